What follows belongs to an exercise in optimizing a design on an open flow for small area; a production flow would make more cautious choices.
Where RTL was checked, it was by simulation tests only, not by an equivalence proof against the original.
Order is by start time. A run may have started before the one above it ended, and the first run may already hold edits.
Not every run is shown, and edits may drop behaviour that the tests do not exercise.
Function not checked in runs 2 to 5 and 7: the RTL went through the layout flow alone.
No activity file was given, so power comes from the tool's default toggle rates.

## design/flow/config.mk

```make
export PLATFORM = sky130hd
export DESIGN_NAME = iolu_framer
export DESIGN_NICKNAME = iolu_framer
export VERILOG_FILES = /design/flow/design.v
export SDC_FILE = /design/flow/constraint.sdc
export NUM_CORES = 4
export LEC_CHECK = 0
export CAP_MARGIN = 20
export CORE_MARGIN = 2
export CORE_UTILIZATION = 40
export SLEW_MARGIN = 20
```

## design/flow/design.v

```verilog
module iolu_framer (
    input  wire        clk,
    input  wire        rst,
    input  wire [1:0]  cfg_bitrate,       
    input  wire [7:0]  cfg_preop_pdout,
    input  wire [7:0]  cfg_preop_od,
    input  wire [7:0]  cfg_preop_pdin,
    input  wire [7:0]  cfg_op_pdout,
    input  wire [7:0]  cfg_op_od,
    input  wire [7:0]  cfg_op_pdin,
    input  wire        cmd_valid,
    input  wire [11:0] cmd,
    input  wire [63:0] cmd_ts,
    input  wire [63:0] cmd_te,
    output reg         oct_v,
    output reg         oct_dev,
    output reg  [9:0]  oct_idx,
    output reg         msg_v,
    output reg         msg_kind,          
    output reg  [63:0] msg_t_start,
    output reg  [63:0] msg_t_end,
    output reg         msg_valid,
    output reg  [5:0]  msg_chk_calc,
    output reg  [7:0]  msg_mc,
    output reg  [7:0]  msg_ck,            
    output reg  [7:0]  msg_pd_len,
    output reg  [7:0]  msg_od_len,
    output reg         drop,
    output reg         fatal,
    output reg  [1:0]  fatal_stage,
    output reg  [3:0]  fatal_code,
    output reg  [15:0] fatal_info
);
    localparam [3:0] OP_NOP  = 4'h0;
    localparam [3:0] OP_OCT  = 4'h1;
    localparam [3:0] OP_RSTF = 4'h2;
    localparam [3:0] OP_RSTI = 4'h3;
    localparam [3:0] OP_RSTC = 4'h4;
    localparam [3:0] OP_RSTA = 4'h5;
    localparam [1:0] ST_IDLE   = 2'd0;
    localparam [1:0] ST_MASTER = 2'd1;
    localparam [1:0] ST_DRD    = 2'd2;    
    localparam [1:0] ST_DEVICE = 2'd3;
    localparam [3:0] E_INVALID_MSEQ_TYPE = 4'd3;
    localparam [3:0] E_TIME_ORDER        = 4'd10;
    localparam [3:0] E_BITRATE_UNDEFINED = 4'd11;
    localparam [3:0] E_ILLEGAL_COMMAND   = 4'd12;
    localparam [7:0] CHK_SEED = 8'h52;
    localparam [11:0] TBIT_COM1 = 12'd208;
    localparam [11:0] TBIT_COM2 = 12'd26;
    localparam [11:0] TBIT_COM3 = 12'd4;
    reg  [1:0]  fr_state;
    reg  [63:0] fr_last_end;
    reg         fr_last_end_v;
    reg  [63:0] fr_t_start;
    reg  [9:0]  fr_len;
    reg  [7:0]  fr_mc;         
    reg  [7:0]  fr_ckt;        
    reg  [7:0]  fr_xor;        
    reg         fr_lm_dir;
    reg  [1:0]  fr_lm_mode;
    function [5:0] compress;
        input [7:0] x;
        begin
            compress[5] = x[7] ^ x[5] ^ x[3] ^ x[1];
            compress[4] = x[6] ^ x[4] ^ x[2] ^ x[0];
            compress[3] = x[7] ^ x[6];
            compress[2] = x[5] ^ x[4];
            compress[1] = x[3] ^ x[2];
            compress[0] = x[1] ^ x[0];
        end
    endfunction
    wire [3:0] op  = cmd[11:8];
    wire [7:0] arg = cmd[7:0];
    reg illegal;
    always @(*) begin
        case (op)
            OP_NOP, OP_RSTF, OP_RSTI, OP_RSTA: illegal = (arg != 8'h00);
            OP_OCT:                            illegal = 1'b0;
            OP_RSTC:                           illegal = (arg[7:2] != 6'd0);
            default:                           illegal = 1'b1;
        endcase
    end
    reg [11:0] t_bit;
    reg [11:0] gap_limit;
    always @(*) begin
        case (cfg_bitrate)
            2'd1:    t_bit = TBIT_COM1;
            2'd2:    t_bit = TBIT_COM2;
            default: t_bit = TBIT_COM3;
        endcase
        case (fr_state)
            ST_MASTER: gap_limit = t_bit;
            ST_DRD:    gap_limit = t_bit * 12'd10;
            default:   gap_limit = t_bit * 12'd3;
        endcase
    end
    wire [63:0] gap = cmd_ts - fr_last_end;
    wire err_bitrate = (cfg_bitrate == 2'd0);
    wire err_order1  = (cmd_te < cmd_ts);
    wire err_order2  = fr_last_end_v && (cmd_ts < fr_last_end);
    wire restart     = (fr_state != ST_IDLE) && (gap > {52'd0, gap_limit});
    reg [7:0] len_pd_out, len_od, len_pd_in;
    reg [1:0] len_mode;
    always @(*) begin
        case (len_mode)
            2'd0: begin len_pd_out = 8'd0;            len_od = 8'd1;         len_pd_in = 8'd0;           end
            2'd1: begin len_pd_out = cfg_preop_pdout; len_od = cfg_preop_od; len_pd_in = cfg_preop_pdin; end
            2'd2: begin len_pd_out = cfg_op_pdout;    len_od = cfg_op_od;    len_pd_in = cfg_op_pdin;    end
            default: begin len_pd_out = 8'd0;         len_od = 8'd0;         len_pd_in = 8'd0;           end
        endcase
    end
    reg  [1:0]  n_state;
    reg  [63:0] n_t_start;
    reg  [9:0]  n_len;
    reg  [7:0]  n_mc;
    reg  [7:0]  n_ckt;
    reg  [7:0]  n_xor;
    reg         n_lm_dir;
    reg  [1:0]  n_lm_mode;
    reg  [9:0]  idx;            
    reg         is_dev;         
    reg         err_mseq;
    reg         done;
    reg  [7:0]  pd_len, od_len;
    reg  [9:0]  expect_len;
    reg  [1:0]  cur_state;
    always @(*) begin
        cur_state = restart ? ST_IDLE : fr_state;
        n_state   = cur_state;
        n_t_start = fr_t_start;
        n_len     = fr_len;
        n_mc      = fr_mc;
        n_ckt     = fr_ckt;
        n_xor     = fr_xor;
        n_lm_dir  = fr_lm_dir;
        n_lm_mode = fr_lm_mode;
        idx       = 10'd0;
        is_dev    = 1'b0;
        err_mseq  = 1'b0;
        done      = 1'b0;
        pd_len    = 8'd0;
        od_len    = 8'd0;
        expect_len = 10'd0;
        len_mode  = 2'd0;
        case (cur_state)
            ST_IDLE: begin
                idx       = 10'd0;
                n_state   = ST_MASTER;
                n_t_start = cmd_ts;
                n_len     = 10'd1;
                n_mc      = arg;
                n_xor     = arg;
            end
            ST_MASTER: begin
                idx   = fr_len;
                n_len = fr_len + 10'd1;
                n_xor = fr_xor ^ arg;
                if (fr_len == 10'd1)
                    n_ckt = arg;
            end
            ST_DRD: begin
                idx       = 10'd0;
                is_dev    = 1'b1;
                n_state   = ST_DEVICE;
                n_t_start = cmd_ts;
                n_len     = 10'd1;
                n_xor     = arg;
            end
            default: begin
                idx    = fr_len;
                is_dev = 1'b1;
                n_len  = fr_len + 10'd1;
                n_xor  = fr_xor ^ arg;
            end
        endcase
        if (n_state == ST_MASTER && n_len >= 10'd2) begin
            len_mode = n_ckt[7:6];
            if (n_ckt[7:6] == 2'd3) begin
                err_mseq = 1'b1;
            end else begin
                pd_len     = len_pd_out;
                od_len     = n_mc[7] ? 8'd0 : len_od;
                expect_len = 10'd2 + {2'b00, pd_len} + {2'b00, od_len};
                if (n_len == expect_len) begin
                    done      = 1'b1;
                    n_lm_dir  = n_mc[7];
                    n_lm_mode = n_ckt[7:6];
                    n_state   = ST_DRD;
                    n_len     = 10'd0;
                end
            end
        end else if (n_state == ST_DEVICE) begin
            len_mode   = fr_lm_mode;
            pd_len     = len_pd_in;
            od_len     = fr_lm_dir ? len_od : 8'd0;
            expect_len = {2'b00, od_len} + {2'b00, pd_len} + 10'd1;
            if (n_len == expect_len) begin
                done    = 1'b1;
                n_state = ST_IDLE;
                n_len   = 10'd0;
            end
        end
    end
    wire [7:0] chk_byte = is_dev ? arg : n_ckt;
    wire [5:0] chk_calc = compress(CHK_SEED ^ n_xor ^ {2'b00, chk_byte[5:0]});
    task framer_reset;
        begin
            fr_state      <= ST_IDLE;
            fr_last_end   <= 64'd0;
            fr_last_end_v <= 1'b0;
            fr_t_start    <= 64'd0;
            fr_len        <= 10'd0;
            fr_mc         <= 8'd0;
            fr_ckt        <= 8'd0;
            fr_xor        <= 8'd0;
            fr_lm_dir     <= 1'b0;
            fr_lm_mode    <= 2'd0;
        end
    endtask
    task fatal_clear;
        begin
            fatal       <= 1'b0;
            fatal_stage <= 2'd0;
            fatal_code  <= 4'd0;
            fatal_info  <= 16'd0;
        end
    endtask
    task raise;
        input [1:0]  stage;
        input [3:0]  code;
        input [15:0] info;
        begin
            fatal       <= 1'b1;
            fatal_stage <= stage;
            fatal_code  <= code;
            fatal_info  <= info;
        end
    endtask
    always @(posedge clk) begin
        oct_v <= 1'b0;
        msg_v <= 1'b0;
        drop  <= 1'b0;
        if (rst) begin
            framer_reset;
            fatal_clear;
            oct_dev      <= 1'b0;
            oct_idx      <= 10'd0;
            msg_kind     <= 1'b0;
            msg_t_start  <= 64'd0;
            msg_t_end    <= 64'd0;
            msg_valid    <= 1'b0;
            msg_chk_calc <= 6'd0;
            msg_mc       <= 8'd0;
            msg_ck       <= 8'd0;
            msg_pd_len   <= 8'd0;
            msg_od_len   <= 8'd0;
        end else if (cmd_valid) begin
            if (fatal) begin
                if (cmd == {OP_RSTA, 8'h00}) begin
                    framer_reset;
                    fatal_clear;
                end
            end else if (illegal) begin
                raise(2'd0, E_ILLEGAL_COMMAND, {4'd0, cmd});
            end else begin
                case (op)
                    OP_OCT: begin
                        if (err_bitrate)
                            raise(2'd1, E_BITRATE_UNDEFINED, 16'd0);
                        else if (err_order1)
                            raise(2'd1, E_TIME_ORDER, 16'd1);
                        else if (err_order2)
                            raise(2'd1, E_TIME_ORDER, 16'd2);
                        else if (err_mseq)
                            raise(2'd1, E_INVALID_MSEQ_TYPE, 16'd3);
                        else begin
                            fr_state      <= n_state;
                            fr_t_start    <= n_t_start;
                            fr_len        <= n_len;
                            fr_mc         <= n_mc;
                            fr_ckt        <= n_ckt;
                            fr_xor        <= n_xor;
                            fr_lm_dir     <= n_lm_dir;
                            fr_lm_mode    <= n_lm_mode;
                            fr_last_end   <= cmd_te;
                            fr_last_end_v <= 1'b1;
                            drop    <= restart;
                            oct_v   <= 1'b1;
                            oct_dev <= is_dev;
                            oct_idx <= idx;
                            if (done) begin
                                msg_v        <= 1'b1;
                                msg_kind     <= is_dev;
                                msg_t_start  <= n_t_start;
                                msg_t_end    <= cmd_te;
                                msg_valid    <= (chk_calc == chk_byte[5:0]);
                                msg_chk_calc <= chk_calc;
                                msg_mc       <= is_dev ? 8'd0 : n_mc;
                                msg_ck       <= chk_byte;
                                msg_pd_len   <= pd_len;
                                msg_od_len   <= od_len;
                            end
                        end
                    end
                    OP_RSTF: framer_reset;
                    OP_RSTA: begin
                        framer_reset;
                        fatal_clear;
                    end
                    default: ;    
                endcase
            end
        end
    end
endmodule
```

## design/flow/run.sh

```bash
#!/bin/bash
# synth_recipe.tcl (not shown) runs the flow's synth.tcl, then flattens the netlist and writes it again
# the make line also repeats each setting of config.mk as NAME=value (left out here)
make -C /OpenROAD-flow-scripts/flow DESIGN_CONFIG=/design/flow/config.mk WORK_HOME=/design/flow/orfs CLKGATE_MAP_FILE= SYNTH_SCRIPT=/design/flow/synth_recipe.tcl finish
```

## design/flow/constraint.sdc

```tcl
create_clock -name core_clock -period 14.0 [get_ports {clk}]
set_input_delay 2.8000 -clock core_clock [delete_from_list [all_inputs] [get_ports {clk}]]
set_output_delay 2.8000 -clock core_clock [all_outputs]
set_load 0.01 [all_outputs]
```

==> flow_results.org, run 1 <==
** Worst setup path
- Largest fanout on the critical path :: 21
- Crit-path most repeated cell :: ha_1
- Slowest cell on the critical path :: a2111oi_1
- For the worst setup path, the data required time is 14.48 ns.
- STA classifies the critical path startpoint as a primary input.
- At the worst endpoint, the arrival time is 13.47 ns.
- CP Launch Point :: cmd_ts[0]
- The worst setup path is of the in2reg kind.
- The worst setup path is captured at a register.
- Reg2Reg Launch Point :: fr_state[0]
- Worst path max stage delay :: 0.70 ns

** STA
- For this run, the top clock speed supported by timing is 77.0 MHz.
- Final setup violating endpoints :: 0
- At the pin with the least slew margin, the transition time is 1.06 ns.
- Dividing the final minimum period by the clock period gives 0.928.
- Across the routed clock network, the largest skew measured is 0.0232 ns.
- Clock period minus final worst setup slack :: 12.99 ns
- Worst-case headroom to the max-slew limit :: 0.276
- After routing, the total negative slack on setup checks comes to 0 ns.
- Final Hold Viols :: 0
- The max-slew violation count came to 0.
- RSZ-0062 raised after global routing :: false
- Slack of the critical path :: 1.01 ns

** Power
- Clock share of power :: 0.427
- Internal power :: 1890 uW
- Sequential group share of total power :: 0.401
- LEAKAGE :: 0.0115 uW
- Part of the power in combinational logic :: 0.171
- Of the total power, the share spent switching nets is 0.282.
- Net switching power of the design :: 744 uW
- Power per unit of standard cell area :: 86.6 mW/mm2
- Worst vdd rail ir drop :: 0.0642 mV

** Final layout
- Most frequent cells in the layout :: clkdlybuf4s50_1 (391), nand2_1 (389), dfxtp_1 (367)
- Commonest non-fill, non-tap cell in the layout :: clkdlybuf4s50_1
- Number of nets in the layout :: 3859
- For this run, the share of the core covered by cells in the final layout is 0.505.
- Relative to the synthesized area, the layout overhead comes to 25.0%.
- The finished cells cover 0.0305 mm2.
- In the final layout, the share of cells above drive strength 1 is 0.0646.

** Drt
- For this run, the detailed router's first-pass iteration total came to 7.
- Via total after detailed routing :: 24615
- DR iter-0 viols :: 1832
- Detailed-route wire length :: 89.8 mm
- Detailed-route vias per instance :: 5.73
- Average detailed-routed wire length per instance :: 20.9 um
- DRC violations left :: 0
- In this run the remaining antenna-violating nets after routing total 0.

** Clock tree
- Counting every sink on the clock net gives 367.
- Buffer type at the clock tree root :: clkbuf_16
- Counting the buffers created by CTS gives 43.
- For the worst-skew pair, the clock arrives at the later sink with an insertion delay of 0.58 ns.
- TritonCTS clock tree :: built
- The number of hold buffers added after CTS was 0.
- H-tree depth :: 2
- Clock Pin Slew Worst Setup and Hold Paths :: 0.06 ns
- Clock Path Buffers :: 3

** GRT
- The initial antenna violation count came to 1.
- GR Overflow Total :: 0
- The first global-routing pass estimated 140 mm of wire.
- The via count of the first global-routing pass was 24411.
- GRT Overall Usage :: 0.277
- Maximum number of pins on one net before global-route repair :: 154

** Worst hold path
- The worst hold path begins at msg_t_end[44].
- The path class of the tightest hold or removal check is reg2reg.

** Run
- Number of max-cap violations :: 0

** Yosys
- Summing every instance area after synthesis gives 0.0244 mm2.
- Main synth FF type :: dfxtp_1
- Mean instance size in the synthesized netlist :: 7.64 um2
- For this run, the number of Yosys warnings is 1.
- Proportion of register bits with asynchronous set or reset after synthesis :: 0
- The cell count after synthesis came out at 3189.
- Number of flops mapped to enable cells by yosys :: 0
- The number of different library cells used by synthesis comes to 93.
- Total of flip-flops plus latches after synthesis :: 367
- Proportion of synthesized chip area in sequential cells :: 0.301

** Floorplan
- Die Wd :: 251 um
- Initial core utilization :: 0.404
- 398 I/O pins were placed.
- Row count :: 90
- The floorplan step set the die height to 251 um.
- Placeable core region :: 0.0604 mm2
- Die ar. :: 0.0629 mm2

** Place
- After detailed placement, the total cell area comes to 0.0291 mm2.
- Placement Setup Slack :: 0.118 ns
- At the end of routability-driven placement, the weighted congestion stood at 0.947.
- The HPWL after detailed placement is 69.1 mm.
- Number of buffer cells added on primary ports :: 392

** Outcome
- Status :: timing/DRC/antenna clean
==> final cells by class <==
type / instances / area (um2)
fillers: 5861 / 29900
diodes: 3 / 7.51
flip-flops and latches: 367 / 7350
clock inverters: 14 / 180
well taps: 782 / 978
inverters: 186 / 698
repair buffers: 471 / 4650
multi-input cells: 2418 / 15400
clock buffers: 58 / 1190
==> cells in the mapped netlist (all sizes together), types with 11 or more instances <==
cell type | instances | area [um2]
nand2 | 389 | 1460
clkbuf | 129 | 484
nor3 | 53 | 265
mux2i | 93 | 931
nor2b | 17 | 106
a32oi | 12 | 105
a31oi | 15 | 93.8
or2 | 15 | 93.8
o21a | 33 | 248
nand3 | 125 | 626
nand4 | 69 | 438
a22oi | 104 | 786
buf | 93 | 510
and3 | 15 | 93.8
o31ai | 11 | 82.6
or3 | 29 | 186
o211ai | 19 | 143
xnor2 | 53 | 464
o21bai | 15 | 113
a21oi | 347 | 1760
nand2b | 24 | 150
a211oi | 106 | 956
o21ai | 108 | 548
a21o | 54 | 405
and2 | 13 | 81.3
ha | 176 | 2200
nor4 | 18 | 113
dfxtp | 367 | 7350
inv | 185 | 694
xor2 | 28 | 245
nor2 | 321 | 1210
==> state kept, by name (all words and copies together), names as in the netlist, 2 cells and up <==
signal        cells
fr_lm_mode        2
msg_t_start      64
msg_od_len        8
msg_chk_calc      6
fr_len           10
msg_ck            8
fr_ckt            8
msg_t_end        64
oct_idx          10
fr_state          2
fr_xor            8
fatal_code        4
msg_pd_len        8
msg_mc            8
fatal_info       12
fr_last_end      64
fr_t_start       64
fr_mc             8
==> cells by family (layout without fill, tap and decap cells) <==
logic type | count (synthesis) | count (layout) | share of synthesized area
compound gates | 924 | 924 | 0.252
buf+inv | 408 | 729 | 0.0694
fa+ha+maj | 179 | 179 | 0.0928
mux | 100 | 100 | 0.0414
other cells | 1 | 8 | 0.000154
flops | 367 | 367 | 0.301
simple gates | 1127 | 1127 | 0.212
xor+xnor | 83 | 83 | 0.0310
==> critical path: cells and delay by family <==
| kind | cells | cell delay [ns] |
|---|---|---|
| simple gates | 10 | 1.98 |
| mux | 1 | 0.11 |
| compound gates | 19 | 4.53 |
| buf+inv | 8 | 1.68 |
| fa+ha+maj | 6 | 1.74 |
| xor+xnor | 3 | 0.62 |
==> stage by stage <==
step                      hold WS [ns]  std cells  power, uW
final                            0.449       4299       2640
after global routing             0.465       4296       2740
after CTS                        0.451       4295       2660
after detailed placement         0.444       4223       1530
after global placement           0.438       4223       1520
after floorplan                  0.432       3193       1340
==> per-layer routing <==
layer | wire length (um) | GRT usage
met1 | 41400 | 0.374
met2 | 42300 | 0.470
met3 | 4590 | 0.0385
met4 | 1610 | 0.0633
met5 | 0 | 0
==> worst paths after layout <==
check | end | slack [ns] | depth (start not counted)
worst min register to register | msg_t_end[44] | 0.45 | 2
worst min-delay path | msg_t_end[44] | 0.45 | 2
worst max register to register | msg_chk_calc[3] | 3.28 | 43
worst max-delay path | msg_chk_calc[3] | 1.01 | 47
==> power groups by stage <==
stage                     registers [uW]  logic, uW  clock network (uW)
after global routing                1060        493                1190
after global placement              1080        442                   0
after CTS                           1060        449                1160
after floorplan                     1080        259                   0
final                               1060        452                1130
after detailed placement            1080        447                   0
==> timing repair <==
action                                  in CTS  in global routing
setup buffers                                0                  0
resized for setup                            0                  2
endpoints found under the setup margin       0                141
==> inputs of run 2 (changes only) <==
==> design/flow/design.v (replaced) <==
module iolu_framer (
    input  wire        clk,
    input  wire        rst,
    input  wire [1:0]  cfg_bitrate,
    input  wire [7:0]  cfg_preop_pdout,
    input  wire [7:0]  cfg_preop_od,
    input  wire [7:0]  cfg_preop_pdin,
    input  wire [7:0]  cfg_op_pdout,
    input  wire [7:0]  cfg_op_od,
    input  wire [7:0]  cfg_op_pdin,
    input  wire        cmd_valid,
    input  wire [11:0] cmd,
    input  wire [63:0] cmd_ts,
    input  wire [63:0] cmd_te,
    output wire        oct_v,
    output wire        oct_dev,
    output wire [9:0]  oct_idx,
    output wire        msg_v,
    output wire        msg_kind,
    output wire [63:0] msg_t_start,
    output wire [63:0] msg_t_end,
    output wire        msg_valid,
    output wire [5:0]  msg_chk_calc,
    output wire [7:0]  msg_mc,
    output wire [7:0]  msg_ck,
    output wire [7:0]  msg_pd_len,
    output wire [7:0]  msg_od_len,
    output wire        drop,
    output wire        fatal,
    output wire [1:0]  fatal_stage,
    output wire [3:0]  fatal_code,
    output wire [15:0] fatal_info
);
    localparam [1:0] ST_MASTER = 2'b00;
    localparam [1:0] ST_DRD    = 2'b01;
    localparam [1:0] ST_DEVICE = 2'b10;
    localparam [1:0] ST_IDLE   = 2'b11;
    function [5:0] compress;
        input [7:0] x;
        begin
            compress[5] = x[7] ^ x[5] ^ x[3] ^ x[1];
            compress[4] = x[6] ^ x[4] ^ x[2] ^ x[0];
            compress[3] = x[7] ^ x[6];
            compress[2] = x[5] ^ x[4];
            compress[1] = x[3] ^ x[2];
            compress[0] = x[1] ^ x[0];
        end
    endfunction
    reg  [1:0]  st;
    reg         le_v;        
    reg  [63:0] le;          
    reg  [63:0] t0;          
    reg  [8:0]  idx;         
    reg  [7:0]  mc;          
    reg  [7:0]  ck;          
    reg  [5:0]  cs;          
    reg  [7:0]  pdl, odl;    
    reg         ov, dr;
    reg         ft, fs;
    reg  [11:0] fi;
    wire [3:0] op  = cmd[11:8];
    wire [7:0] arg = cmd[7:0];
    reg illegal;
    always @(*) begin
        case (op)
            4'h0, 4'h2, 4'h3, 4'h5: illegal = (arg != 8'h00);
            4'h1:                   illegal = 1'b0;
            4'h4:                   illegal = (arg[7:2] != 6'd0);
            default:                illegal = 1'b1;
        endcase
    end
    wire [64:0] dsub = {1'b0, cmd_ts} - {1'b0, le};
    wire [63:0] gap  = dsub[63:0];
    wire        ts_lt_le = dsub[64];
    reg [11:0] lim;
    always @(*) begin
        case ({st, cfg_bitrate})
            {ST_MASTER, 2'd1}: lim = 12'd208;
            {ST_MASTER, 2'd2}: lim = 12'd26;
            {ST_DRD,    2'd1}: lim = 12'd2080;
            {ST_DRD,    2'd2}: lim = 12'd260;
            {ST_DEVICE, 2'd1}: lim = 12'd624;
            {ST_DEVICE, 2'd2}: lim = 12'd78;
            {ST_MASTER, 2'd0}, {ST_MASTER, 2'd3}: lim = 12'd4;
            {ST_DRD,    2'd0}, {ST_DRD,    2'd3}: lim = 12'd40;
            default:           lim = 12'd12;
        endcase
    end
    wire err_bitrate = (cfg_bitrate == 2'd0);
    wire err_order1  = (cmd_te < cmd_ts);
    wire err_order2  = le_v & ts_lt_le;
    wire restart     = (st != ST_IDLE) & ((|gap[63:12]) | (gap[11:0] > lim));
    wire [1:0] cur    = restart ? ST_IDLE : st;
    wire       first  = cur[0];              
    wire       is_dev = cur[1] ^ cur[0];     
    wire [8:0] nidx   = first ? 9'd0 : idx + 9'd1;
    wire       at_ckt = ~is_dev & ~first & (idx == 9'd0);
    wire [1:0] mode = at_ckt ? arg[7:6] : ck[7:6];
    function [7:0] len_p;
        input [1:0] m;
        case (m)
            2'd1:    len_p = cfg_preop_pdout;
            2'd2:    len_p = cfg_op_pdout;
            default: len_p = 8'd0;
        endcase
    endfunction
    function [7:0] len_x;
        input [1:0] m;
        case (m)
            2'd0:    len_x = 8'd1;
            2'd1:    len_x = cfg_preop_od;
            2'd2:    len_x = cfg_op_od;
            default: len_x = 8'd0;
        endcase
    endfunction
    function [7:0] len_q;
        input [1:0] m;
        case (m)
            2'd1:    len_q = cfg_preop_pdin;
            2'd2:    len_q = cfg_op_pdin;
            default: len_q = 8'd0;
        endcase
    endfunction
    wire [7:0] a_len  = is_dev ? len_q(mode) : len_p(mode);
    wire [7:0] o_len  = (mc[7] == is_dev) ? len_x(mode) : 8'd0;
    wire [8:0] target = {1'b0, a_len} + {1'b0, o_len} + {8'd0, ~is_dev};
    wire       done   = (nidx == target);
    wire       err_mseq = at_ckt & (arg[7:6] == 2'd3);
    wire       chk_byte = at_ckt | (is_dev & done);
    wire [7:0] arg_m    = chk_byte ? {arg[7:6], 6'd0} : arg;
    wire [5:0] ncs      = (first ? compress(8'h52) : cs) ^ compress(arg_m);
    wire oct_err = err_bitrate | err_order1 | err_order2 | err_mseq;
    wire [1:0] oct_info = err_bitrate ? 2'd0 : err_order1 ? 2'd1 :
                          err_order2  ? 2'd2 : 2'd3;
    wire live   = cmd_valid & ~ft;
    wire is_oct = (op == 4'h1);
    wire take   = live & is_oct & ~oct_err;
    always @(posedge clk) begin
        pdl <= a_len;
        odl <= o_len;
    end
    always @(posedge clk) begin
        ov <= 1'b0;
        dr <= 1'b0;
        if (rst || (cmd_valid && cmd == 12'h500)) begin
            st   <= ST_IDLE;
            le_v <= 1'b0;
            ft   <= 1'b0;
            fs   <= 1'b0;
            fi   <= 12'd0;
        end else if (live) begin
            if (illegal) begin
                ft <= 1'b1;
                fs <= 1'b0;
                fi <= cmd;
            end else if (cmd == 12'h200) begin
                st   <= ST_IDLE;
                le_v <= 1'b0;
            end else if (is_oct) begin
                if (oct_err) begin
                    ft <= 1'b1;
                    fs <= 1'b1;
                    fi <= {10'd0, oct_info};
                end else begin
                    ov   <= 1'b1;
                    dr   <= restart;
                    st   <= {is_dev, done};
                    le_v <= 1'b1;
                    idx  <= nidx;
                    cs   <= ncs;
                end
            end
        end
    end
    always @(posedge clk) begin
        if (take) begin
            le <= cmd_te;
            if (first)
                t0 <= cmd_ts;
            if (cur == ST_IDLE)
                mc <= arg;
            if (chk_byte)
                ck <= arg;
        end
    end
    assign oct_v        = ov;
    assign oct_dev      = st[1];
    assign oct_idx      = {1'b0, idx};
    assign msg_v        = ov & st[0];
    assign msg_kind     = st[1];
    assign msg_t_start  = t0;
    assign msg_t_end    = le;
    assign msg_chk_calc = cs;
    assign msg_valid    = (cs == ck[5:0]);
    assign msg_mc       = mc;
    assign msg_ck       = ck;
    assign msg_pd_len   = pdl;
    assign msg_od_len   = odl;
    assign drop         = dr;
    assign fatal        = ft;
    assign fatal_stage  = {1'b0, fs};
    assign fatal_code   = fs ? {~(fi[1] & fi[0]), 1'b0, 1'b1, ~(fi[1] ^ fi[0])}
                             : {ft, ft, 2'b00};
    assign fatal_info   = {4'd0, fi};
endmodule
==> flow_results.org, run 2 <==
** Drt
- Using the TritonRoute via totals, the vias-per-cell ratio works out to 5.66.
- Met1 layer wirelength in the final routing :: 22.3 mm
- Summed over all layers, the routed wires come to 51.0 mm.
- After the first detailed-routing iteration, the DRC count stood at 982.
- Routed length on met3 :: 2.90 mm
- The pre-antenna-repair detailed-routing pass consisted of 5 iterations.
- Signal routing reaches up to met4.
- After detailed routing, the average wire length per cell comes to 21.2 um.
- Met2 wire length :: 24.8 mm
- Across all layers, the routed design uses 13595 vias.
- Post-route antenna net violation count :: 0
- In the routed design, unresolved DRC markers number 0.

** Yosys
- Proportion of register bits with asynchronous set or reset after synthesis :: 0
- Synthesis produced a netlist whose cell count is 1555.
- Number of flops mapped to enable cells by yosys :: 159
- For this run, the number of Yosys warnings is 1.
- The cell area that synthesis handed to floorplanning was 0.0145 mm2.
- Biggest area consumer among synthesized cells :: edfxtp_1
- Main synth FF type :: edfxtp_1
- The synthesized netlist contains 92 unique library cells.
- Mean instance size in the synthesized netlist :: 9.30 um2
- Total of flip-flops plus latches after synthesis :: 194
- Most frequent cells after synthesis :: edfxtp_1 (159), ha_1 (158), inv_1 (158)
- Of the post-synthesis cell area, the dominant cell type holds 0.330.
- edfxtp_1 is the most common cell in the netlist.
- Proportion of synthesized chip area in sequential cells :: 0.379
- Cell types with the largest area share after synthesis :: edfxtp_1 (33%), ha_1 (14%), dfxtp_1 (4.8%)

** STA
- Pins Over Slew Limit :: 0
- Slack of the critical path :: 1.42 ns
- Period utilisation layout :: 0.899
- Transition time at the pin with the least slew margin :: 1.10 ns
- Clock period minus final worst setup slack :: 12.58 ns
- Final Hold Viols :: 0
- Setup violations remaining at the end of the flow were counted as 0.
- Based on the critical path, the design can be clocked at up to 79.5 MHz.
- RSZ-0062 raised after global routing :: false
- The worst pin sits at a relative slew slack of 0.268.
- Total negative slack :: 0 ns
- Post-Route Skew :: 0.00904 ns

** Worst setup path
- Crit start category :: primary input
- The most numerous cell type found on the critical path is ha_1.
- The largest individual stage delay along the critical path comes from the cell ha_1.
- Worst path max stage delay :: 0.69 ns
- Along the worst path, the maximum fanout reaches 24.
- Endpoint kind of the worst setup timing path :: register
- Critical path type :: in2reg
- CP Data Required Time :: 14.18 ns
- Worst path arrival time :: 12.76 ns

** Outcome
- Status :: timing/DRC/antenna clean

** GRT
- First-pass GRT wire length :: 79.6 mm
- Vias in the first global route :: 13612
- Maximum number of pins on one net before global-route repair :: 39
- Number of antenna violations at the first check in global routing :: 1
- The total overflow left after global routing is 0.
- GRT Overall Usage :: 0.268

** Final layout
- Leaving out fill and tap cells, the most frequent cell in the layout is clkdlybuf4s50_1.
- The number of antenna diodes in the final layout is 0.
- Most frequent cells in the layout :: clkdlybuf4s50_1 (391), edfxtp_1 (159), inv_1 (158), ha_1 (158), a21oi_1 (131)
- Post-Layout Cell Count :: 2403
- In the final layout, the registers with the most flip-flops are le (64), t0 (64), fi (12).
- Of the cells placed in the final design, the portion with a size suffix greater than 1 is 0.0433.
- Final cell area excluding filler cells :: 0.0194 mm2
- For this run, the post-layout net count is 2283.
- Layout overhead on the synthesized area :: 34.1%

** Clock tree
- In this run the number of H-tree levels came out at 4.
- Buffer count from post-CTS setup fixing :: 0
- Once the clock tree was built, the resizer swapped 0 gates to a different size.
- The cell sitting at the root of the clock tree is a clkbuf_16.
- Buffers inserted during clock tree synthesis total 17.
- Clock Pin Slew Worst Setup and Hold Paths :: 0.08 ns
- Clock Path Buffers :: 2
- Clock insertion delay at the later pin of the skew report :: 0.47 ns
- TritonCTS built the clock tree.
- Clk sink count :: 194
- Buffers inserted to repair hold after CTS numbered 0.

** Worst hold path
- Hold crit path type :: reg2reg

** Floorplan
- The die is 194 um tall.
- Placeable core region :: 0.0356 mm2
- Initial core utilization :: 0.407
- Die ar. :: 0.0377 mm2
- After floorplanning, the core was divided into 69 placement rows.
- Die Wd :: 194 um
- During I/O placement, the number of pins put on the boundary was 398.

** Power
- LEAKAGE :: 0.00777 uW
- Overall power of the completed layout :: 1450 uW
- Power per unit of standard cell area :: 74.5 mW/mm2
- The worst-case IR drop observed on VDD is 0.0910 mV.

** Run
- Max-cap violations in this run came to 0.

** Place
- Placement Setup Slack :: 1.04 ns
- Final RePlAce weighted congestion :: 0.957
- Number of buffer cells added on primary ports :: 391
- Placed standard-cell area :: 0.0188 mm2
- After detailed placement, the design holds a cell count of 2371.
- Detailed placement ended at an HPWL of 42.2 mm.
-- run 2: cell types whose count changed after synthesis, sizes merged, moves of 96 or more --
cell    delta
dfxtp    -332
nor2     -208
edfxtp   +159
a21oi    -205
a211oi    -96
nand2    -273
clkbuf   -113
-- run 2: path summary, 6_finish.rpt --
kind | end | cells past startpoint | slack, ns | from
max | ck[4] | 40 | 1.42 | cmd_ts[0]
min | fi[2] | 2 | 0.46 | fi[2]
max reg2reg | ck[4] | 38 | 3.87 | le[0]
min reg2reg | fi[2] | 2 | 0.46 | fi[2]
-- run 2: critical path: cells and delay by family --
| family | cells | cell delay (ns) |
|---|---|---|
| mux | 1 | 0.37 |
| fa+ha+maj | 5 | 1.76 |
| compound gates | 14 | 3.08 |
| xor+xnor | 3 | 0.66 |
| buf+inv | 6 | 1.19 |
| simple gates | 11 | 2.88 |
-- run 2: power breakdown --
group | internal, uW | total, uW | switching (uW)
Combinational | 138 | 299 | 161
Sequential | 628 | 631 | 2.98
Clock | 273 | 516 | 243
Total | 1040 | 1450 | 407
-- run 2: final cells by class --
cell class,count,area (um2)
fillers,3312,16200
repair buffers,398,3970
flip-flops and latches,194,5480
well taps,461,577
clock buffers,20,479
inverters,159,597
multi-input cells,1159,8170
clock inverters,12,129
-- run 2: metal layers --
| metal | global-route usage | up-vias |
|---|---|---|
| li1 | - | 6501 |
| met1 | 0.345 | 6575 |
| met2 | 0.464 | 471 |
| met3 | 0.0484 | 48 |
| met4 | 0.0673 | 0 |
| met5 | 0 | - |
-- run 2: cell families (layout without fill, tap and decap cells) --
kind of cell,Yosys count,count (layout),share of synthesized area
buffers and inverters,207,589,0.0590
adders and majority gates,161,161,0.141
other,1,6,0.000259
and+or+nand+nor,457,457,0.157
xor gates and xnor gates,76,76,0.0460
DFF,194,194,0.379
AOI/OAI and AO/OA,448,448,0.210
muxes,11,11,0.00813
-- run 2: stage by stage --
step	utilization	hold slack, ns
after floorplan	-	0.427
after global placement	0.528	0.439
after detailed placement	0.528	0.445
after CTS	0.545	0.460
after global routing	0.545	0.488
final	0.545	0.456
==> inputs of run 3 (changes only) <==
--- a/design/flow/design.v
+++ b/design/flow/design.v
@@ -71,5 +71,15 @@
     end
-    wire [64:0] dsub = {1'b0, cmd_ts} - {1'b0, le};
-    wire [63:0] gap  = dsub[63:0];
-    wire        ts_lt_le = dsub[64];
+    wire [64:0] lt, bw;
+    wire [63:0] gap;            
+    assign lt[0] = 1'b0;
+    assign bw[0] = 1'b0;
+    genvar gi;
+    generate
+        for (gi = 0; gi < 64; gi = gi + 1) begin : g_chain
+            assign lt[gi+1] = (cmd_te[gi] ^ cmd_ts[gi]) ? cmd_ts[gi] : lt[gi];
+            assign bw[gi+1] = (cmd_ts[gi] ^ le[gi])     ? le[gi]     : bw[gi];
+            assign gap[gi]  = cmd_ts[gi] ^ le[gi] ^ bw[gi];
+        end
+    endgenerate
+    wire ts_lt_le = bw[64];
     reg [11:0] lim;
@@ -89,3 +99,3 @@
     wire err_bitrate = (cfg_bitrate == 2'd0);
-    wire err_order1  = (cmd_te < cmd_ts);
+    wire err_order1  = lt[64];
     wire err_order2  = le_v & ts_lt_le;
==> design/flow/flow/run.sh (new file) <==
#!/bin/bash
# Standard ORFS layout, with the port buffers made from the smallest buffer.
set -e
cp standard.sh standard.sh.txt
echo 'export BUFFER_PORTS_ARGS = -buffer_cell sky130_fd_sc_hd__buf_1' >> config.mk
bash standard.sh > standard.log 2>&1
==> design/flow/standard.sh (new file) <==
#!/bin/bash
# synth_recipe.tcl (not shown) runs the flow's synth.tcl, then flattens the netlist and writes it again
# the make line also repeats each setting of config.mk as NAME=value (left out here)
make -C /OpenROAD-flow-scripts/flow DESIGN_CONFIG=/design/flow/config.mk WORK_HOME=/design/flow/orfs CLKGATE_MAP_FILE= SYNTH_SCRIPT=/design/flow/synth_recipe.tcl "${@:-finish}"
--- a/design/flow/config.mk
+++ b/design/flow/config.mk
@@ -11 +11,2 @@
 export SLEW_MARGIN = 20
+export BUFFER_PORTS_ARGS = -buffer_cell sky130_fd_sc_hd__buf_1
removed: design/flow/run.sh
==> flow_results.org, run 3 <==
** Yosys
- The commonest cells after synthesis are edfxtp_1 (159), nor2_1 (116), inv_1 (97).
- After synthesis the netlist holds a flip-flop and latch count of 194.
- The synthesized design contains 159 enable-type register cells.
- Proportion of register bits with asynchronous set or reset after synthesis :: 0
- Number of warnings printed during yosys synthesis :: 1
- For this run, the register share of the synthesized area comes to 0.434.
- Yosys mapped the design onto 98 distinct sky130hd cell types.
- Main synth FF type :: edfxtp_1
- Of all cell types, the one taking the most synthesized area is edfxtp_1.
- In the post-synthesis netlist, the biggest area contributors are edfxtp_1 (38%), dfxtp_1 (5.6%), xnor2_1 (4.0%).
- Total standard cell area after synthesis :: 0.0126 mm2
- Yosys instantiated no cell more often than edfxtp_1.
- Proportion of netlist area held by the largest area contributor :: 0.379
- Syn Inst Count :: 1323
- After synthesis, the mean cell area works out to 9.53 um2.

** Floorplan
- Die Wd :: 182 um
- From bottom edge to top edge, the die measures 182 um.
- After floorplanning, the core was divided into 65 placement rows.
- For this configuration, the core starts out at a cell density of 0.403.
- The die covers 0.0330 mm2.
- 398 I/O pins were placed.
- Placeable core region :: 0.0313 mm2

** Place
- Final RePlAce weighted congestion :: 0.876
- The count of buffers added on input and output ports is 391.
- HPWL after detailed placement :: 31.5 mm
- Cell total after placement :: 2091

** Clock tree
- Number of hold buffers added after CTS :: 0
- Clock-pin slew was measured on the worst setup and hold paths at 0.08 ns.
- The cell sitting at the root of the clock tree is a clkbuf_16.
- Clock insertion delay at the later pin of the skew report :: 0.45 ns
- # resized after CTS :: 0
- TritonCTS clock tree :: built
- In this run the post-CTS setup repair buffer count came out at 0.
- Number of clock buffers inserted by TritonCTS :: 17
- Clock Path Buffers :: 2
- The clock tree synthesis step divided the H-tree into 4 levels.
- CTS saw 194 sinks.

** Final layout
- From synthesis to final layout, the design area changed by 19.7%.
- Commonest non-fill, non-tap cell in the layout :: buf_1
- At the end of the flow, the number of nets in the layout was 1935.
- Of the cells placed in the final design, the portion with a size suffix greater than 1 is 0.0465.
- Post-Layout Cell Count :: 2127
- Most frequent cells in the layout :: buf_1 (391), edfxtp_1 (159), nor2_1 (114)
- The largest registers in the layout are le (64), t0 (64), fi (12).

** GRT
- GRT Overall Usage :: 0.236
- Entering global routing, the biggest net connects 62 pins.
- Global routing finished with a remaining overflow of 0.
- The via count of the first global-routing pass came to 11019.
- Number of antenna violations at the first check in global routing :: 6
- The first global-routing pass estimated 60.5 mm of wire.

** Worst setup path
- Worst path arrival time :: 13.09 ns
- Endpoint kind of the worst setup timing path :: register
- On the critical path, the stage with the largest delay is an instance of or2_2.
- Number of cells on the critical path :: 44
- Crit start category :: primary input
- In this run the register-to-register setup slack is 3.17 ns.
- Cells on worst reg2reg path :: 42
- In this design, the stage delay of the slowest critical-path cell is 0.51 ns.
- Among cell families on the critical path, the largest total delay comes from simple AND/OR/NAND/NOR gates.
- Along the worst path, the maximum fanout reaches 24.
- Number of buffer and inverter stages on the critical path :: 4
- Critical path type :: in2reg
- STA puts the critical path data required time at 14.15 ns.

** Drt
- Detailed-route wire length :: 39.7 mm
- DR iter-0 viols :: 805
- After detailed routing, the average wire length per cell comes to 18.6 um.
- Via total after detailed routing :: 11557
- Once detail routing completed, the nets flagged for antenna violations numbered 0.
- 1st-pass router iterations :: 8
- Detailed-route vias per instance :: 5.43
- For this run, design rule violations remaining after detail routing come to 0.

** Power
- LEAKAGE :: 0.00538 uW
- Across the VDD grid, the largest voltage drop is 0.0791 mV.
- Power per unit of standard cell area :: 89.1 mW/mm2
- Overall power of the completed layout :: 1350 uW

** Run
- Number of max-cap violations :: 0

** STA
- At the pin with the least slew margin, the transition time is 1.17 ns.
- Setup total negative slack on the finished layout was measured at 0 ns.
- Headroom to the max-slew limit came out at 0.198.
- For the final database, setup skew stands at 0.0112 ns.
- The final hold violation count came to 0.
- Hold timing on the final database bottoms out at a slack of 0.458 ns.
- Period utilisation layout :: 0.925
- RSZ-0062 raised after global routing :: false
- Fmax :: 77.2 MHz
- The clock period could shrink to 12.95 ns.
- Setup violations remaining at the end of the flow were counted as 0.
- Pins Over Slew Limit :: 0

** Worst hold path
- Hold crit path type :: reg2reg
- Counting instances, the worst hold path has a depth of 2.

** Outcome
- Status :: timing/DRC/antenna clean
-- run 3: layout make-up --
cell class	instances	area, um2
fillers	3062	16200
multi-input cells	999	6620
flip-flops and latches	194	5480
repair buffers	395	1500
well taps	402	503
clock buffers	22	497
inverters	101	379
clock inverters	10	116
diodes	4	10.0
-- run 3: path summary, 6_finish.rpt --
check                  from    end
setup / recovery  cmd_ts[0]  ck[3]
hold / removal        fi[2]  fi[2]
setup reg to reg      le[0]  ck[3]
hold reg to reg       fi[2]  fi[2]
-- run 3: logic make-up (layout without fill, tap and decap cells) --
| logic type | after synthesis | count (layout) | share of synthesized area |
|---|---|---|---|
| AND/OR/NAND/NOR | 512 | 512 | 0.213 |
| flip-flops | 194 | 194 | 0.434 |
| buffers and inverters | 135 | 528 | 0.0437 |
| AO/OA/AOI/OAI | 328 | 328 | 0.186 |
| adder cells (fa/ha/maj) | 52 | 52 | 0.0497 |
| other | 1 | 10 | 0.000297 |
| multiplexers | 17 | 17 | 0.0142 |
| XOR/XNOR | 84 | 84 | 0.0583 |
-- run 3: where the power goes --
group | internal, uW | switching [uW] | total, uW
Combinational | 73.5 | 119 | 192
Sequential | 628 | 3.59 | 632
Clock | 291 | 231 | 522
-- run 3: layer usage --
metal  vias up  routed length [um]  GRT usage
met4         4                1060     0.0862
met1      5424               17200      0.302
li1       5634                   -          -
met2       435               18600      0.387
met5         -                  23          0
met3        60                2770     0.0596
-- run 3: through the flow --
step	setup WS, ns	util	instance area, um2
2_1_floorplan	1.90	-	12600
3_3_place_gp	0.427	0.462	14500
3_5_place_dp	0.0680	0.462	14500
4_1_cts	0.504	0.482	15100
5_1_grt	0.0968	0.482	15100
6_report	1.05	0.482	15100
-- run 3: worst reg2reg max path: cells and delay by family (launching register included) --
family          cells  cell delay, ns
simple gates       15            3.31
fa+ha+maj           7            2.41
buf+inv             2            0.44
flops               1            0.43
mux                 1            0.38
compound gates     15            3.30
xor+xnor            2            0.27
==> inputs of run 4 (changes only) <==
--- a/design/flow/design.v
+++ b/design/flow/design.v
@@ -59,3 +59,2 @@
     reg         ft, fs;
-    reg  [11:0] fi;
     wire [3:0] op  = cmd[11:8];
@@ -102,8 +101,7 @@
     wire restart     = (st != ST_IDLE) & ((|gap[63:12]) | (gap[11:0] > lim));
-    wire [1:0] cur    = restart ? ST_IDLE : st;
-    wire       first  = cur[0];              
-    wire       is_dev = cur[1] ^ cur[0];     
-    wire [8:0] nidx   = first ? 9'd0 : idx + 9'd1;
-    wire       at_ckt = ~is_dev & ~first & (idx == 9'd0);
-    wire [1:0] mode = at_ckt ? arg[7:6] : ck[7:6];
+    wire       first_n  = st[0];             
+    wire       is_dev_n = st[1] ^ st[0];     
+    wire [8:0] nidx_n   = first_n ? 9'd0 : idx + 9'd1;
+    wire       at_ckt_n = (st == ST_MASTER) & (idx == 9'd0);
+    wire [1:0] mode = at_ckt_n ? arg[7:6] : ck[7:6];
     function [7:0] len_p;
@@ -133,10 +131,12 @@
     endfunction
-    wire [7:0] a_len  = is_dev ? len_q(mode) : len_p(mode);
-    wire [7:0] o_len  = (mc[7] == is_dev) ? len_x(mode) : 8'd0;
-    wire [8:0] target = {1'b0, a_len} + {1'b0, o_len} + {8'd0, ~is_dev};
-    wire       done   = (nidx == target);
-    wire       err_mseq = at_ckt & (arg[7:6] == 2'd3);
-    wire       chk_byte = at_ckt | (is_dev & done);
-    wire [7:0] arg_m    = chk_byte ? {arg[7:6], 6'd0} : arg;
-    wire [5:0] ncs      = (first ? compress(8'h52) : cs) ^ compress(arg_m);
+    wire [7:0] a_len  = is_dev_n ? len_q(mode) : len_p(mode);
+    wire [7:0] o_len  = (mc[7] == is_dev_n) ? len_x(mode) : 8'd0;
+    wire [8:0] target = {1'b0, a_len} + {1'b0, o_len} + {8'd0, ~is_dev_n};
+    wire       done_n = (nidx_n == target);
+    wire       chk_n  = at_ckt_n | (is_dev_n & done_n);
+    wire [5:0] ncs_n  = (first_n ? compress(8'h52) : cs) ^
+                        compress(chk_n ? {arg[7:6], 6'd0} : arg);
+    wire       done     = done_n & ~restart;
+    wire       err_mseq = at_ckt_n & ~restart & (arg[7:6] == 2'd3);
+    wire [5:0] ncs      = restart ? compress(8'h52 ^ arg) : ncs_n;
     wire oct_err = err_bitrate | err_order1 | err_order2 | err_mseq;
@@ -159,3 +159,2 @@
             fs   <= 1'b0;
-            fi   <= 12'd0;
         end else if (live) begin
@@ -164,3 +163,2 @@
                 fs <= 1'b0;
-                fi <= cmd;
             end else if (cmd == 12'h200) begin
@@ -172,3 +170,2 @@
                     fs <= 1'b1;
-                    fi <= {10'd0, oct_info};
                 end else begin
@@ -176,6 +173,4 @@
                     dr   <= restart;
-                    st   <= {is_dev, done};
+                    st   <= restart ? ST_MASTER : {is_dev_n, done_n};
                     le_v <= 1'b1;
-                    idx  <= nidx;
-                    cs   <= ncs;
                 end
@@ -184,12 +179,18 @@
     end
+    wire fr_en  = live & is_oct;
+    wire ill_en = live & illegal;
     always @(posedge clk) begin
-        if (take) begin
-            le <= cmd_te;
-            if (first)
+        if (fr_en) begin
+            le  <= cmd_te;
+            idx <= oct_err ? {7'd0, oct_info} : restart ? 9'd0 : nidx_n;
+            cs  <= ncs;
+            if (first_n || restart)
                 t0 <= cmd_ts;
-            if (cur == ST_IDLE)
-                mc <= arg;
-            if (chk_byte)
-                ck <= arg;
-        end
+        end
+        if ((fr_en && (st == ST_IDLE || restart)) || ill_en)
+            mc <= arg;
+        if (fr_en && chk_n && !restart)
+            ck <= arg;
+        else if (ill_en)
+            ck[3:0] <= op;
     end
@@ -211,5 +212,6 @@
     assign fatal_stage  = {1'b0, fs};
-    assign fatal_code   = fs ? {~(fi[1] & fi[0]), 1'b0, 1'b1, ~(fi[1] ^ fi[0])}
+    assign fatal_code   = fs ? {~(idx[1] & idx[0]), 1'b0, 1'b1, ~(idx[1] ^ idx[0])}
                              : {ft, ft, 2'b00};
-    assign fatal_info   = {4'd0, fi};
+    wire [11:0] fi = fs ? {10'd0, idx[1:0]} : {ck[3:0], mc};
+    assign fatal_info   = {4'd0, fi & {12{ft}}};
 endmodule
==> design/flow/flow/run.sh (replaced) <==
#!/bin/bash
# Standard ORFS layout (standard.sh) with two changes to config.mk:
# the port buffers are made from the smallest buffer, and clock tree
# synthesis uses small clock buffers and adds no dummy loads.
set -e
cat >> config.mk <<'CFG'
export BUFFER_PORTS_ARGS = -buffer_cell sky130_fd_sc_hd__buf_1
export CTS_ARGS = -sink_clustering_enable -repair_clock_nets -dont_use_dummy_load -buf_list {sky130_fd_sc_hd__clkbuf_4 sky130_fd_sc_hd__clkbuf_8}
CFG
bash standard.sh > standard.log 2>&1
--- a/design/flow/config.mk
+++ b/design/flow/config.mk
@@ -7,2 +7,3 @@
 export LEC_CHECK = 0
+export ABC_AREA = 1
 export CAP_MARGIN = 20
@@ -12 +13,2 @@
 export BUFFER_PORTS_ARGS = -buffer_cell sky130_fd_sc_hd__buf_1
+export CTS_ARGS = -sink_clustering_enable -repair_clock_nets -dont_use_dummy_load -buf_list {sky130_fd_sc_hd__clkbuf_4 sky130_fd_sc_hd__clkbuf_8}
==> flow_results.org, run 4 <==
** Outcome
- Status :: timing/DRC/antenna clean

** Yosys
- A synthesized cell averages 8.25 um2.
- Yosys mapped a number of flops with a built-in enable equal to 159.
- Number of warnings printed during yosys synthesis :: 1
- Proportion of synthesized chip area in sequential cells :: 0.453
- For this run, the leading register cell type out of synthesis is edfxtp_1.
- Of the post-synthesis cell area, the dominant cell type holds 0.413.
- Biggest area consumer among synthesized cells :: edfxtp_1
- Cell types with the largest area share after synthesis :: edfxtp_1 (41%), inv_1 (8.4%), nand2_1 (8.3%)
- Cell variety after synth :: 55
- Syn Inst Count :: 1402
- Total of flip-flops plus latches after synthesis :: 182
- After synthesis, the share of flip-flops with an asynchronous set or reset is 0.
- In the post-synthesis netlist, the cell with the most instances is inv_1.
- Total standard cell area after synthesis :: 0.0116 mm2
- Most frequent cells after synthesis :: inv_1 (260), nand2_1 (255), nor2_1 (193)

** Place
- Number of buffer cells added on primary ports :: 391
- HPWL after detailed placement :: 25.2 mm
- Final RePlAce weighted congestion :: 0.857
- Prior to clock tree synthesis, the placed netlist has a worst setup slack of 2.32 ns.

** Worst setup path
- STA classifies the critical path endpoint as a register.
- Data on the critical path is required at its endpoint by 14.09 ns.
- The most numerous cell type found on the critical path is nor2_1.
- Data arrives at the worst endpoint at 11.18 ns.
- Largest fanout on the critical path :: 64
- Crit start category :: primary input
- Critical path type :: in2reg
- Worst path max stage delay :: 0.40 ns
- The slowest stage of the critical path belongs to the cell buf_4.

** Floorplan
- The core region is 0.0286 mm2.
- For this design the top-level I/O count stands at 398.
- Initial core utilization :: 0.404
- The die covers 0.0303 mm2.
- Die Wd :: 174 um
- The floorplan has 62 rows.
- The floorplan step set the die height to 174 um.

** STA
- Period utilisation layout :: 0.792
- Measured against its own limit, the worst slew margin works out to 0.371.
- Setup total negative slack on the finished layout was measured at 0 ns.
- Fmax :: 90.2 MHz
- Transition time at the pin with the least slew margin :: 0.943 ns
- Final Hold Viols :: 0
- The clock arrives with 0.0383 ns of skew.
- RSZ-0062 raised after global routing :: false
- Slack of the critical path :: 2.91 ns
- Final setup violating endpoints :: 0
- The routed design could run at a clock period as short as 11.09 ns.
- The max-slew violation count is 0.

** Clock tree
- For this design, the CTS-stage hold fixing added 0 buffers.
- Clock Path Buffers :: 2
- Clk sink count :: 182
- After clock tree synthesis, the clock-pin slew on the worst setup and hold paths is 0.07 ns.
- Clock insertion delay at the later pin of the skew report :: 0.49 ns
- The number of gates resized after CTS was 0.
- In this run the number of H-tree levels came out at 4.
- TritonCTS clock tree :: built
- Once the clock tree was built, the setup fixing pass inserted 0 buffers.
- Number of clock buffers inserted by TritonCTS :: 17
- In this run the clock root is driven by a clkbuf_8.

** Drt
- The first routing iteration left 555 violations.
- Post-route antenna net violation count :: 0
- Detailed-route wire length :: 31.7 mm
- Via total after detailed routing :: 10335
- After detailed routing, the average wire length per cell comes to 14.5 um.
- 1st-pass router iterations :: 5
- DRC violations left :: 0
- Detailed-route vias per instance :: 4.74

** GRT
- Entering global routing, the biggest net connects 65 pins.
- First-pass GRT wire length :: 49.3 mm
- For this run, the total global-route usage over all layers was measured as 0.206.
- GR Overflow Total :: 0
- Number of antenna violations at the first check in global routing :: 0
- Vias in the first global route :: 9727

** Final layout
- Counting the fill cells in the layout gives 2935.
- Area taken by multi-input logic gates :: 0.00527 mm2
- For this run, the post-layout net count is 2029.
- Final antenna diode count :: 0
- Commonest non-fill, non-tap cell in the layout :: buf_1
- Most frequent cells in the layout :: buf_1 (391), inv_1 (259), nand2_1 (255)
- In the final layout, the share of cells above drive strength 1 is 0.0818.
- Layout overhead on the synthesized area :: 18.4%
- Across the whole layout, storage elements account for 0.00524 mm2.
- Registers with the highest flip-flop counts :: le (64), t0 (64), idx (9)

** Power
- Power per unit of standard cell area :: 78.8 mW/mm2
- The analysis attributes to cell leakage a power of 0.00580 uW.
- Worst vdd rail ir drop :: 0.0356 mV

** Run
- Number of max-cap violations :: 0

** Worst hold path
- Hold crit path type :: reg2reg
## run 4: worst paths after layout
kind / from / end / slack (ns) / depth (start not counted)
worst min register to register: le_v / le_v / 0.47 / 2
worst min-delay path: le_v / le_v / 0.47 / 2
worst max register to register: le[0] / t0[53] / 4.99 / 77
worst max-delay path: cmd_ts[0] / t0[53] / 2.91 / 79
## run 4: power by group
group	internal, uW	total, uW	switching (uW)
Clock	108	285	177
Sequential	599	605	6.00
Combinational	70.0	188	118
## run 4: cell type report
class | count | share of cell area
Sequential cell | 182 | 0.382
Tap cell | 384 | 0.0351
Inverter | 263 | 0.0723
Multi-Input combinational cell | 943 | 0.385
Clock buffer | 17 | 0.0171
Timing Repair Buffer | 393 | 0.108
## run 4: metal layers
| layer | global-route usage | routed length, um | up-vias |
|---|---|---|---|
| li1 | - | - | 5325 |
| met1 | 0.264 | 14100 | 4635 |
| met2 | 0.359 | 15200 | 347 |
| met3 | 0.0398 | 1950 | 28 |
| met4 | 0.0487 | 390 | 0 |
| met5 | 0 | 0 | - |
## run 4: cells by family (layout without fill, tap and decap cells)
logic type / count (synthesis) / in the layout / share of synthesized area
other: 1 / 6 / 0.000324
XOR/XNOR: 66 / 66 / 0.0506
adder cells (fa/ha/maj): 36 / 36 / 0.0402
AND/OR/NAND/NOR: 679 / 679 / 0.280
flip-flops: 182 / 182 / 0.453
AO/OA/AOI/OAI: 156 / 156 / 0.0820
buffers and inverters: 282 / 673 / 0.0945
## run 4: stage by stage
stage / utilization / instances / area, um2 / total power, uW / hold slack, ns
2_1_floorplan: - / 1407 / 11600 / 740 / 0.429
3_3_place_gp: 0.470 / 2165 / 13500 / 804 / 0.473
3_5_place_dp: 0.470 / 2165 / 13500 / 806 / 0.466
4_1_cts: 0.478 / 2182 / 13700 / 1090 / 0.477
5_1_grt: 0.478 / 2182 / 13700 / 1130 / 0.514
6_report: 0.478 / 2182 / 13700 / 1080 / 0.469
## run 4: worst max-delay path: cells and delay by family
kind / cells / cell delay, ns
XOR/XNOR: 1 / 0.11
AND/OR/NAND/NOR: 65 / 5.97
adder cells (fa/ha/maj): 2 / 0.53
AO/OA/AOI/OAI: 7 / 1.09
buffers and inverters: 4 / 0.65
==> inputs of run 5 (changes only) <==
--- a/design/flow/design.v
+++ b/design/flow/design.v
@@ -71,3 +71,2 @@
     wire [64:0] lt, bw;
-    wire [63:0] gap;            
     assign lt[0] = 1'b0;
@@ -79,3 +78,2 @@
             assign bw[gi+1] = (cmd_ts[gi] ^ le[gi])     ? le[gi]     : bw[gi];
-            assign gap[gi]  = cmd_ts[gi] ^ le[gi] ^ bw[gi];
         end
@@ -83,2 +81,9 @@
     wire ts_lt_le = bw[64];
+    wire [51:0] tH   = cmd_ts[63:12];
+    wire [51:0] lH   = le[63:12];
+    wire [51:0] e    = ~(tH ^ lH);
+    wire [51:0] gc   = tH | ~lH;
+    wire        eqH  = &e;
+    wire        eq1H = ~e[0] & (&(~(e[51:1] ^ gc[50:0])));
+    wire [11:0] dL   = cmd_ts[11:0] - le[11:0];
     reg [11:0] lim;
@@ -100,3 +105,3 @@
     wire err_order2  = le_v & ts_lt_le;
-    wire restart     = (st != ST_IDLE) & ((|gap[63:12]) | (gap[11:0] > lim));
+    wire restart     = (st != ST_IDLE) & ~((dL <= lim) & (eqH | (eq1H & bw[12])));
     wire       first_n  = st[0];             
==> flow_results.org, run 5 <==
** Run
- Number of max-cap violations :: 0

** Yosys
- Counting flops with an async set or reset pin after synthesis yields a share of 0.
- Cell types with the largest area share after synthesis :: edfxtp_1 (41%), nand2_1 (10%), ha_1 (10%)
- The largest total area in the synthesized netlist belongs to edfxtp_1.
- The share of synthesized area in the top cell type comes to 0.409.
- For this run, the register share of the synthesized area comes to 0.448.
- Among all flip-flop cells after synthesis, the most frequent one is edfxtp_1.
- The number of different library cells used by synthesis comes to 44.
- Cell with the most instances after synthesis :: nand2_1
- The cell count after synthesis came out at 1372.
- Total standard cell area after synthesis :: 0.0117 mm2
- Most frequent cells after synthesis :: nand2_1 (326), inv_1 (262), edfxtp_1 (159)
- Synthesis inferred 182 register bits.
- Mean instance size in the synthesized netlist :: 8.51 um2
- Number of flops mapped to enable cells by yosys :: 159
- Number of warnings printed during yosys synthesis :: 1

** Final layout
- Leaving out fill and tap cells, the most frequent cell in the layout is buf_1.
- In the final layout, the share of cells above drive strength 1 is 0.0305.
- Reg area :: 0.00524 mm2
- The layout has 2881 filler cells.
- The count of cells in the finished layout, fillers not included, comes to 2158.
- Number of nets in the layout :: 2065
- In the final layout, the registers with the most flip-flops are le (64), t0 (64), idx (9).
- In the final layout, the multi-input gates occupy 0.00537 mm2.
- Most frequent cells in the layout :: buf_1 (391), nand2_1 (326), inv_1 (262)
- The area growth from synthesis to layout is 18.5%.
- Final cell area excluding filler cells :: 0.0138 mm2

** Clock tree
- Hold repair after CTS inserted 0 buffers.
- Number of clock buffers inserted by TritonCTS :: 17
- Clock Path Buffers :: 2
- After clock tree synthesis, the clock-pin slew on the worst setup and hold paths is 0.08 ns.
- # resized after CTS :: 0
- Clk sink count :: 182
- The clock reaches the later pin of the worst-skew pair after 0.48 ns.
- Buffer type at the clock tree root :: clkbuf_8
- TritonCTS clock tree :: built
- The number of setup buffers added after CTS is 0.
- CTS built an H-tree with a depth of 4.

** Power
- For this design the static power due to leakage is 0.00607 uW.
- Sequential group share of total power :: 0.561
- Power per unit of standard cell area :: 77.9 mW/mm2
- The internal power of the cells totals 779 uW.
- Part of the power in combinational logic :: 0.175
- Of the total power, the clock network draws 0.264.
- Net switching power of the design :: 298 uW
- Of the total power, the share spent switching nets is 0.277.
- The worst-case IR drop observed on VDD is 0.0428 mV.

** GRT
- GRT Overall Usage :: 0.223
- Global routing usage on met1 :: 0.272
- The initial antenna violation count was 2.
- Layer carrying the most global-route usage :: met2
- The via count of the first global-routing pass is 10019.
- For met2 alone, demand over resource in global routing was 0.395.
- First-pass GRT wire length :: 53.1 mm
- GR Layer Usage met3 :: 0.0487
- Entering global routing, the biggest net connects 65 pins.
- GR Overflow Total :: 0

** Worst setup path
- Crit-path most repeated cell :: inv_1
- CP Data Required Time :: 14.16 ns
- On the critical path the largest part of the delay comes from compound AO/OA/AOI/OAI gates.
- Worst path arrival time :: 7.89 ns
- Endpoint kind of the worst setup timing path :: register
- The number of buffers and inverters on the critical path is 7.
- Along the worst path, the maximum fanout reaches 24.
- Slowest cell on the critical path :: ha_1
- Critical path type :: in2reg
- STA classifies the critical path startpoint as a primary input.
- On the worst path, the slowest cell contributes a delay of 0.67 ns.

** STA
- RSZ-0062 raised after global routing :: false
- Period utilisation layout :: 0.552
- Setup violations remaining at the end of the flow were counted as 0.
- Fmax :: 129 MHz
- Post-Route Hold Slack :: 0.477 ns
- Clock period minus final worst setup slack :: 7.73 ns
- Pins Over Slew Limit :: 0
- For the pin with the worst max-slew slack, the measured transition is 0.891 ns.
- In the post-route analysis, the smallest setup slack over all paths is 6.27 ns.
- Total negative slack :: 0 ns
- Worst-case headroom to the max-slew limit :: 0.406
- Final Hold Viols :: 0
- The clock arrives with 0.0331 ns of skew.

** Floorplan
- Placeable core region :: 0.0287 mm2
- Die ar. :: 0.0306 mm2
- Row count :: 62
- Measured along the y axis, the die boundary spans 175 um.
- For this configuration, the core starts out at a cell density of 0.407.
- Die Wd :: 175 um
- 398 I/O pins were placed.

** Place
- Number of buffer cells added on primary ports :: 391
- Including well taps, the total number of placed cells is 2138.
- Detailed placement ended at an HPWL of 28.3 mm.
- The placed instances occupy a cell area of 0.0136 mm2.
- Placement Setup Slack :: 5.82 ns
- At the end of routability-driven placement, the weighted congestion stood at 0.858.

** Drt
- DRC violations left :: 0
- Dividing the detail-routed via count by the number of cells gives 4.85.
- Via total after detailed routing :: 10466
- 1st-pass router iterations :: 7
- In this run, the number of DRC markers left after iteration 0 of detailed routing was 598.
- Post-route antenna net violation count :: 0
- Average detailed-routed wire length per instance :: 16.0 um
- Summed over all layers, the routed wires come to 34.5 mm.

** Worst hold path
- Hold crit path type :: reg2reg

** Outcome
- Status :: timing/DRC/antenna clean
run 5: power by group through the flow:
stage	registers, uW	clock network [uW]	logic [uW]
after floorplan	619	0	119
after global placement	616	0	186
after detailed placement	616	0	188
after CTS	604	296	189
after global routing	605	311	216
final	604	284	189
run 5: cell type report:
| class | instances | area share |
|---|---|---|
| Inverter | 267 | 0.0725 |
| Timing Repair Buffer | 395 | 0.108 |
| Multi-Input combinational cell | 910 | 0.388 |
| Tap cell | 384 | 0.0347 |
| Sequential cell | 182 | 0.379 |
| Clock buffer | 17 | 0.0169 |
| Antenna cell | 3 | 0.000543 |
run 5: routing by layer:
| metal | up-vias | part of all wire |
|---|---|---|
| li1 | 5271 | - |
| met1 | 4753 | 0.42 |
| met2 | 400 | 0.49 |
| met3 | 40 | 0.071 |
| met4 | 2 | 0.020 |
| met5 | - | 0.00046 |
run 5: worst register-to-register path: cells and delay by family, from the launching register on:
kind | cells | cell delay (ns)
DFF | 1 | 0.73
buffers and inverters | 6 | 1.03
AOI/OAI and AO/OA | 6 | 1.39
adders and majority gates | 4 | 1.68
and+or+nand+nor | 10 | 1.48
xor gates and xnor gates | 1 | 0.21
run 5: metrics by stage:
| step | utilization | power, uW |
|---|---|---|
| 2_1_floorplan | - | 739 |
| 3_3_place_gp | 0.473 | 802 |
| 3_5_place_dp | 0.473 | 804 |
| 4_1_cts | 0.482 | 1090 |
| 5_1_grt | 0.482 | 1130 |
| 6_report | 0.482 | 1080 |
run 5: cells by family (layout without fill, tap and decap cells):
kind of cell,count (synthesis),after routing,synth area share
xor+xnor,73,73,0.0548
buf+inv,285,679,0.0946
compound gates,182,182,0.0964
flops,182,182,0.448
other cells,1,9,0.000321
mux,1,1,0.000857
simple gates,549,549,0.197
fa+ha+maj,99,99,0.108
run 5: path summary, 6_finish.rpt:
check | from | slack, ns | cells after the start | to
setup / recovery | cmd[6] | 6.27 | 25 | ck[0]
hold / removal | le_v | 0.48 | 2 | le_v
setup reg to reg | st[0] | 7.17 | 27 | ck[0]
hold reg to reg | le_v | 0.48 | 2 | le_v
==> inputs of run 6 (changes only) <==
--- a/design/flow/design.v
+++ b/design/flow/design.v
@@ -71,2 +71,4 @@
     wire [64:0] lt, bw;
+    wire [63:0] eq = ~(cmd_ts ^ le);         
+    wire [63:0] bg = ~cmd_ts & le;           
     assign lt[0] = 1'b0;
@@ -77,3 +79,3 @@
             assign lt[gi+1] = (cmd_te[gi] ^ cmd_ts[gi]) ? cmd_ts[gi] : lt[gi];
-            assign bw[gi+1] = (cmd_ts[gi] ^ le[gi])     ? le[gi]     : bw[gi];
+            assign bw[gi+1] = bg[gi] | (eq[gi] & bw[gi]);
         end
@@ -81,9 +83,4 @@
     wire ts_lt_le = bw[64];
-    wire [51:0] tH   = cmd_ts[63:12];
-    wire [51:0] lH   = le[63:12];
-    wire [51:0] e    = ~(tH ^ lH);
-    wire [51:0] gc   = tH | ~lH;
-    wire        eqH  = &e;
-    wire        eq1H = ~e[0] & (&(~(e[51:1] ^ gc[50:0])));
-    wire [11:0] dL   = cmd_ts[11:0] - le[11:0];
+    wire [11:0] dL      = ~eq[11:0] ^ bw[11:0];
+    wire        hi_zero = (eq[12] ^ bw[12]) & (&(eq[63:13] ^ bg[62:12]));
     reg [11:0] lim;
@@ -105,3 +102,3 @@
     wire err_order2  = le_v & ts_lt_le;
-    wire restart     = (st != ST_IDLE) & ~((dL <= lim) & (eqH | (eq1H & bw[12])));
+    wire restart     = (st != ST_IDLE) & ~((dL <= lim) & hi_zero);
     wire       first_n  = st[0];             
@@ -141,7 +138,8 @@
     wire       chk_n  = at_ckt_n | (is_dev_n & done_n);
-    wire [5:0] ncs_n  = (first_n ? compress(8'h52) : cs) ^
-                        compress(chk_n ? {arg[7:6], 6'd0} : arg);
     wire       done     = done_n & ~restart;
     wire       err_mseq = at_ckt_n & ~restart & (arg[7:6] == 2'd3);
-    wire [5:0] ncs      = restart ? compress(8'h52 ^ arg) : ncs_n;
+    wire       new_fr   = first_n | restart;
+    wire       mask_chk = chk_n & ~restart;
+    wire [5:0] ncs      = (new_fr ? compress(8'h52) : cs) ^
+                          compress({arg[7:6], mask_chk ? 6'd0 : arg[5:0]});
     wire oct_err = err_bitrate | err_order1 | err_order2 | err_mseq;
--- a/design/flow/config.mk
+++ b/design/flow/config.mk
@@ -7,3 +7,2 @@
 export LEC_CHECK = 0
-export ABC_AREA = 1
 export CAP_MARGIN = 20
==> flow_results.org, run 6 <==
** GRT
- The initial antenna violation count came to 1.
- GRT Overall Usage :: 0.234
- The first global-routing pass estimated 50.8 mm of wire.
- Maximum number of pins on one net before global-route repair :: 47
- The total overflow left after global routing is 0.
- The via count of the first global-routing pass was 9103.

** Drt
- Signal routing reaches up to met4.
- In the detailed route, the total length drawn on met3 is 2.78 mm.
- Dividing the detail-routed via count by the number of cells gives 5.37.
- Met1 layer wirelength in the final routing :: 14.4 mm
- For this run, design rule violations remaining after detail routing come to 0.
- The first detailed-routing pass ran for 5 iterations.
- Met2 wire length :: 16.2 mm
- Average detailed-routed wire length per instance :: 20.0 um
- Post-route antenna net violation count :: 0
- Via total after detailed routing :: 9100
- DR iter-0 viols :: 536
- Detailed-route wire length :: 34.0 mm

** Worst setup path
- Largest fanout on the critical path :: 35
- Worst path arrival time :: 10.69 ns
- Reg2Reg Launch Point :: le[0]
- The critical path ends at t0[31].
- By instance count, the cell type seen most on the critical path is fa_1.
- The worst register-to-register path has a depth of 23.
- The setup check on the worst reg-to-reg path leaves a slack of 5.50 ns.
- Reg2reg end :: t0[31]
- On the worst path, the slowest cell contributes a delay of 0.99 ns.
- STA classifies the critical path endpoint as a register.
- STA puts the critical path data required time at 14.08 ns.
- The critical path is of the in2reg type.
- In this run the worst setup path begins at cmd_ts[0].
- The worst setup path is launched from a primary input.
- Slowest cell on the critical path :: a21oi_4

** Yosys
- Counting flops with an async set or reset pin after synthesis yields a share of 0.
- Of the total synthesized cell area, the portion taken by XOR and XNOR cells is 0.0582.
- The largest total area in the synthesized netlist belongs to edfxtp_1.
- After synthesis the netlist holds a flip-flop and latch count of 182.
- Cell variety after synth :: 80
- Total standard cell area after synthesis :: 0.0109 mm2
- Of the total synthesized cell area, the portion taken by AND, OR, NAND and NOR gates is 0.127.
- By count the netlist is led by edfxtp_1 (159), inv_1 (106), ha_1 (83).
- Of the post-synthesis cell area, the dominant cell type holds 0.439.
- By area, the combinational part of the netlist is dominated by compound AO/OA/AOI/OAI gates.
- Number of flops mapped to enable cells by yosys :: 159
- Multiplexer share of the synthesized area :: 0.00977
- Among all flip-flop cells after synthesis, the most frequent one is edfxtp_1.
- After synthesis, the mean cell area works out to 11.3 um2.
- Number of warnings printed during yosys synthesis :: 1
- In the post-synthesis netlist, the cell with the most instances is edfxtp_1.
- For this run, the register share of the synthesized area comes to 0.481.
- Synthesized-area fraction occupied by ao, oa, aoi and oai cells :: 0.148
- Adder and majority gate portion of the synthesized area :: 0.126
- In the synthesized netlist, the number of instances is 964.
- Ranked by total cell area, the synthesized netlist is headed by edfxtp_1 (44%), ha_1 (9.5%), dfxtp_1 (4.2%).

** Floorplan
- Initial core utilization :: 0.406
- Die Wd :: 169 um
- Die Ht :: 169 um
- After floorplanning, the core was divided into 60 placement rows.
- During I/O placement, the number of pins put on the boundary was 398.
- The die covers 0.0285 mm2.
- After floorplanning, the core was sized to cover 0.0268 mm2.

** STA
- The worst path needs 10.61 ns of the cycle, external delays included.
- Setup repair after global routing left no endpoint under its margin.
- The tightest hold path in the finished design has a slack of 0.534 ns.
- After routing, the total negative slack on setup checks comes to 0 ns.
- Static timing analysis puts the maximum clock frequency at 94.2 MHz.
- The max-slew violation count was 0.
- Transition time at the pin with the least slew margin :: 1.06 ns
- Period utilisation layout :: 0.758
- Final setup violating endpoints :: 0
- Final Hold Viols :: 0
- Slack of the critical path :: 3.39 ns
- Measured against its own limit, the worst slew margin works out to 0.292.
- Post-Route Skew :: 0.0402 ns

** Power
- Switching share of total power :: 0.267
- The analysis attributes to net switching a power of 283 uW.
- Power per unit of standard cell area :: 82.0 mW/mm2
- Clock share of power :: 0.267
- Internal power :: 777 uW
- VDD sags by at most 0.0447 mV.
- Part of the power in combinational logic :: 0.163
- The analysis attributes to cell leakage a power of 0.00474 uW.
- Overall power of the completed layout :: 1060 uW
- Sequential group share of total power :: 0.570

** Clock tree
- The clock net in this run drives a total of 182 sinks.
- TritonCTS built the clock tree.
- H-tree depth :: 4
- Clock insertion delay at the later pin of the skew report :: 0.47 ns
- Clock Pin Slew Worst Setup and Hold Paths :: 0.07 ns
- Buffer type at the clock tree root :: clkbuf_8
- In this run the post-CTS setup repair buffer count came out at 0.
- Number of clock buffers inserted by TritonCTS :: 17
- # resized after CTS :: 0
- The longest clock path from root to sink contains 2 buffers.
- Number of hold buffers added after CTS :: 0

** Final layout
- In the layout the commonest cells are buf_1 (391), edfxtp_1 (159), inv_1 (106).
- From synthesis to final layout, the design area changed by 18.8%.
- The largest registers in the layout are le (64), t0 (64), idx (9).
- Of the cells placed in the final design, the portion with a size suffix greater than 1 is 0.0310.
- Commonest non-fill, non-tap cell in the layout :: buf_1
- Final cell area excluding filler cells :: 0.0129 mm2
- In the final design database the tool counted 1646 nets.

** Place
- Number of buffer cells added on primary ports :: 391
- Timing analysis after detailed placement gives a worst setup slack of 2.93 ns.
- At the end of routability-driven placement, the weighted congestion stood at 0.939.
- Once detailed placement completed, the half-perimeter wirelength came to 27.9 mm.
- The placed instances occupy a cell area of 0.0127 mm2.

** Outcome
- The flow ran to the end and the layout has no timing, DRC or antenna violations.

** Worst hold path
- Hold crit path type :: reg2reg
- Hold wc startpoint :: le_v

** Run
- Number of max-cap violations :: 0
run 6: cell count changes after synthesis, sizes merged, moves of 13 or more:
cell    change
nand2     -296
inv       -158
nor2       -83
nand2b     +38
nor2b      +30
a21oi      -28
a21boi     -26
o22ai      -19
nand4      -16
or2        -15
a211oi     +14
a22oi      +14
nor3       +14
ha         -13
run 6: power groups by stage:
| stage | clock [uW] | sequential [uW] | combinational, uW |
|---|---|---|---|
| floorplan | 0 | 619 | 98.9 |
| global placement | 0 | 616 | 169 |
| detailed placement | 0 | 616 | 171 |
| global route | 306 | 605 | 192 |
| finish | 283 | 604 | 173 |
| CTS | 294 | 604 | 173 |
run 6: how the worst min path moves through the flow:
stage	to	slack, ns	cells after the start
after floorplan	le_v	0.45	2
after global placement	le_v	0.53	2
after detailed placement	le_v	0.53	2
after CTS	le_v	0.54	2
after global routing	le_v	0.55	2
final	le_v	0.53	2
run 6: cells by family after synthesis:
logic type,Yosys count
AOI/OAI and AO/OA,215
and+or+nand+nor,251
muxes,10
xor gates and xnor gates,69
DFF,182
adders and majority gates,102
other,1
buffers and inverters,134
run 6: worst max-delay path, delay by kind of cell:
kind                       cells  cell delay (ns)
AOI/OAI and AO/OA              3             1.72
adders and majority gates     13             4.31
buffers and inverters          6             0.90
and+or+nand+nor                3             0.87
run 6: per-stage QoR:
stage / instances / utilization
6_report: 1696 / 0.482
2_1_floorplan: 969 / -
4_1_cts: 1695 / 0.482
3_3_place_gp: 1678 / 0.474
3_5_place_dp: 1678 / 0.474
5_1_grt: 1696 / 0.482
run 6: cell type report:
type / instances / area [um2]
multi-input cells: 653 / 5130
diodes: 1 / 2.50
inverters: 108 / 407
flip-flops and latches: 182 / 5240
well taps: 341 / 427
repair buffers: 394 / 1490
clock buffers: 17 / 234
fillers: 2615 / 13900
run 6: routing by layer:
metal | vias to the layer above | GRT usage
met5 | - | 0
met4 | 0 | 0.0641
met3 | 30 | 0.0620
met2 | 372 | 0.397
met1 | 4351 | 0.297
li1 | 4347 | -
==> inputs of run 7 (changes only) <==
--- a/design/flow/design.v
+++ b/design/flow/design.v
@@ -71,4 +71,3 @@
     wire [64:0] lt, bw;
-    wire [63:0] eq = ~(cmd_ts ^ le);         
-    wire [63:0] bg = ~cmd_ts & le;           
+    wire [63:0] gap;            
     assign lt[0] = 1'b0;
@@ -79,3 +78,4 @@
             assign lt[gi+1] = (cmd_te[gi] ^ cmd_ts[gi]) ? cmd_ts[gi] : lt[gi];
-            assign bw[gi+1] = bg[gi] | (eq[gi] & bw[gi]);
+            assign bw[gi+1] = (cmd_ts[gi] ^ le[gi])     ? le[gi]     : bw[gi];
+            assign gap[gi]  = cmd_ts[gi] ^ le[gi] ^ bw[gi];
         end
@@ -83,4 +83,2 @@
     wire ts_lt_le = bw[64];
-    wire [11:0] dL      = ~eq[11:0] ^ bw[11:0];
-    wire        hi_zero = (eq[12] ^ bw[12]) & (&(eq[63:13] ^ bg[62:12]));
     reg [11:0] lim;
@@ -102,3 +100,3 @@
     wire err_order2  = le_v & ts_lt_le;
-    wire restart     = (st != ST_IDLE) & ~((dL <= lim) & hi_zero);
+    wire restart     = (st != ST_IDLE) & ((|gap[63:12]) | (gap[11:0] > lim));
     wire       first_n  = st[0];             
==> design/flow/flow/run.sh (replaced) <==
#!/bin/bash
# The standard ORFS layout (standard.sh) with three changes:
#  - synthesis maps the logic with an area-oriented ABC script (three rounds
#    of choice computation and area-oriented mapping) in place of ORFS's
#    speed script, and leaves adders to ABC instead of mapping them to
#    adder cells first; everything else in synthesis, including the
#    flip-flop mapping, is ORFS's own;
#  - the port buffers are made from the smallest buffer;
#  - clock tree synthesis uses small clock buffers and adds no dummy loads.
set -e
cat >> config.mk <<'CFG'
export BUFFER_PORTS_ARGS = -buffer_cell sky130_fd_sc_hd__buf_1
export CTS_ARGS = -sink_clustering_enable -repair_clock_nets -dont_use_dummy_load -buf_list {sky130_fd_sc_hd__clkbuf_4 sky130_fd_sc_hd__clkbuf_8}
CFG
# ORFS's scripts with only abc_speed.script replaced, for synthesis only
rm -rf synth_scripts
cp -r "$FLOW_HOME/scripts" synth_scripts
cp flow/abc_area3.script synth_scripts/abc_speed.script
bash standard.sh SCRIPTS_DIR="$PWD/synth_scripts" ADDER_MAP_FILE= synth > synth.log 2>&1
bash standard.sh > standard.log 2>&1
==> design/flow/flow/abc_area3.script (new file) <==
strash
&get -n
&st
&dch -f
&nf -a -R 1000
&st
&dch -f
&nf -a -R 1000
&st
&dch -f
&nf -a -R 1000
&put
topo
==> flow_results.org, run 7 <==
** GRT
- After global routing the overflow that remains totals 0.
- For this run, the total global-route usage over all layers was measured as 0.311.
- The initial antenna violation count came to 6.
- Maximum number of pins on one net before global-route repair :: 81
- The first global-routing pass estimated 61.7 mm of wire.
- The via count of the first global-routing pass came to 11003.

** Yosys
- After synthesis, the cell types taking the most area are edfxtp_1 (49%), xnor2_1 (6.5%), dfxtp_1 (4.7%).
- Of the total synthesized cell area, the portion taken by AND, OR, NAND and NOR gates is 0.123.
- Of the total synthesized cell area, the portion taken by full adders, half adders and majority gates is 0.0277.
- Proportion of netlist area held by the largest area contributor :: 0.489
- Xor and xnor area share after synthesis :: 0.107
- The synthesized design contains 159 enable-type register cells.
- After synthesis, the share of cell area in mux cells is 0.00205.
- After synthesis the netlist holds a flip-flop and latch count of 182.
- In the synthesized netlist the async set-or-reset flop fraction comes to 0.
- The complex-gate fraction of the synthesized area is 0.161.
- Synthesis produced a netlist whose cell count is 914.
- Most frequent cells after synthesis :: edfxtp_1 (159), clkinv_1 (95), nor2_1 (73), xnor2_1 (73), nand2_1 (55)
- The most used flip-flop cell after synthesis is edfxtp_1.
- Dominant combinational cell family by area after synthesis :: compound AO/OA/AOI/OAI gates
- Proportion of synthesized chip area in sequential cells :: 0.536
- Biggest area consumer among synthesized cells :: edfxtp_1
- Total standard cell area after synthesis :: 0.00977 mm2
- For this run, the number of Yosys warnings is 1.
- Cell with the most instances after synthesis :: edfxtp_1
- Mean instance size in the synthesized netlist :: 10.7 um2
- Cell variety after synth :: 51

** Worst setup path
- Reg2reg end :: t0[60]
- Crit start category :: primary input
- In this run the critical register-to-register path is launched from le[1].
- Of all nets on the critical path, the largest fanout is 9.
- Together, buffers and inverters on the worst path number 50.
- Crit-path most repeated cell :: buf_4
- Slowest cell on the critical path :: or4_1
- In this design, the largest share of critical-path delay is due to simple AND/OR/NAND/NOR gates.
- Cells on worst reg2reg path :: 121
- The setup check on the worst reg-to-reg path leaves a slack of -3.20 ns.
- Worst path max stage delay :: 0.53 ns
- Worst path arrival time :: 19.34 ns
- The worst setup path is of the in2reg kind.
- CP Data Required Time :: 14.19 ns
- STA classifies the critical path endpoint as a register.

** Floorplan
- The die is 160 um wide.
- For this configuration, the core starts out at a cell density of 0.404.
- Die Ht :: 160 um
- Row count :: 57
- The floorplan step defined a die boundary enclosing 0.0257 mm2.
- Ports placed on the boundary :: 398
- Placeable core region :: 0.0242 mm2

** Final layout
- Registers take 0.00524 mm2.
- Registers with the highest flip-flop counts :: le (64), t0 (64), idx (9)
- Once layout is complete, the utilization of the core stands at 0.654.
- Area taken by multi-input logic gates :: 0.00461 mm2
- The net count of the finished layout is 1952.
- Most frequent cells in the layout :: buf_4 (424), buf_1 (389), edfxtp_1 (159)
- Leaving out fill and tap cells, the most frequent cell in the layout is buf_4.
- Fill cell count :: 1802
- Layout overhead on the synthesized area :: 61.9%
- Summing all non-filler instances in the final layout gives an area of 0.0158 mm2.
- Of the cells placed in the final design, the portion with a size suffix greater than 1 is 0.323.

** STA
- For the pin with the worst max-slew slack, the measured transition is 0.917 ns.
- Final Hold Viols :: 0
- Across the routed clock network, the largest skew measured is 0.0443 ns.
- Slack of the critical path :: -5.15 ns
- The worst pin sits at a relative slew slack of 0.384.
- Pins Over Slew Limit :: 0
- Fmax :: 52.2 MHz
- Period utilisation layout :: 1.37
- Setup violations remaining at the end of the flow were counted as 106.
- Counting I/O delays and the setup requirement, the final critical path takes 19.15 ns.
- RSZ-0062 raised after global routing :: true

** Place
- In this run the cell area measured after placement is 0.0125 mm2.
- Final RePlAce weighted congestion :: 0.851
- In this run the tool buffered the top-level ports with 391 buffer cells.
- HPWL after detailed placement :: 22.9 mm

** Drt
- Detailed-route wire length :: 49.4 mm
- 1st-pass router iterations :: 10
- Dividing the detail-routed via count by the number of cells gives 5.84.
- Post-route antenna net violation count :: 0
- Summing over every cut layer, the via total after detailed routing is 12175.
- After detailed routing, the average wire length per cell comes to 23.7 um.
- DR iter-0 viols :: 2013
- For this run, design rule violations remaining after detail routing come to 0.

** Power
- Overall power of the completed layout :: 1210 uW
- IR analysis of the VDD net gives a maximum drop of 0.0416 mV.
- Power per unit of standard cell area :: 76.8 mW/mm2
- LEAKAGE :: 0.00605 uW

** Run
- Number of max-cap violations :: 0

** Clock tree
- The clock reaches the later pin of the worst-skew pair after 0.47 ns.
- No sink is reached through more buffers than the 2 on the longest clock path.
- After clock tree synthesis, the clock-pin slew on the worst setup and hold paths is 0.09 ns.
- The H-tree was split into 4 levels.
- The tree is rooted in a clkbuf_8.
- Number of clock buffers inserted by TritonCTS :: 17
- TritonCTS clock tree :: built
- Number of hold buffers added after CTS :: 0
- Clk sink count :: 182

** Worst hold path
- The worst hold path terminates at le_v.
- The worst hold path belongs to the class reg2reg.
- Counting instances, the worst hold path has a depth of 1.
- The startpoint identified for the worst hold timing path is le_v.

** Outcome
- The reasons given for failing layout checks are negative setup slack.
- Status :: complete, but fails checks
==> run 7: cell types whose count changed after synthesis, moves of 14 or more <==
| cell | change |
|---|---|
| a21oi_1 | +22 |
| and2_0 | +18 |
| clkinv_1 | +93 |
| fa_1 | -14 |
| ha_1 | -83 |
| inv_1 | -106 |
| maj3_1 | +22 |
| nand2_1 | +26 |
| nand2b_1 | -26 |
| nor2_1 | +31 |
| nor2b_1 | -16 |
| xnor2_1 | +32 |
| xor2_1 | +20 |
==> run 7: logic make-up after synthesis <==
logic type	Yosys count
AO/OA/AOI/OAI	232
XOR/XNOR	119
adder cells (fa/ha/maj)	27
buffers and inverters	104
flip-flops	182
multiplexers	2
other	1
AND/OR/NAND/NOR	247
==> run 7: cell type report <==
type                       count  area share
sequential                   182       0.331
timing repair buffer         830       0.313
multi-input combinational    633       0.292
tap                          324      0.0256
inverter                      95      0.0229
clock buffer                  17      0.0148
antenna                        4    0.000633
==> run 7: power by group <==
group | internal (uW) | switching, uW | leakage [uW]
logic | 157 | 160 | 0.00429
registers | 599 | 6.92 | 0.00163
clock network | 108 | 183 | 0.000122
total | 865 | 350 | 0.00605
==> run 7: through the flow <==
stage	setup slack, ns	instances	hold WS [ns]	setup TNS [ns]
after floorplan	-3.48	919	0.441	-341.33
after global placement	-3.54	1722	0.484	-364.93
after detailed placement	-4.09	1722	0.481	-420.43
after CTS	-3.35	2031	0.506	-347.73
after global routing	-5.68	2082	0.520	-589.71
final	-5.15	2085	0.505	-538.67
==> run 7: timing repair <==
| action | in CTS | in global routing |
|---|---|---|
| gates resized for setup | 15 | 107 |
| setup buffers | 292 | 54 |
| hold endpoints to repair | 0 | 0 |
| endpoints found under the setup margin | 106 | 106 |
| pin swaps | 15 | 76 |
| cloned | 0 | 7 |
==> run 7: routing by layer <==
layer / vias to the layer above / GRT usage / routed length, um
met3: 441 / 0.103 / 7260
li1: 5021 / - / -
met2: 1171 / 0.520 / 21700
met4: 4 / 0.145 / 4110
met5: - / 0 / 23
met1: 5538 / 0.362 / 16300
==> run 7: worst max path at each step <==
stage / start / to / cells past startpoint
2_1_floorplan: cmd_ts[0] / t0[0] / 108
3_3_place_gp: cmd_ts[0] / ck[3] / 111
3_5_place_dp: cmd_ts[0] / ck[3] / 112
4_1_cts: cmd_ts[0] / ck[0] / 111
5_1_grt: cmd_ts[1] / ck[7] / 112
6_report: cmd_ts[1] / t0[60] / 122
==> inputs of run 8 (changes only) <==
--- a/design/flow/design.v
+++ b/design/flow/design.v
@@ -71,3 +71,4 @@
     wire [64:0] lt, bw;
-    wire [63:0] gap;            
+    wire [63:0] eq = ~(cmd_ts ^ le);         
+    wire [63:0] bg = ~cmd_ts & le;           
     assign lt[0] = 1'b0;
@@ -78,4 +79,3 @@
             assign lt[gi+1] = (cmd_te[gi] ^ cmd_ts[gi]) ? cmd_ts[gi] : lt[gi];
-            assign bw[gi+1] = (cmd_ts[gi] ^ le[gi])     ? le[gi]     : bw[gi];
-            assign gap[gi]  = cmd_ts[gi] ^ le[gi] ^ bw[gi];
+            assign bw[gi+1] = bg[gi] | (eq[gi] & bw[gi]);
         end
@@ -83,2 +83,4 @@
     wire ts_lt_le = bw[64];
+    wire [11:0] dL      = ~eq[11:0] ^ bw[11:0];
+    wire        hi_zero = (eq[12] ^ bw[12]) & (&(eq[63:13] ^ bg[62:12]));
     reg [11:0] lim;
@@ -100,3 +102,3 @@
     wire err_order2  = le_v & ts_lt_le;
-    wire restart     = (st != ST_IDLE) & ((|gap[63:12]) | (gap[11:0] > lim));
+    wire restart     = (st != ST_IDLE) & ~((dL <= lim) & hi_zero);
     wire       first_n  = st[0];             
==> flow_results.org, run 8 <==
** Outcome
- Status :: timing/DRC/antenna clean

** GRT
- GRT Overall Usage :: 0.229
- Maximum number of pins on one net before global-route repair :: 65
- GR Overflow Total :: 0
- The via count of the first global-routing pass came to 8196.
- The first global-routing pass estimated 45.8 mm of wire.
- Number of antenna violations at the first check in global routing :: 0

** Worst setup path
- Cells on worst reg2reg path :: 56
- The endpoint identified for the worst register-to-register timing path is idx[0].
- The worst register-to-register path has a setup slack of 2.79 ns.
- On the worst path, the slowest cell contributes a delay of 0.44 ns.
- STA classifies the critical path endpoint as a register.
- STA puts the critical path data arrival time at 13.48 ns.
- Critical path type :: in2reg
- Reg2Reg Launch Point :: le[1]
- The slowest stage of the critical path is the or3_4 cell.
- Crit-path most repeated cell :: maj3_1
- Largest fanout on the critical path :: 8
- STA classifies the critical path startpoint as a primary input.
- At the worst endpoint, the required time is 14.27 ns.

** Drt
- The first TritonRoute pass finished after 5 iterations.
- The routed layout has 8761 vias.
- Detailed-route vias per instance :: 5.27
- The final layout contains routed wiring with a total length of 30.6 mm.
- For this run, design rule violations remaining after detail routing come to 0.
- DR iter-0 viols :: 670
- Average detailed-routed wire length per instance :: 18.4 um
- Post-route antenna net violation count :: 0

** Yosys
- Syn Inst Count :: 930
- Mean instance size in the synthesized netlist :: 10.7 um2
- For this run, the number of Yosys warnings is 1.
- In the post-synthesis netlist, the cell with the most instances is edfxtp_1.
- Proportion of register bits with asynchronous set or reset after synthesis :: 0
- The biggest area contributor in the post-synthesis netlist is edfxtp_1.
- Sorting the synthesized cells by how often they occur yields edfxtp_1 (159), xnor2_1 (92), clkinv_1 (87).
- Of the synthesized area, sequential elements account for 0.528.
- After synthesis the netlist holds a flip-flop and latch count of 182.
- Cell types with the largest area share after synthesis :: edfxtp_1 (48%), xnor2_1 (8.1%), dfxtp_1 (4.6%)
- The share of synthesized area in the top cell type comes to 0.482.
- Total standard cell area after synthesis :: 0.00991 mm2
- Main synth FF type :: edfxtp_1
- Number of flops mapped to enable cells by yosys :: 159
- Counting distinct cell types in the post-synthesis netlist gives 54.

** Clock tree
- Buffer type at the clock tree root :: clkbuf_8
- Clock-pin slew was measured on the worst setup and hold paths at 0.09 ns.
- In this run, post-CTS hold repair placed 0 buffers.
- # resized after CTS :: 0
- Counting every sink on the clock net gives 182.
- TritonCTS clock tree :: built
- Buffer count from post-CTS setup fixing :: 0
- CTS built an H-tree with a depth of 4.
- Clock Path Buffers :: 2
- Number of clock buffers inserted by TritonCTS :: 17
- The clock reaches the later pin of the worst-skew pair after 0.47 ns.

** Power
- For this design the static power due to leakage is 0.00383 uW.
- The design draws 1040 uW.
- The worst-case IR drop observed on VDD is 0.0494 mV.
- Power per unit of standard cell area :: 86.3 mW/mm2

** Final layout
- Share of cells above drive strength 1 :: 0.0231
- Registers with the highest flip-flop counts :: le (64), t0 (64), idx (9)
- Registers take 0.00524 mm2.
- Area taken by multi-input logic gates :: 0.00434 mm2
- Number of nets in the layout :: 1535
- The library cells used most frequently in the layout, excluding fill and tap cells, are buf_1 (391), edfxtp_1 (159), xnor2_1 (92).
- Leaving out fill and tap cells, the most frequent cell in the layout is buf_1.
- Fill cell count :: 2413
- Fin util :: 0.496
- Final antenna diode count :: 0
- Final cell area excluding filler cells :: 0.0121 mm2
- Layout overhead on the synthesized area :: 21.6%

** Floorplan
- Ports placed on the boundary :: 398
- After floorplanning, the core was sized to cover 0.0243 mm2.
- Die Ht :: 161 um
- The die covers 0.0261 mm2.
- For this configuration, the core starts out at a cell density of 0.408.
- Die Wd :: 161 um
- After floorplanning, the core was divided into 57 placement rows.

** STA
- Period utilisation layout :: 0.944
- Clock period minus final worst setup slack :: 13.22 ns
- The final hold violation count is 0.
- Pins Over Slew Limit :: 0
- Between clock sinks in the finished design, the worst skew comes to 0.0369 ns.
- Transition time at the pin with the least slew margin :: 0.938 ns
- Worst-case headroom to the max-slew limit :: 0.375
- Setup violations remaining at the end of the flow were counted as 0.
- Fmax :: 75.7 MHz

** Worst hold path
- The path class of the tightest hold or removal check is reg2reg.
- The startpoint identified for the worst hold timing path is le_v.
- The path with the worst hold slack has its endpoint at le_v.
- Depth of the worst hold-timing path :: 2

** Place
- Placed standard-cell area :: 0.0118 mm2
- HPWL after detailed placement :: 24.5 mm
- The congestion estimate from routability-driven global placement came to 0.883.
- Number of buffer cells added on primary ports :: 391

** Run
- Across the run, the number of max-cap violations was 0.
[run 8: worst max-delay path by stage]
stage,endpoint,start,slack (ns),depth (start not counted)
6_report,idx[0],cmd_ts[1],0.78,57
3_3_place_gp,idx[0],cmd_ts[1],0.28,57
3_5_place_dp,idx[0],cmd_ts[1],0.04,57
2_1_floorplan,st[0],cmd_ts[1],1.55,57
4_1_cts,idx[0],cmd_ts[1],0.46,57
5_1_grt,idx[0],cmd_ts[1],-0.008,57
[run 8: through the flow]
step           hold slack (ns)  instances  setup slack [ns]  setup TNS, ns
2_1_floorplan            0.425        935              1.55              0
3_3_place_gp             0.452       1647             0.283              0
3_5_place_dp             0.472       1647            0.0356              0
4_1_cts                  0.485       1664             0.456              0
5_1_grt                  0.504       1664          -0.00800       -0.00800
6_report                 0.482       1664             0.785              0
[run 8: worst max-delay path: cells and delay by family]
family | cells | cell delay (ns)
compound gates | 31 | 5.26
simple gates | 16 | 2.70
fa+ha+maj | 5 | 2.02
buf+inv | 4 | 0.55
xor+xnor | 1 | 0.13
[run 8: layout make-up]
class,count,area share
multi-input cells,657,0.360
inverters,87,0.0272
flip-flops and latches,182,0.434
repair buffers,397,0.125
well taps,324,0.0336
clock buffers,17,0.0194
[run 8: cells by family after synthesis]
logic type / count (synthesis) / share of synthesized area
compound gates: 228 / 0.159
xor+xnor: 118 / 0.104
fa+ha+maj: 24 / 0.0242
buf+inv: 96 / 0.0398
flops: 182 / 0.528
mux: 2 / 0.00202
other cells: 1 / 0.000378
simple gates: 279 / 0.142
[run 8: metal layers]
metal  vias to the layer above  global-route usage  wire, um
li1                       4239                   -         -
met1                      4125               0.312     13400
met2                       377               0.375     14400
met3                        20              0.0503      2570
met4                         0              0.0536       316
met5                         -                   0         0
[run 8: power breakdown]
group          internal [uW]  switching (uW)  leakage, uW
logic                   63.8            94.0      0.00207
registers                599            5.17      0.00163
clock network            108             171     0.000122
total                    770             270      0.00383
==> inputs of run 9 (changes only) <==
--- a/design/flow/flow/run.sh
+++ b/design/flow/flow/run.sh
@@ -4,5 +4,4 @@
 #    of choice computation and area-oriented mapping) in place of ORFS's
-#    speed script, and leaves adders to ABC instead of mapping them to
-#    adder cells first; everything else in synthesis, including the
-#    flip-flop mapping, is ORFS's own;
+#    speed script; everything else in synthesis, including the flip-flop
+#    mapping, is ORFS's own;
 #  - the port buffers are made from the smallest buffer;
@@ -18,3 +17,3 @@
 cp flow/abc_area3.script synth_scripts/abc_speed.script
-bash standard.sh SCRIPTS_DIR="$PWD/synth_scripts" ADDER_MAP_FILE= synth > synth.log 2>&1
+bash standard.sh SCRIPTS_DIR="$PWD/synth_scripts" synth > synth.log 2>&1
 bash standard.sh > standard.log 2>&1
==> flow_results.org, run 9 <==
** Yosys
- Number of warnings printed during yosys synthesis :: 1
- After synthesis, the cell types taking the most area are edfxtp_1 (48%), ha_1 (10%), dfxtp_1 (4.6%).
- Main synth FF type :: edfxtp_1
- Of the synthesized area, sequential elements account for 0.524.
- The complex-gate fraction of the synthesized area was 0.171.
- Cell variety after synth :: 49
- Averaged over all synthesized cells, the footprint is 11.4 um2.
- Most frequent cells after synthesis :: edfxtp_1 (159), clkinv_1 (102), ha_1 (83)
- Xor and xnor area share after synthesis :: 0.0350
- Proportion of netlist area held by the largest area contributor :: 0.478
- Proportion of register bits with asynchronous set or reset after synthesis :: 0
- Multiplexer share of the synthesized area :: 0
- Number of flops mapped to enable cells by yosys :: 159
- By area, the combinational part of the netlist is dominated by compound AO/OA/AOI/OAI gates.
- Of the total synthesized cell area, the portion taken by AND, OR, NAND and NOR gates is 0.0926.
- Cell with the most instances after synthesis :: edfxtp_1
- The synthesized design spends more area on one cell type than any other, namely edfxtp_1.
- Total of flip-flops plus latches after synthesis :: 182
- The cell area that synthesis handed to floorplanning was 0.0100 mm2.
- Syn Inst Count :: 875
- Adder and majority gate portion of the synthesized area :: 0.132

** Final layout
- Measured on the finished design, the core utilization comes to 0.494.
- After filler insertion, the fill cell instance count of the layout stands at 2370.
- In the final layout, the multi-input gates occupy 0.00434 mm2.
- Compared with the post-synthesis result, the final layout area differs by 20.9%.
- The library cell used most frequently in the layout, excluding fill and tap cells, is buf_1.
- For this run, the post-layout net count is 1573.
- Registers with the highest flip-flop counts :: le (64), t0 (64), idx (9)
- Final cell area excluding filler cells :: 0.0121 mm2
- In the final layout, flip-flops and latches occupy 0.00524 mm2.
- Of the cells placed in the final design, the portion with a size suffix greater than 1 is 0.0164.
- Leaving out fill and tap cells, the most frequent cells in the layout are buf_1 (391), edfxtp_1 (159), clkinv_1 (101).

** Worst setup path
- The worst register-to-register path has a depth of 57.
- The worst register-to-register path begins at le[0].
- Setup slack on the worst reg-to-reg path comes out at 4.29 ns.
- Reg2reg end :: idx[0]
- CP Data Required Time :: 14.16 ns
- Largest fanout on the critical path :: 8
- Worst path max stage delay :: 0.39 ns
- Critical path type :: in2reg
- STA classifies the critical path startpoint as a primary input.
- Worst path arrival time :: 12.00 ns
- Slowest cell on the critical path :: fa_1
- The worst setup path is captured at a register.
- Number of buffer and inverter stages on the critical path :: 6
- The kind of cell with the highest combined delay along the critical path is adder cells.
- The cell that appears most often on the critical path is fa_1.

** Power
- IR analysis of the VDD net gives a maximum drop of 0.0455 mV.
- Summed over all cells, the static leakage comes to 0.00411 uW.
- Power per unit of standard cell area :: 85.8 mW/mm2
- Overall power consumption after layout is estimated at 1040 uW.

** Clock tree
- Clk sink count :: 182
- Hold repair after CTS inserted 0 buffers.
- Clock insertion delay at the later pin of the skew report :: 0.47 ns
- The H-tree was split into 4 levels.
- # resized after CTS :: 0
- Clock Pin Slew Worst Setup and Hold Paths :: 0.07 ns
- Counting along the longest clock path gives a buffer depth of 2.
- TritonCTS built the clock tree.
- Number of clock buffers inserted by TritonCTS :: 17
- In this run the clock root is driven by a clkbuf_8.
- Buffer count from post-CTS setup fixing :: 0

** GRT
- Vias in the first global route :: 8651
- The first global-routing pass estimated 47.5 mm of wire.
- Number of antenna violations at the first check in global routing :: 1
- For this run the aggregate overflow at the end of global routing stands at 0.
- Entering global routing, the biggest net connects 81 pins.
- GRT Overall Usage :: 0.235

** STA
- Final Hold Viols :: 0
- Total negative slack :: 0 ns
- Worst-case headroom to the max-slew limit :: 0.241
- Based on the critical path, the design can be clocked at up to 84.5 MHz.
- Setup slack closes at 2.17 ns.
- Between clock sinks in the finished design, the worst skew comes to 0.0449 ns.
- Period utilisation layout :: 0.845
- Pins Over Slew Limit :: 0
- The smallest clock period supported by the final layout is computed as 11.83 ns.
- Final setup violating endpoints :: 0
- At the pin with the least slew margin, the transition time is 1.14 ns.
- RSZ-0062 raised after global routing :: false

** Drt
- Across all layers, the routed design uses 8749 vias.
- In the routed design, unresolved DRC markers number 0.
- After detailed routing, the average wire length per cell comes to 19.9 um.
- The routed design uses 15.9 mm of met2 wire.
- In this run, the number of DRC markers left after iteration 0 of detailed routing was 619.
- Using the TritonRoute via totals, the vias-per-cell ratio works out to 5.45.
- Post-route antenna net violation count :: 0
- The detailed router used layers up to and including met4.
- Detailed-route wire length :: 32.0 mm
- For this run, the detailed router's first-pass iteration total came to 5.
- Routed length on met3 :: 2.29 mm
- The detailed router put a total of 13.1 mm of wire on met1.

** Floorplan
- Initial core utilization :: 0.409
- The die is 162 um wide.
- Die ar. :: 0.0263 mm2
- Row generation in the floorplan step produced 57 rows.
- Placeable core region :: 0.0245 mm2
- The die is 162 um tall.
- Ports placed on the boundary :: 398

** Place
- At the placement stage, the worst setup path has a slack of 1.67 ns.
- Input and output buffers added on the ports amount to 391.
- The placed instances occupy a cell area of 0.0118 mm2.
- Final RePlAce weighted congestion :: 0.884
- Detailed placement finished with a half-perimeter wire length of 26.2 mm.

** Worst hold path
- The min-delay analysis places its worst path in the category reg2reg.
- In this run the most critical hold path is launched from le_v.
- End of the worst hold path :: le_v
- Along the worst hold path, the cell count comes to 2.

** Run
- Across the run, the number of max-cap violations was 0.

** Outcome
- Status :: timing/DRC/antenna clean
[run 9: cell types whose count changed in the layout (fill, tap and decap cells not counted), moves of 22 or more]
cell      change
nand2b_1     -22
xnor2_1      -63
nor2b_1      -35
ha_1         +83
o21ai_0      +28
nor2_1       -30
maj3_1       -24
[run 9: area by class of cell]
cell class,instances,area share
Inverter,102,0.0318
Timing Repair Buffer,393,0.123
Clock buffer,17,0.0194
Sequential cell,182,0.433
Multi-Input combinational cell,587,0.359
Tap cell,324,0.0336
Antenna cell,1,0.000207
[run 9: logic make-up (layout without fill, tap and decap cells)]
group / count (synthesis) / count (layout)
flip-flops: 182 / 182
adder cells (fa/ha/maj): 97 / 97
AO/OA/AOI/OAI: 248 / 248
AND/OR/NAND/NOR: 196 / 196
XOR/XNOR: 40 / 40
other: 1 / 7
buffers and inverters: 111 / 512
[run 9: power breakdown]
group          switching [uW]  internal, uW  total [uW]
clock                     170           108         278
combinational            93.5          61.3         155
sequential               5.48           599         604
total                     269           768        1040
[run 9: worst max path at each step]
stage / start / to / slack (ns) / cells past startpoint
6_report: cmd_ts[0] / idx[0] / 2.17 / 59
3_3_place_gp: cmd_ts[0] / idx[0] / 1.90 / 59
2_1_floorplan: cmd_ts[0] / t0[0] / 2.60 / 25
5_1_grt: cmd_ts[0] / idx[0] / 1.36 / 59
3_5_place_dp: cmd_ts[0] / idx[0] / 1.67 / 59
4_1_cts: cmd_ts[0] / idx[0] / 2.14 / 59
[run 9: worst register-to-register path, delay by kind of cell (launching register included)]
kind | cells | cell delay [ns]
AO/OA/AOI/OAI | 28 | 3.51
flip-flops | 1 | 0.37
AND/OR/NAND/NOR | 12 | 1.20
adder cells (fa/ha/maj) | 13 | 4.10
buffers and inverters | 4 | 0.27
[run 9: per-layer routing]
| metal | up-vias | track usage |
|---|---|---|
| li1 | 4152 | - |
| met5 | - | 0 |
| met4 | 0 | 0.0708 |
| met1 | 4133 | 0.286 |
| met2 | 418 | 0.417 |
| met3 | 46 | 0.0536 |
[run 9: per-stage QoR]
| step | std cells | hold slack [ns] |
|---|---|---|
| CTS | 1605 | 0.511 |
| detailed placement | 1588 | 0.502 |
| finish | 1606 | 0.509 |
| global placement | 1588 | 0.477 |
| global route | 1606 | 0.516 |
| floorplan | 880 | 0.447 |
==> inputs of run 10 (changes only) <==
--- a/design/flow/config.mk
+++ b/design/flow/config.mk
@@ -9,3 +9,3 @@
 export CORE_MARGIN = 2
-export CORE_UTILIZATION = 40
+export CORE_UTILIZATION = 65
 export SLEW_MARGIN = 20
==> flow_results.org, run 10 <==
** Outcome
- Status :: timing/DRC/antenna clean

** Drt
- Using the TritonRoute via totals, the vias-per-cell ratio works out to 6.14.
- Post-route antenna net violation count :: 0
- For this block, the via count after detailed routing is 9027.
- DRC violations left :: 0
- Average detailed-routed wire length per instance :: 19.7 um
- After the first detailed-routing iteration, the DRC count stood at 825.
- The routed design has 28.9 mm of wire.
- 1st-pass router iterations :: 7

** Final layout
- Area taken by multi-input logic gates :: 0.00434 mm2
- Commonest non-fill, non-tap cell in the layout :: buf_1
- In the final layout, the share of cells above drive strength 1 is 0.0164.
- Most frequent cells in the layout :: buf_1 (391), edfxtp_1 (159), clkinv_1 (101)
- The area growth from synthesis to layout is 19.1%.
- Reg area :: 0.00524 mm2
- Fill cell count :: 1086
- The count of cells in the finished layout, fillers not included, comes to 1469.
- Number of nets in the layout :: 1573
- In the final layout, the registers with the most flip-flops are le (64), t0 (64), idx (9).
- Final antenna diode count :: 0

** Worst setup path
- Cells on worst reg2reg path :: 57
- Endpoint kind of the worst setup timing path :: register
- At the worst endpoint, the arrival time is 12.07 ns.
- Among all stages on the critical path, the largest delay is contributed by fa_1.
- By instance count, the cell type seen most on the critical path is fa_1.
- CP Data Required Time :: 14.20 ns
- Crit start category :: primary input
- Critical path type :: in2reg
- Largest fanout on the critical path :: 8
- For this run, the slowest stage of the critical path takes 0.39 ns.

** Clock tree
- Clock latency on the worst-skew pair, taken at its later pin, is 0.47 ns.
- Counting the buffers created by CTS gives 17.
- Buffer type at the clock tree root :: clkbuf_8
- Buffers added to address setup during post-CTS repair amount to 0.
- Clk sink count :: 182
- Once the clock tree was built, the resizer swapped 0 gates to a different size.
- Clock Path Buffers :: 2
- TritonCTS built the clock tree.
- Clock Pin Slew Worst Setup and Hold Paths :: 0.09 ns
- H-tree depth :: 4
- Number of hold buffers added after CTS :: 0

** Yosys
- Counting flops with a built-in enable in the synthesized netlist gives 159.
- Cell with the most instances after synthesis :: edfxtp_1
- The share of the Yosys chip area taken by registers is 0.524.
- Main synth FF type :: edfxtp_1
- The cell area that synthesis handed to floorplanning was 0.0100 mm2.
- The synthesized netlist contains 49 unique library cells.
- Cell types with the largest area share after synthesis :: edfxtp_1 (48%), ha_1 (10%), dfxtp_1 (4.6%)
- By count the netlist is led by edfxtp_1 (159), clkinv_1 (102), ha_1 (83).
- Synthesis inferred 182 register bits.
- edfxtp_1 takes more of the synthesized area than any other cell.
- Number of warnings printed during yosys synthesis :: 1
- In this run the mean area of a mapped cell was 11.4 um2.
- Of all flip-flops after synthesis, the portion carrying an async set or reset was 0.
- The share of synthesized area in the top cell type comes to 0.478.
- Syn Inst Count :: 875

** Power
- Switching share of total power :: 0.254
- Of the total power, the clock network draws 0.263.
- Power per unit of standard cell area :: 86.4 mW/mm2
- In this run the power spent charging and discharging nets is 262 uW.
- Part of the power in combinational logic :: 0.150
- Of the total power, registers draw 0.587.
- VDD sags by at most 0.0850 mV.
- Summed over all cells, the static leakage comes to 0.00411 uW.
- Cell internal power was estimated by the tool at 768 uW.

** STA
- Worst-case headroom to the max-slew limit :: 0.416
- Period utilisation layout :: 0.847
- The final hold violation count came to 0.
- On the final layout, the worst clock skew is 0.0278 ns.
- Setup violations remaining at the end of the flow were counted as 0.
- Transition time at the pin with the least slew margin :: 0.855 ns
- Counting I/O delays and the setup requirement, the final critical path takes 11.86 ns.
- Pins Over Slew Limit :: 0
- Fmax :: 84.3 MHz
- Total negative slack :: 0 ns
- Setup repair after global routing left no endpoint under its margin.

** GRT
- The via count of the first global-routing pass was 8590.
- The initial antenna violation count came to 1.
- Entering global routing, the biggest net connects 65 pins.
- GR Overflow Total :: 0
- First-pass GRT wire length :: 43.1 mm
- Across every metal layer, demand over resource in global routing totals 0.344.

** Run
- Number of max-cap violations :: 0

** Floorplan
- Initial core utilization :: 0.662
- Pin placement for this block handled 398 I/O pins.
- Row count :: 45
- The floorplan step set the die height to 128 um.
- Die ar. :: 0.0164 mm2
- In this run the standard cell core region covers 0.0151 mm2.
- Die Wd :: 128 um

** Worst hold path
- Depth of the worst hold-timing path :: 2
- Hold crit path type :: reg2reg

** Place
- Number of buffer cells added on primary ports :: 391
- HPWL after detailed placement :: 23.2 mm
- Cell total after placement :: 1452
- The congestion estimate from routability-driven global placement came to 0.960.
==> run 10: cell count changes in the layout (fill, tap and decap cells not counted), sizes merged <==
cell | previous run | this run
diode | 1 | 0
==> run 10: power groups by stage <==
stage	sequential (uW)	clock [uW]	combinational, uW
finish	604	271	154
global route	605	288	169
detailed placement	616	0	150
floorplan	619	0	85.0
global placement	616	0	146
CTS	604	271	152
==> run 10: cells by family after synthesis <==
family,after synthesis,share of synthesized area
xor gates and xnor gates,40,0.0350
other,1,0.000375
AOI/OAI and AO/OA,248,0.171
buffers and inverters,111,0.0451
and+or+nand+nor,196,0.0926
adders and majority gates,97,0.132
DFF,182,0.524
==> run 10: final cells by class <==
cell class / instances / share of cell area
flip-flops and latches: 182 / 0.440
multi-input cells: 587 / 0.364
repair buffers: 393 / 0.125
inverters: 102 / 0.0323
well taps: 188 / 0.0198
clock buffers: 17 / 0.0196
==> run 10: metrics by stage <==
stage               cell area [um2]  power [uW]  utilization  setup slack [ns]  hold slack, ns
CTS                           11900        1030        0.789              2.22           0.477
global placement              11700         761        0.774              2.01           0.467
detailed placement            11700         766        0.774              1.76           0.464
finish                        11900        1030        0.789              2.14           0.479
global route                  11900        1060        0.789              1.44           0.525
floorplan                     10000         704            -              2.60           0.447
==> run 10: worst max-delay path, delay by kind of cell <==
kind	cells	cell delay [ns]
AO/OA/AOI/OAI	28	3.61
adder cells (fa/ha/maj)	13	4.02
buffers and inverters	6	0.41
AND/OR/NAND/NOR	12	1.21
==> run 10: routing by layer <==
layer,track usage,share of wire,vias to the layer above
li1,-,-,4143
met1,0.386,0.36,4244
met2,0.613,0.51,538
met3,0.0697,0.077,100
met4,0.194,0.050,2
met5,0,0.00045,-
==> run 10: path summary, 6_finish.rpt <==
path | startpoint | to | slack (ns)
worst max-delay path | cmd_ts[0] | idx[0] | 2.14
worst min-delay path | le_v | le_v | 0.48
worst max register to register | le[0] | idx[0] | 4.23
worst min register to register | le_v | le_v | 0.48

re-timing with driven ports:
No port has a modelled driver above. Below, the same layouts with a new extraction and two added sets of constraints. Step 1, drivers: a clkbuf_16 drives clk and a buf_2 each remaining input, both assumed. Step 2 adds t to the input delays and takes it off the output delays; t is the mean of the earliest and latest rising clock arrival at the registers after step 1. Input paths then give back, and output paths get back, about the clock's delay inside the block. a / b / c = ideal ports / drivers / drivers and shift; a / b = the first two.
run | shift t [ns] | setup WS [ns] | hold WS [ns] | slew at the worst register clock pin (ns) | worst data-port slew with drivers (ns)
run 1 | 0.633 | 1.009 / 1.034 / 0.401 | 0.449 / 0.449 / 0.449 | 0.06 / 0.06 | 0.14
run 2 | 0.516 | 1.420 / 1.422 / 0.907 | 0.456 / 0.456 / 0.456 | 0.08 / 0.08 | 0.07
run 3 | 0.497 | 1.054 / 1.077 / 0.579 | 0.458 / 0.458 / 0.458 | 0.08 / 0.08 | 0.10
run 4 | 0.515 | 2.907 / 2.927 / 2.412 | 0.469 / 0.469 / 0.469 | 0.11 / 0.11 | 0.07
run 5 | 0.506 | 6.269 / 6.246 / 5.740 | 0.477 / 0.477 / 0.477 | 0.11 / 0.11 | 0.09
run 6 | 0.494 | 3.385 / 3.409 / 2.915 | 0.534 / 0.534 / 0.534 | 0.12 / 0.12 | 0.10
run 7 | 0.490 | -5.148 / -5.169 / -5.659 | 0.505 / 0.505 / 0.505 | 0.12 / 0.12 | 0.19
run 8 | 0.487 | 0.785 / 0.796 / 0.309 | 0.482 / 0.482 / 0.482 | 0.10 / 0.10 | 0.10
run 9 | 0.486 | 2.166 / 2.185 / 1.699 | 0.509 / 0.509 / 0.509 | 0.11 / 0.11 | 0.10
run 10 | 0.502 | 2.138 / 2.159 / 1.658 | 0.479 / 0.479 / 0.479 | 0.10 / 0.10 | 0.07
The setup slack of run 1, which loses most, moves by +0.025 ns with the drivers and by -0.608 ns with both steps.
